Context: an optimization exercise on an open-source flow, tuned for small area and a short achievable clock period. The choices shown serve that exercise and are no tape-out recipe.
Only simulation tests tie the RTL to the original design; equivalence was not proved.
Order is by start time. A run may have started before the one above it ended, and the first run may already hold edits.
The series may have gaps, and a smaller design here may also do less where the tests do not look.
No activity file was given, so power comes from the tool's default toggle rates.

==> flow/design.v <==
module pipe_core (
    input             clk,
    input             rst,           
    input      [1:0]  policy,        
    output     [31:0] imem_addr,
    input      [55:0] imem_rdata,
    output reg        dmem_re,
    output reg        dmem_we,
    output reg        dmem_wide,     
    output reg [31:0] dmem_addr,
    output reg [31:0] dmem_wdata,
    input      [31:0] dmem_rdata,
    input      [4:0]  dbg_reg_sel,
    output     [31:0] dbg_reg_val,
    output            halted,
    output            done,
    output     [31:0] cycle_count,
    output     [31:0] hit_count,
    output     [31:0] miss_count
);
    localparam [1:0] ALU_PASS = 2'd0, ALU_ADD = 2'd1, ALU_SUB = 2'd2;
    localparam [7:0] OPC_BZ = 8'd7, OPC_BGE = 8'd8, OPC_BNE = 8'd9;
    localparam [1:0] POL_ANT = 2'd0, POL_AT = 2'd1, POL_BIT2 = 2'd2, POL_LVL2 = 2'd3;
    function [1:0] d_alu_op;
        input [7:0] op;
        case (op)
            8'd1:    d_alu_op = ALU_ADD;
            8'd2:    d_alu_op = ALU_SUB;
            default: d_alu_op = ALU_PASS;
        endcase
    endfunction
    function [1:0] d_alu_src;
        input [7:0] op;
        case (op)
            8'd1:                    d_alu_src = 2'd1;
            8'd3, 8'd4, 8'd5, 8'd6:  d_alu_src = 2'd2;
            default:                 d_alu_src = 2'd0;
        endcase
    endfunction
    function [2:0] d_mem_read;
        input [7:0] op;
        case (op)
            8'd3:    d_mem_read = 3'd4;
            8'd4:    d_mem_read = 3'd1;
            default: d_mem_read = 3'd0;
        endcase
    endfunction
    function [2:0] d_mem_write;
        input [7:0] op;
        case (op)
            8'd5:    d_mem_write = 3'd4;
            8'd6:    d_mem_write = 3'd1;
            default: d_mem_write = 3'd0;
        endcase
    endfunction
    function d_reg_write;
        input [7:0] op;
        d_reg_write = (op == 8'd1) || (op == 8'd2) || (op == 8'd3) || (op == 8'd4);
    endfunction
    function d_mem_to_reg;
        input [7:0] op;
        d_mem_to_reg = (op == 8'd3) || (op == 8'd4);
    endfunction
    function d_is_branch;
        input [7:0] op;
        d_is_branch = (op == OPC_BZ) || (op == OPC_BGE) || (op == OPC_BNE);
    endfunction
    function [31:0] d_exe_cycles;
        input [7:0] op;
        d_exe_cycles = (op >= 8'd1 && op <= 8'd10) ? 32'd1 : 32'd0;
    endfunction
    function d_halt;
        input [7:0] op;
        d_halt = (op == 8'd10);
    endfunction
    reg [31:0] pc_q;
    reg [9:0]  ghr_q;
    reg        halted_q;
    reg [31:0] cycle_q, hit_q, miss_q;
    reg [63:0] lock_q;                   
    reg        if_obf_q;
    reg [7:0]  ifr_op_q;
    reg [4:0]  ifr_rd_q, ifr_rs1_q, ifr_rs2_q;
    reg [31:0] ifr_imm_q;
    reg        ifr_pt_q;
    reg [31:0] ifr_rpc_q;
    reg [9:0]  ifr_pidx_q;
    reg [1:0]  ifr_pst_q;
    reg [9:0]  ifr_gsnap_q;
    reg        id_obf_q;
    reg [7:0]  idr_op_q;
    reg [4:0]  idr_rd_q, idr_rs1_q, idr_rs2_q;
    reg [31:0] idr_imm_q;
    reg        idr_pt_q;
    reg [31:0] idr_rpc_q;
    reg [9:0]  idr_pidx_q;
    reg [1:0]  idr_pst_q;
    reg [9:0]  idr_gsnap_q;
    reg [31:0] idr_v1_q, idr_v2_q;
    reg        idr_r1_q, idr_r2_q;
    reg        ex_ibf_q;
    reg [31:0] ex_wait_q;
    reg [7:0]  exl_op_q;
    reg [4:0]  exl_rd_q;
    reg [31:0] exl_imm_q;
    reg        exl_pt_q;
    reg [31:0] exl_rpc_q;
    reg [9:0]  exl_pidx_q;
    reg [1:0]  exl_pst_q;
    reg [9:0]  exl_gsnap_q;
    reg [31:0] exl_v1_q, exl_v2_q;
    reg        ex_obf_q;
    reg [7:0]  exr_op_q;
    reg [4:0]  exr_rd_q;
    reg [31:0] exr_alu_q, exr_sd_q;
    reg        mem_obf_q;
    reg [7:0]  memr_op_q;
    reg [4:0]  memr_rd_q;
    reg [31:0] memr_alu_q, memr_md_q;
    wire [1023:0] rf_flat;
    wire [2047:0] pht_flat;
    reg        step;
    reg [31:0] n_pc;
    reg [9:0]  n_ghr;
    reg        n_halted;
    reg [31:0] n_cycle, n_hit, n_miss;
    reg [63:0] lk;
    reg        n_if_obf;
    reg [7:0]  n_ifr_op;
    reg [4:0]  n_ifr_rd, n_ifr_rs1, n_ifr_rs2;
    reg [31:0] n_ifr_imm;
    reg        n_ifr_pt;
    reg [31:0] n_ifr_rpc;
    reg [9:0]  n_ifr_pidx;
    reg [1:0]  n_ifr_pst;
    reg [9:0]  n_ifr_gsnap;
    reg        n_id_obf;
    reg [7:0]  n_idr_op;
    reg [4:0]  n_idr_rd, n_idr_rs1, n_idr_rs2;
    reg [31:0] n_idr_imm;
    reg        n_idr_pt;
    reg [31:0] n_idr_rpc;
    reg [9:0]  n_idr_pidx;
    reg [1:0]  n_idr_pst;
    reg [9:0]  n_idr_gsnap;
    reg [31:0] n_idr_v1, n_idr_v2;
    reg        n_idr_r1, n_idr_r2;
    reg        n_ex_ibf;
    reg [31:0] n_ex_wait;
    reg [7:0]  n_exl_op;
    reg [4:0]  n_exl_rd;
    reg [31:0] n_exl_imm;
    reg        n_exl_pt;
    reg [31:0] n_exl_rpc;
    reg [9:0]  n_exl_pidx;
    reg [1:0]  n_exl_pst;
    reg [9:0]  n_exl_gsnap;
    reg [31:0] n_exl_v1, n_exl_v2;
    reg        n_ex_obf;
    reg [7:0]  n_exr_op;
    reg [4:0]  n_exr_rd;
    reg [31:0] n_exr_alu, n_exr_sd;
    reg        n_mem_obf;
    reg [7:0]  n_memr_op;
    reg [4:0]  n_memr_rd;
    reg [31:0] n_memr_alu, n_memr_md;
    reg        rf_we;
    reg [4:0]  rf_wa;
    reg [31:0] rf_wd;
    reg        pht_we;
    reg [9:0]  pht_wa;
    reg [1:0]  pht_wd;
    reg [7:0]  wbl_op;
    reg [4:0]  wbl_rd;
    reg [31:0] wbl_alu, wbl_md, wb_val;
    reg [31:0] fwd_val;
    reg        no_closer;
    reg [1:0]  own;
    reg [7:0]  meml_op;
    reg [4:0]  meml_rd;
    reg [31:0] meml_alu, meml_sd, mem_data;
    reg [31:0] alu_a, alu_b, alu_res;
    reg        taken, redirect;
    reg [9:0]  hist;
    reg [7:0]  idl_op;
    reg [4:0]  idl_rd, idl_rs1, idl_rs2;
    reg [31:0] idl_imm;
    reg        idl_pt;
    reg [31:0] idl_rpc;
    reg [9:0]  idl_pidx;
    reg [1:0]  idl_pst;
    reg [9:0]  idl_gsnap;
    reg [7:0]  f_op;
    reg [15:0] f_regword;
    reg [31:0] f_imm;
    reg [9:0]  f_idx;
    reg [1:0]  f_state;
    wire done_w = halted_q
                  && !(if_obf_q  && ifr_op_q  != 8'd0)
                  && !(id_obf_q  && idr_op_q  != 8'd0)
                  && !(ex_ibf_q  && exl_op_q  != 8'd0)
                  && !(ex_obf_q  && exr_op_q  != 8'd0)
                  && !(mem_obf_q && memr_op_q != 8'd0);
    always @* begin
        step        = !done_w;
        n_pc        = pc_q;
        n_ghr       = ghr_q;
        n_halted    = halted_q;
        n_cycle     = cycle_q;
        n_hit       = hit_q;
        n_miss      = miss_q;
        lk          = lock_q;
        n_if_obf    = if_obf_q;
        n_ifr_op    = ifr_op_q;
        n_ifr_rd    = ifr_rd_q;
        n_ifr_rs1   = ifr_rs1_q;
        n_ifr_rs2   = ifr_rs2_q;
        n_ifr_imm   = ifr_imm_q;
        n_ifr_pt    = ifr_pt_q;
        n_ifr_rpc   = ifr_rpc_q;
        n_ifr_pidx  = ifr_pidx_q;
        n_ifr_pst   = ifr_pst_q;
        n_ifr_gsnap = ifr_gsnap_q;
        n_id_obf    = id_obf_q;
        n_idr_op    = idr_op_q;
        n_idr_rd    = idr_rd_q;
        n_idr_rs1   = idr_rs1_q;
        n_idr_rs2   = idr_rs2_q;
        n_idr_imm   = idr_imm_q;
        n_idr_pt    = idr_pt_q;
        n_idr_rpc   = idr_rpc_q;
        n_idr_pidx  = idr_pidx_q;
        n_idr_pst   = idr_pst_q;
        n_idr_gsnap = idr_gsnap_q;
        n_idr_v1    = idr_v1_q;
        n_idr_v2    = idr_v2_q;
        n_idr_r1    = idr_r1_q;
        n_idr_r2    = idr_r2_q;
        n_ex_ibf    = ex_ibf_q;
        n_ex_wait   = ex_wait_q;
        n_exl_op    = exl_op_q;
        n_exl_rd    = exl_rd_q;
        n_exl_imm   = exl_imm_q;
        n_exl_pt    = exl_pt_q;
        n_exl_rpc   = exl_rpc_q;
        n_exl_pidx  = exl_pidx_q;
        n_exl_pst   = exl_pst_q;
        n_exl_gsnap = exl_gsnap_q;
        n_exl_v1    = exl_v1_q;
        n_exl_v2    = exl_v2_q;
        n_ex_obf    = ex_obf_q;
        n_exr_op    = exr_op_q;
        n_exr_rd    = exr_rd_q;
        n_exr_alu   = exr_alu_q;
        n_exr_sd    = exr_sd_q;
        n_mem_obf   = mem_obf_q;
        n_memr_op   = memr_op_q;
        n_memr_rd   = memr_rd_q;
        n_memr_alu  = memr_alu_q;
        n_memr_md   = memr_md_q;
        rf_we = 1'b0;  rf_wa = 5'd0;  rf_wd = 32'd0;
        pht_we = 1'b0; pht_wa = 10'd0; pht_wd = 2'd0;
        dmem_re = 1'b0; dmem_we = 1'b0; dmem_wide = 1'b0;
        dmem_addr = 32'd0; dmem_wdata = 32'd0;
        wbl_op = 8'd0; wbl_rd = 5'd0; wbl_alu = 32'd0; wbl_md = 32'd0; wb_val = 32'd0;
        fwd_val = 32'd0; no_closer = 1'b0; own = 2'd0;
        meml_op = 8'd0; meml_rd = 5'd0; meml_alu = 32'd0; meml_sd = 32'd0; mem_data = 32'd0;
        alu_a = 32'd0; alu_b = 32'd0; alu_res = 32'd0;
        taken = 1'b0; redirect = 1'b0; hist = 10'd0;
        idl_op = 8'd0; idl_rd = 5'd0; idl_rs1 = 5'd0; idl_rs2 = 5'd0; idl_imm = 32'd0;
        idl_pt = 1'b0; idl_rpc = 32'd0; idl_pidx = 10'd0; idl_pst = 2'd0; idl_gsnap = 10'd0;
        f_op = 8'd0; f_regword = 16'd0; f_imm = 32'd0; f_idx = 10'd0; f_state = 2'd0;
        if (step) begin
            if (n_mem_obf) begin
                wbl_op  = memr_op_q;
                wbl_rd  = memr_rd_q;
                wbl_alu = memr_alu_q;
                wbl_md  = memr_md_q;
                n_mem_obf = 1'b0;
            end
            if (d_halt(wbl_op))
                n_halted = 1'b1;
            if (d_reg_write(wbl_op) && wbl_rd != 5'd0) begin
                wb_val = d_mem_to_reg(wbl_op) ? wbl_md : wbl_alu;
                rf_we  = 1'b1;
                rf_wa  = wbl_rd;
                rf_wd  = wb_val;
                lk[2*wbl_rd +: 2] = lk[2*wbl_rd +: 2] - 2'd1;
            end
            if (n_id_obf && d_reg_write(memr_op_q) && memr_rd_q != 5'd0) begin
                fwd_val = d_mem_to_reg(memr_op_q) ? memr_md_q : memr_alu_q;
                own = (d_reg_write(n_idr_op) && n_idr_rd == memr_rd_q) ? 2'd1 : 2'd0;
                no_closer = (lk[2*memr_rd_q +: 2] - own) == 2'd0;
                if (!n_idr_r1 && n_idr_rs1 == memr_rd_q && no_closer) begin
                    n_idr_v1 = fwd_val;
                    n_idr_r1 = 1'b1;
                end
                if (!n_idr_r2 && n_idr_rs2 == memr_rd_q && no_closer) begin
                    n_idr_v2 = fwd_val;
                    n_idr_r2 = 1'b1;
                end
            end
            if (n_ex_obf) begin
                meml_op  = exr_op_q;
                meml_rd  = exr_rd_q;
                meml_alu = exr_alu_q;
                meml_sd  = exr_sd_q;
                n_ex_obf = 1'b0;
            end
            mem_data = 32'd0;
            if (d_mem_read(meml_op) == 3'd4) begin
                dmem_re   = 1'b1;
                dmem_wide = 1'b1;
                dmem_addr = meml_alu;
                mem_data  = dmem_rdata;
            end else if (d_mem_read(meml_op) == 3'd1) begin
                dmem_re   = 1'b1;
                dmem_addr = meml_alu;
                mem_data  = {24'd0, dmem_rdata[7:0]};
            end else if (d_mem_write(meml_op) == 3'd4) begin
                dmem_we    = 1'b1;
                dmem_wide  = 1'b1;
                dmem_addr  = meml_alu;
                dmem_wdata = meml_sd;
            end else if (d_mem_write(meml_op) == 3'd1) begin
                dmem_we    = 1'b1;
                dmem_addr  = meml_alu;
                dmem_wdata = meml_sd;
            end
            n_memr_op  = meml_op;
            n_memr_rd  = meml_rd;
            n_memr_alu = meml_alu;
            n_memr_md  = mem_data;
            n_mem_obf  = 1'b1;
            if (n_id_obf && !n_ex_ibf && d_reg_write(exr_op_q) && exr_rd_q != 5'd0
                && d_mem_read(exr_op_q) == 3'd0) begin
                if (!n_idr_r1 && n_idr_rs1 == exr_rd_q) begin
                    n_idr_v1 = exr_alu_q;
                    n_idr_r1 = 1'b1;
                end
                if (!n_idr_r2 && n_idr_rs2 == exr_rd_q) begin
                    n_idr_v2 = exr_alu_q;
                    n_idr_r2 = 1'b1;
                end
            end
            if (!n_ex_ibf && !n_ex_obf) begin
                if (n_id_obf) begin
                    if (n_idr_r1 && n_idr_r2) begin
                        n_exl_op    = n_idr_op;
                        n_exl_rd    = n_idr_rd;
                        n_exl_imm   = n_idr_imm;
                        n_exl_pt    = n_idr_pt;
                        n_exl_rpc   = n_idr_rpc;
                        n_exl_pidx  = n_idr_pidx;
                        n_exl_pst   = n_idr_pst;
                        n_exl_gsnap = n_idr_gsnap;
                        n_exl_v1    = n_idr_v1;
                        n_exl_v2    = n_idr_v2;
                        n_ex_ibf    = 1'b1;
                        n_id_obf    = 1'b0;
                        n_ex_wait   = ((d_exe_cycles(n_idr_op) > 32'd1) ? d_exe_cycles(n_idr_op) : 32'd1) - 32'd1;
                    end
                end else begin
                    n_exl_op    = 8'd0;
                    n_exl_rd    = 5'd0;
                    n_exl_imm   = 32'd0;
                    n_exl_pt    = 1'b0;
                    n_exl_rpc   = 32'd0;
                    n_exl_pidx  = 10'd0;
                    n_exl_pst   = 2'd0;
                    n_exl_gsnap = 10'd0;
                    n_exl_v1    = 32'd0;
                    n_exl_v2    = 32'd0;
                    n_ex_ibf    = 1'b1;
                    n_ex_wait   = 32'd0;
                end
            end
            if (n_ex_ibf && !n_ex_obf) begin
                if (n_ex_wait != 32'd0) begin
                    n_ex_wait = n_ex_wait - 32'd1;
                end else begin
                    alu_a = n_exl_v1;
                    case (d_alu_src(n_exl_op))
                        2'd1:    alu_b = n_exl_imm;
                        2'd2:    alu_b = n_exl_imm + n_exl_v1;
                        default: alu_b = n_exl_v2;
                    endcase
                    case (d_alu_op(n_exl_op))
                        ALU_ADD: alu_res = alu_a + alu_b;
                        ALU_SUB: alu_res = alu_a - alu_b;
                        default: alu_res = alu_b;
                    endcase
                    if (d_is_branch(n_exl_op)) begin
                        case (n_exl_op)
                            OPC_BZ:  taken = (n_exl_v1 == 32'd0);
                            OPC_BGE: taken = ($signed(n_exl_v1) >= $signed(n_exl_v2));
                            default: taken = (n_exl_v1 != n_exl_v2);
                        endcase
                        if (policy == POL_BIT2 || policy == POL_LVL2) begin
                            pht_we = 1'b1;
                            pht_wa = n_exl_pidx;
                            if (taken)
                                pht_wd = (n_exl_pst == 2'd3) ? 2'd3 : n_exl_pst + 2'd1;
                            else
                                pht_wd = (n_exl_pst == 2'd0) ? 2'd0 : n_exl_pst - 2'd1;
                        end
                        if (taken != n_exl_pt) begin
                            n_miss = n_miss + 32'd1;
                            if (n_id_obf && d_reg_write(n_idr_op) && n_idr_rd != 5'd0)
                                lk[2*n_idr_rd +: 2] = lk[2*n_idr_rd +: 2] - 2'd1;
                            n_id_obf = 1'b0;
                            n_if_obf = 1'b0;
                            n_pc = n_exl_pt ? n_exl_rpc : n_exl_imm;
                            if (policy == POL_LVL2) begin
                                hist  = n_exl_pt ? n_exl_gsnap : n_exl_pidx;
                                n_ghr = {hist[8:0], taken};
                            end
                            redirect = 1'b1;
                        end else begin
                            n_hit = n_hit + 32'd1;
                        end
                    end
                    n_exr_op  = n_exl_op;
                    n_exr_rd  = n_exl_rd;
                    n_exr_alu = alu_res;
                    n_exr_sd  = n_exl_v2;
                    n_ex_obf  = 1'b1;
                    n_ex_ibf  = 1'b0;
                end
            end
            if (!n_id_obf) begin
                if (n_if_obf) begin
                    idl_op    = n_ifr_op;
                    idl_rd    = n_ifr_rd;
                    idl_rs1   = n_ifr_rs1;
                    idl_rs2   = n_ifr_rs2;
                    idl_imm   = n_ifr_imm;
                    idl_pt    = n_ifr_pt;
                    idl_rpc   = n_ifr_rpc;
                    idl_pidx  = n_ifr_pidx;
                    idl_pst   = n_ifr_pst;
                    idl_gsnap = n_ifr_gsnap;
                    n_if_obf  = 1'b0;
                end
                n_idr_op    = idl_op;
                n_idr_rd    = idl_rd;
                n_idr_rs1   = idl_rs1;
                n_idr_rs2   = idl_rs2;
                n_idr_imm   = idl_imm;
                n_idr_pt    = idl_pt;
                n_idr_rpc   = idl_rpc;
                n_idr_pidx  = idl_pidx;
                n_idr_pst   = idl_pst;
                n_idr_gsnap = idl_gsnap;
                if (idl_rs1 == 5'd0)
                    n_idr_v1 = 32'd0;
                else if (rf_we && rf_wa == idl_rs1)
                    n_idr_v1 = rf_wd;
                else
                    n_idr_v1 = rf_flat[32*idl_rs1 +: 32];
                if (idl_rs2 == 5'd0)
                    n_idr_v2 = 32'd0;
                else if (rf_we && rf_wa == idl_rs2)
                    n_idr_v2 = rf_wd;
                else
                    n_idr_v2 = rf_flat[32*idl_rs2 +: 32];
                n_idr_r1 = (idl_rs1 == 5'd0) || (lk[2*idl_rs1 +: 2] == 2'd0);
                n_idr_r2 = (idl_rs2 == 5'd0) || (lk[2*idl_rs2 +: 2] == 2'd0);
                if (d_reg_write(idl_op) && idl_rd != 5'd0)
                    lk[2*idl_rd +: 2] = lk[2*idl_rd +: 2] + 2'd1;
                n_id_obf = 1'b1;
            end
            if (!n_halted && !n_if_obf && !redirect) begin
                f_op      = imem_rdata[7:0];
                f_regword = imem_rdata[23:8];
                f_imm     = imem_rdata[55:24];
                n_ifr_op    = f_op;
                n_ifr_rd    = f_regword[4:0];
                n_ifr_rs1   = f_regword[9:5];
                n_ifr_rs2   = f_regword[14:10];
                n_ifr_imm   = f_imm;
                n_ifr_pt    = 1'b0;
                n_ifr_rpc   = 32'd0;
                n_ifr_pidx  = 10'd0;
                n_ifr_pst   = 2'd0;
                n_ifr_gsnap = 10'd0;
                n_pc        = pc_q + 32'd8;
                if (d_is_branch(f_op)) begin
                    case (policy)
                        POL_ANT: n_ifr_pt = 1'b0;
                        POL_AT:  n_ifr_pt = 1'b1;
                        default: begin
                            f_idx = (policy == POL_LVL2) ? n_ghr : pc_q[12:3];
                            if (pht_we && pht_wa == f_idx)
                                f_state = pht_wd;
                            else
                                f_state = pht_flat[2*f_idx +: 2];
                            n_ifr_pidx = f_idx;
                            n_ifr_pst  = f_state;
                            n_ifr_pt   = f_state[1];
                            if (policy == POL_LVL2) begin
                                if (f_state[1])
                                    n_ifr_gsnap = n_ghr;
                                n_ghr = {n_ghr[8:0], f_state[1]};
                            end
                        end
                    endcase
                    if (n_ifr_pt) begin
                        n_ifr_rpc = pc_q + 32'd8;
                        n_pc      = f_imm;
                    end
                end
                n_if_obf = 1'b1;
            end
            n_cycle = n_cycle + 32'd1;
        end
    end
    always @(posedge clk) begin
        if (rst) begin
            pc_q      <= 32'd0;
            ghr_q     <= 10'd0;
            halted_q  <= 1'b0;
            cycle_q   <= 32'd0;
            hit_q     <= 32'd0;
            miss_q    <= 32'd0;
            lock_q    <= 64'd0;
            if_obf_q  <= 1'b0;
            id_obf_q  <= 1'b0;
            ex_ibf_q  <= 1'b0;
            ex_obf_q  <= 1'b0;
            mem_obf_q <= 1'b0;
            ex_wait_q <= 32'd0;
            ifr_op_q  <= 8'd0;  ifr_rd_q <= 5'd0; ifr_rs1_q <= 5'd0; ifr_rs2_q <= 5'd0;
            ifr_imm_q <= 32'd0; ifr_pt_q <= 1'b0; ifr_rpc_q <= 32'd0;
            ifr_pidx_q <= 10'd0; ifr_pst_q <= 2'd0; ifr_gsnap_q <= 10'd0;
            idr_op_q  <= 8'd0;  idr_rd_q <= 5'd0; idr_rs1_q <= 5'd0; idr_rs2_q <= 5'd0;
            idr_imm_q <= 32'd0; idr_pt_q <= 1'b0; idr_rpc_q <= 32'd0;
            idr_pidx_q <= 10'd0; idr_pst_q <= 2'd0; idr_gsnap_q <= 10'd0;
            idr_v1_q  <= 32'd0; idr_v2_q <= 32'd0; idr_r1_q <= 1'b1; idr_r2_q <= 1'b1;
            exl_op_q  <= 8'd0;  exl_rd_q <= 5'd0; exl_imm_q <= 32'd0; exl_pt_q <= 1'b0;
            exl_rpc_q <= 32'd0; exl_pidx_q <= 10'd0; exl_pst_q <= 2'd0; exl_gsnap_q <= 10'd0;
            exl_v1_q  <= 32'd0; exl_v2_q <= 32'd0;
            exr_op_q  <= 8'd0;  exr_rd_q <= 5'd0; exr_alu_q <= 32'd0; exr_sd_q <= 32'd0;
            memr_op_q <= 8'd0;  memr_rd_q <= 5'd0; memr_alu_q <= 32'd0; memr_md_q <= 32'd0;
        end else begin
            pc_q      <= n_pc;
            ghr_q     <= n_ghr;
            halted_q  <= n_halted;
            cycle_q   <= n_cycle;
            hit_q     <= n_hit;
            miss_q    <= n_miss;
            lock_q    <= {lk[63:2], 2'b00};
            if_obf_q  <= n_if_obf;
            id_obf_q  <= n_id_obf;
            ex_ibf_q  <= n_ex_ibf;
            ex_obf_q  <= n_ex_obf;
            mem_obf_q <= n_mem_obf;
            ex_wait_q <= n_ex_wait;
            ifr_op_q  <= n_ifr_op;  ifr_rd_q <= n_ifr_rd; ifr_rs1_q <= n_ifr_rs1; ifr_rs2_q <= n_ifr_rs2;
            ifr_imm_q <= n_ifr_imm; ifr_pt_q <= n_ifr_pt; ifr_rpc_q <= n_ifr_rpc;
            ifr_pidx_q <= n_ifr_pidx; ifr_pst_q <= n_ifr_pst; ifr_gsnap_q <= n_ifr_gsnap;
            idr_op_q  <= n_idr_op;  idr_rd_q <= n_idr_rd; idr_rs1_q <= n_idr_rs1; idr_rs2_q <= n_idr_rs2;
            idr_imm_q <= n_idr_imm; idr_pt_q <= n_idr_pt; idr_rpc_q <= n_idr_rpc;
            idr_pidx_q <= n_idr_pidx; idr_pst_q <= n_idr_pst; idr_gsnap_q <= n_idr_gsnap;
            idr_v1_q  <= n_idr_v1;  idr_v2_q <= n_idr_v2; idr_r1_q <= n_idr_r1; idr_r2_q <= n_idr_r2;
            exl_op_q  <= n_exl_op;  exl_rd_q <= n_exl_rd; exl_imm_q <= n_exl_imm; exl_pt_q <= n_exl_pt;
            exl_rpc_q <= n_exl_rpc; exl_pidx_q <= n_exl_pidx; exl_pst_q <= n_exl_pst; exl_gsnap_q <= n_exl_gsnap;
            exl_v1_q  <= n_exl_v1;  exl_v2_q <= n_exl_v2;
            exr_op_q  <= n_exr_op;  exr_rd_q <= n_exr_rd; exr_alu_q <= n_exr_alu; exr_sd_q <= n_exr_sd;
            memr_op_q <= n_memr_op; memr_rd_q <= n_memr_rd; memr_alu_q <= n_memr_alu; memr_md_q <= n_memr_md;
        end
    end
    assign rf_flat[31:0] = 32'd0;
    genvar g;
    generate
        for (g = 1; g < 32; g = g + 1) begin : gen_rf
            reg [31:0] r;
            always @(posedge clk) begin
                if (rst)
                    r <= 32'd0;
                else if (rf_we && rf_wa == g)
                    r <= rf_wd;
            end
            assign rf_flat[32*g +: 32] = r;
        end
        for (g = 0; g < 1024; g = g + 1) begin : gen_pht
            reg [1:0] c;
            always @(posedge clk) begin
                if (rst)
                    c <= 2'd0;
                else if (pht_we && pht_wa == g)
                    c <= pht_wd;
            end
            assign pht_flat[2*g +: 2] = c;
        end
    endgenerate
    assign imem_addr   = pc_q;
    assign dbg_reg_val = rf_flat[32*dbg_reg_sel +: 32];
    assign halted      = halted_q;
    assign done        = done_w;
    assign cycle_count = cycle_q;
    assign hit_count   = hit_q;
    assign miss_count  = miss_q;
endmodule
==> flow/run.sh <==
#!/bin/bash
# synth_recipe.tcl (not shown) runs the flow's synth.tcl, then flattens the netlist and writes it again
# the make line also repeats each setting of config.mk as NAME=value (left out here)
make -C /OpenROAD-flow-scripts/flow DESIGN_CONFIG=/design/flow/config.mk WORK_HOME=/design/flow/orfs CLKGATE_MAP_FILE= SYNTH_SCRIPT=/design/flow/synth_recipe.tcl finish
==> flow/config.mk <==
export PLATFORM = sky130hd
export DESIGN_NAME = pipe_core
export DESIGN_NICKNAME = pipe_core
export VERILOG_FILES = /design/flow/design.v
export SDC_FILE = /design/flow/constraint.sdc
export NUM_CORES = 8
export LEC_CHECK = 0
export CAP_MARGIN = 20
export CORE_MARGIN = 2
export CORE_UTILIZATION = 40
export PLACE_DENSITY = 0.6
export SLEW_MARGIN = 20
==> flow/constraint.sdc <==
create_clock -name core_clock -period 15.0 [get_ports {clk}]
set_input_delay 3.0000 -clock core_clock [delete_from_list [all_inputs] [get_ports {clk}]]
set_output_delay 3.0000 -clock core_clock [all_outputs]
set_load 0.01 [all_outputs]
==> results of run 1 <==
power breakdown:
group | switching, mW | internal [mW]
Sequential | 0.0896 | 10.3
Combinational | 2.22 | 0.844
Clock | 4.81 | 6.41
Total | 7.12 | 17.6
cells by family (layout without fill, tap and decap cells):
logic type / Yosys count / in the layout / synth area share
XOR/XNOR: 238 / 238 / 0.0102
multiplexers: 1890 / 1890 / 0.117
buffers and inverters: 2918 / 2034 / 0.0553
flip-flops: 3878 / 3878 / 0.374
AO/OA/AOI/OAI: 6876 / 6876 / 0.195
AND/OR/NAND/NOR: 11700 / 11700 / 0.241
adder cells (fa/ha/maj): 115 / 115 / 0.00700
other: 0 / 57 / 0
layout make-up:
class / count / area [um^2]
Inverter: 125 / 474
Sequential cell: 3878 / 77700
Clock buffer: 651 / 13000
Tap cell: 6916 / 8650
Clock inverter: 135 / 1760
Fill cell: 51500 / 285000
Timing Repair Buffer: 1123 / 10300
Multi-Input combinational cell: 20900 / 120000
Antenna cell: 57 / 143
critical path: cells and delay by family (launching register included):
family,cells,cell delay [ps]
AO/OA/AOI/OAI,31,10290
buffers and inverters,3,1530
AND/OR/NAND/NOR,6,1230
adder cells (fa/ha/maj),2,830
flip-flops,1,410
XOR/XNOR,1,220
timing repair:
item / in CTS / in global routing
hold buffers: 0 / 0
setup buffers: 0 / 2
resized for setup: 1 / 16
gates cloned: 0 / 0
pin swaps: 0 / 1
endpoints found under the setup margin: 22 / 84
Yosys cell counts, drive strengths merged (21+ instances only):
master   number
a211oi      429
xor2        125
nor2b       103
a21boi       68
o221ai      185
o211ai       65
dfxtp      3878
nor4         64
or3          81
nand2      6591
inv         120
mux2        188
mux4        401
o41ai        23
a211o        21
and2        112
buf         481
nand4        84
o211a        26
o21a         22
o31ai        54
o2111ai      38
nand3      2899
clkbuf     2311
a2bb2oi      29
a311oi      147
and3        132
o21ai       906
a2111oi      48
ha          112
a22o        107
a31oi       128
mux2i      1301
nor3        294
a21o         28
a21oi      3994
nand2b       46
o22ai       105
a32oi        22
a221oi      131
a22oi       176
xnor2       113
nor2       1270
per-stage QoR:
step / setup TNS [ps] / instances / cell area, um^2 / setup slack [ps] / hold WS [ps]
final: 0 / 33700 / 232000 / 354 / 414
after detailed placement: -929 / 32900 / 217000 / -108 / 440
after global routing: -7.08 / 33700 / 232000 / -7.08 / 462
after global placement: -1730 / 32900 / 217000 / -130 / 434
after CTS: 0 / 33700 / 232000 / 70.1 / 422
after floorplan: 0 / 27700 / 207000 / 506 / 427
final timing paths:
check | slack [ps] | depth (start not counted) | startpoint | to
worst max register to register | 350 | 43 | memr_rd_q[0]$_SDFFE_PP0N_ | ifr_pst_q[0]$_SDFFE_PP0P_
worst min register to register | 410 | 2 | ifr_gsnap_q[3]$_SDFFE_PP0P_ | idr_gsnap_q[3]$_SDFFE_PP0P_
worst max-delay path | 350 | 43 | memr_rd_q[0]$_SDFFE_PP0N_ | ifr_pst_q[0]$_SDFFE_PP0P_
worst min-delay path | 410 | 2 | ifr_gsnap_q[3]$_SDFFE_PP0P_ | idr_gsnap_q[3]$_SDFFE_PP0P_
routing by layer:
layer | global-route usage | share of wire | vias to the layer above
met5 | 0.0153 | 0.00078 | -
met4 | 0.168 | 0.058 | 54
met3 | 0.123 | 0.15 | 2983
met2 | 0.489 | 0.40 | 14200
met1 | 0.461 | 0.39 | 104000
li1 | - | - | 95000
==> run summary, run 1 <==
top_reg_cell synth=dfxtp_1; clk latency of the worst-skew pair=~1100 ps; Most common cell on crit path=a211oi_1; Area contributors post-synth=dfxtp_1 37%, nand2_1 12%, a21oi_1 9.6%; Die Area=approximately 0.52 mm^2; CP Max Fanout=26; first-pass GRT wire length=1360 mm; fin nets=~27000; Die H=between 700 and 800 um; GP Congestion=between 0.9 and 1; Port Buf Inserts=about 320; max FFs per register=between 2000 and 2500; row count=~260; Initial Utilization=0.401; most frequent cells in the layout=6560 x nand2_1, 3952 x a21oi_1, 3863 x dfxtp_1; sequential area share after synthesis=0.374; WP data required=16020 ps; DP HPWL=about 580 mm; area grow syn2layout=11.9%; Synth Warn #=1; TritonCTS clock tree=built; grt total ovfl=0; final worst-path cycle share=0.976; Avg WL per Cell=about 28 um; Largest regs=gen_pht.c: 2048 flops, gen_rf.r: 992 flops, lock_q: 62 flops; status=complete, no violations; htree depth=5; I/O Pins=around 330; Final min period=about 15000 ps; Final Util=0.449; Worst EP arrival=roughly 16000 ps; clock-pin transition on the worst setup and hold timing paths=60 ps; Syn Std Cell Area=0.207 mm^2; clk root buf=clkbuf_16; residual DRC count=0; share of the synthesized area in the top cell type=0.374; most common cell after layout, fill and taps aside=nand2_1; Slowest-stage cell, CP=o41ai_1; Peak Freq=68.3 MHz; Hold Path Class=flop to flop; Yosys reg bits=3878; Largest Register=gen_pht.c; setup violators final=0; Rel. slew slack=0.0768; fin. max-slew vios=0; CTS sink cnt=3878; crit-path max cell delay=1000 ps; startpoint types=flop; FFs w/ async S/R, synth=0; clock skew=105 ps; total power=around 25 mW; Crit. End Element=flop; die width=724 um; initial antenna violation count=83; maximum vdd drop=between 100 and 150 uV; DRT Wirelength=between 900 and 1000 mm; Slew @ Worst Pin=1370 ps; via count=around 220k; Starting DRT DRC Count=between 30000 and 40000; CORE AREA=0.517 mm^2; Longest Clk Path Bufs=4; antenna viol nets, final=0; Via density=around 6.4; share of layout cells above drive strength 1=0.0927; Leak Pwr=about 75 nW; Crit Path Category=flop to flop; largest net degree at the start of global routing=roughly 240; Syn Nets=about 28000; Max Cap Viol=0; vias in the first global route=around 190k; largest area contributor in the netlist=dfxtp_1; Cells after Synth=about 28000; Power Dens Cells=approximately 110 mW/mm^2; Avg Cell Area, Syn=between 7 and 8 um^2; Hold Vio Cnt, Final=0; DRT Pass-1 Iters=9; Num CTS Buffers=between 400 and 500; number of synthesized flops with an enable pin=0; Total GRT Usage=0.345; count of cell types in the netlist=roughly 120
==> run 2, diff against run 1 <==
==> flow/design.v (replaced) <==
module pipe_core (
    input             clk,
    input             rst,           
    input      [1:0]  policy,        
    output     [31:0] imem_addr,
    input      [55:0] imem_rdata,
    output            dmem_re,
    output            dmem_we,
    output            dmem_wide,     
    output     [31:0] dmem_addr,
    output     [31:0] dmem_wdata,
    input      [31:0] dmem_rdata,
    input      [4:0]  dbg_reg_sel,
    output     [31:0] dbg_reg_val,
    output            halted,
    output            done,
    output     [31:0] cycle_count,
    output     [31:0] hit_count,
    output     [31:0] miss_count
);
    localparam [3:0] C_ADDI = 4'd1, C_SUB = 4'd2, C_LDW = 4'd3, C_LDB = 4'd4,
                     C_STW = 4'd5, C_STB = 4'd6, C_BZ = 4'd7, C_BGE = 4'd8,
                     C_BNE = 4'd9, C_HALT = 4'd10;
    reg [31:0] pc_q;
    reg [9:0]  ghr_q;
    reg        halted_q;
    reg [31:0] cycle_q, hit_q, miss_q;
    reg [1:0]  pol_q;                    
    reg        f_v;
    reg [3:0]  f_c;
    reg        f_wr;                     
    reg [4:0]  f_rd, f_rs1, f_rs2;
    reg [31:0] f_imm;                    
    reg        f_pt;
    reg [9:0]  f_pidx;
    reg [1:0]  f_pst;
    reg        d_v;
    reg [3:0]  d_c;
    reg        d_wr;
    reg [4:0]  d_rd, d_rs1, d_rs2;
    reg [31:0] d_imm;
    reg        d_pt;
    reg [9:0]  d_pidx;
    reg [1:0]  d_pst;
    reg [31:0] d_v1, d_v2;
    reg        d_r1, d_r2;
    reg        q_eqm1, q_eqm2;           
    reg        q_eqe1, q_eqe2;           
    reg        q_mfok;                   
    reg        q_efok;                   
    reg        e_v;
    reg [3:0]  e_c;
    reg        e_wr;
    reg [4:0]  e_rd;
    reg [31:0] e_alu, e_sd;
    reg        m_wr, m_halt, m_nz;
    reg [4:0]  m_rd;
    reg [31:0] m_val;
    wire [1023:0] rf_flat;
    wire [2047:0] pht_flat;
    wire done_w = halted_q && !(f_v && f_c != 4'd0) && !(d_v && d_c != 4'd0)
                  && !(e_v && e_c != 4'd0) && !m_nz;
    wire n_halted = halted_q | m_halt;
    wire fm1 = !d_r1 && q_mfok && q_eqm1;
    wire fm2 = !d_r2 && q_mfok && q_eqm2;
    wire fe1 = !d_r1 && !fm1 && q_efok && q_eqe1;
    wire fe2 = !d_r2 && !fm2 && q_efok && q_eqe2;
    wire [31:0] v1 = fm1 ? m_val : fe1 ? e_alu : d_v1;
    wire [31:0] v2 = fm2 ? m_val : fe2 ? e_alu : d_v2;
    wire r1 = d_r1 | fm1 | fe1;
    wire r2 = d_r2 | fm2 | fe2;
    wire go   = !d_v || (r1 && r2);          
    wire x_ld = (d_c == C_LDW) || (d_c == C_LDB);
    wire xw   = d_v && d_wr;
    wire is_sub = (d_c == C_SUB);
    wire [31:0] alu = is_sub ? (v1 - v2) : (v1 + d_imm);
    wire br  = d_v && (d_c == C_BZ || d_c == C_BGE || d_c == C_BNE);
    reg  taken;
    always @* begin
        case (d_c)
            C_BZ:    taken = (v1 == 32'd0);
            C_BGE:   taken = ($signed(v1) >= $signed(v2));
            default: taken = (v1 != v2);
        endcase
    end
    wire resolve = go && br;
    wire pht_we = resolve && pol_q[1];
    wire [1:0] pht_wd = taken ? ((d_pst == 2'd3) ? 2'd3 : d_pst + 2'd1)
                              : ((d_pst == 2'd0) ? 2'd0 : d_pst - 2'd1);
    wire mis = resolve && (taken != d_pt);
    wire e_ld = (e_c == C_LDW) || (e_c == C_LDB);
    assign dmem_re    = e_v && e_ld;
    assign dmem_we    = e_v && (e_c == C_STW || e_c == C_STB);
    assign dmem_wide  = (e_c == C_LDW) || (e_c == C_STW);
    assign dmem_addr  = e_alu;
    assign dmem_wdata = e_sd;
    wire [31:0] mem_val = !e_ld ? e_alu : (e_c == C_LDW) ? dmem_rdata : {24'd0, dmem_rdata[7:0]};
    wire [31:0] rf1 = (m_wr && m_rd == f_rs1) ? m_val : rf_flat[32*f_rs1 +: 32];
    wire [31:0] rf2 = (m_wr && m_rd == f_rs2) ? m_val : rf_flat[32*f_rs2 +: 32];
    wire mw = e_v && e_wr;
    wire f1_x = f_rs1 == d_rd, f1_e = f_rs1 == e_rd;
    wire f2_x = f_rs2 == d_rd, f2_e = f_rs2 == e_rd;
    wire d1_e = d_rs1 == e_rd, d2_e = d_rs2 == e_rd;
    wire nr1 = f_rs1 == 5'd0 || !((xw && f1_x) || (mw && f1_e));
    wire nr2 = f_rs2 == 5'd0 || !((xw && f2_x) || (mw && f2_e));
    wire [7:0]  i_op  = imem_rdata[7:0];
    wire [31:0] i_imm = imem_rdata[55:24];
    wire [3:0]  i_c   = (i_op[7:4] != 4'd0 || i_op[3:0] > 4'd10) ? 4'd11 : i_op[3:0];
    wire i_br = (i_op == 8'd7) || (i_op == 8'd8) || (i_op == 8'd9);
    wire i_rw = (i_op == 8'd1) || (i_op == 8'd2) || (i_op == 8'd3) || (i_op == 8'd4);
    wire [9:0] p_idx = (pol_q == 2'd3) ? ghr_q : pc_q[12:3];
    wire [1:0] p_st  = (pht_we && d_pidx == p_idx) ? pht_wd : pht_flat[2*p_idx +: 2];
    wire p_t = (policy == 2'd1) || (policy[1] && p_st[1]);
    wire f_free = !f_v || go;
    wire fetch = !n_halted && !mis && f_free;
    wire [31:0] pc8 = pc_q + 32'd8;
    always @(posedge clk) begin
        pol_q <= policy;
        if (rst) begin
            pc_q     <= 32'd0;
            ghr_q    <= 10'd0;
            halted_q <= 1'b0;
            cycle_q  <= 32'd0;
            hit_q    <= 32'd0;
            miss_q   <= 32'd0;
            f_v      <= 1'b0;
            d_v      <= 1'b0;
            e_v      <= 1'b0;
            e_wr     <= 1'b0;
            q_mfok   <= 1'b0;
            q_efok   <= 1'b0;
            m_wr     <= 1'b0;
            m_halt   <= 1'b0;
            m_nz     <= 1'b0;
        end else begin
            halted_q <= n_halted;
            if (!done_w)
                cycle_q <= cycle_q + 32'd1;
            if (resolve && !mis)
                hit_q <= hit_q + 32'd1;
            if (mis)
                miss_q <= miss_q + 32'd1;
            m_wr   <= mw;
            m_halt <= e_v && e_c == C_HALT;
            m_nz   <= e_v && e_c != 4'd0;
            e_v <= go && d_v;
            if (go)
                e_wr <= xw;
            q_mfok <= mw && !(go && xw && d_rd == e_rd);
            if (go) begin
                d_v    <= f_v && !mis;
                q_efok <= xw && !x_ld;
            end
            if (fetch) begin
                f_v <= 1'b1;
                pc_q <= (i_br && p_t) ? i_imm : pc8;
                if (i_br && policy == 2'd3)
                    ghr_q <= {ghr_q[8:0], p_st[1]};
            end else if (mis) begin
                f_v <= 1'b0;
                pc_q <= d_imm;
                if (pol_q == 2'd3)
                    ghr_q <= {d_pidx[8:0], taken};
            end else if (go) begin
                f_v <= 1'b0;
            end
        end
    end
    always @(posedge clk) begin
        m_rd  <= e_rd;
        m_val <= mem_val;
        if (go) begin
            e_c   <= d_c;
            e_rd  <= d_rd;
            e_alu <= alu;
            e_sd  <= v2;
        end
        if (go) begin
            d_c    <= f_c;
            d_wr   <= f_wr;
            d_rd   <= f_rd;
            d_rs1  <= f_rs1;
            d_rs2  <= f_rs2;
            d_imm  <= f_imm;
            d_pt   <= f_pt;
            d_pidx <= f_pidx;
            d_pst  <= f_pst;
            d_v1   <= rf1;
            d_v2   <= rf2;
            d_r1   <= nr1;
            d_r2   <= nr2;
            q_eqm1 <= f1_e;
            q_eqm2 <= f2_e;
            q_eqe1 <= f1_x;
            q_eqe2 <= f2_x;
        end else begin
            d_v1   <= v1;
            d_v2   <= v2;
            d_r1   <= r1;
            d_r2   <= r2;
            q_eqm1 <= d1_e;
            q_eqm2 <= d2_e;
            q_eqe1 <= d1_e;
            q_eqe2 <= d2_e;
        end
        if (f_free) begin
            f_c    <= i_c;
            f_wr   <= i_rw && imem_rdata[12:8] != 5'd0;
            f_rd   <= imem_rdata[12:8];
            f_rs1  <= imem_rdata[17:13];
            f_rs2  <= imem_rdata[22:18];
            f_imm  <= (i_br && p_t) ? pc8 : i_imm;
            f_pt   <= p_t;
            f_pidx <= p_idx;
            f_pst  <= p_st;
        end
    end
    wire [31:0] rf_wd  = rst ? 32'd0 : m_val;
    wire [31:0] pa, pb;                  
    wire [63:0] pht_wrow;                
    assign rf_flat[31:0] = 32'd0;
    genvar g;
    generate
        for (g = 1; g < 32; g = g + 1) begin : gen_rf
            reg [31:0] r;
            always @(posedge clk)
                if (rst || (m_wr && m_rd == g))
                    r <= rf_wd;
            assign rf_flat[32*g +: 32] = r;
        end
        for (g = 0; g < 32; g = g + 1) begin : gen_pre
            assign pa[g] = rst || (pht_we && d_pidx[4:0] == g);
            assign pb[g] = rst || (d_pidx[9:5] == g);
            assign pht_wrow[2*g +: 2] = pht_wd & {2{!rst && d_pidx[9:5] == g}};
        end
        for (g = 0; g < 1024; g = g + 1) begin : gen_pht
            reg [1:0] c;
            always @(posedge clk)
                if (pa[g % 32] && pb[g / 32])
                    c <= pht_wrow[2*(g / 32) +: 2];
            assign pht_flat[2*g +: 2] = c;
        end
    endgenerate
    assign imem_addr   = pc_q;
    assign dbg_reg_val = rf_flat[32*dbg_reg_sel +: 32];
    assign halted      = halted_q;
    assign done        = done_w;
    assign cycle_count = cycle_q;
    assign hit_count   = hit_q;
    assign miss_count  = miss_q;
endmodule
==> run 2 against run 1 <==
Compared with the run above: still clean on timing, DRC and antenna; register-to-register slack better by 6500 ps; die area decreased by 21%; routed wire length is 39% lower; critical path type is now input pin to primary output; highest routed layer unchanged.
==> run summary, run 2 <==
status=complete, no violations; Area contributors post-synth=edfxtp_1 59%, mux4_2 9.5%, nand2_1 3.5%; most frequent cells in the layout=3243 x edfxtp_1, 1534 x nand2_1, 1404 x nor2_1; DRT Wirelength=582 mm (-39%); Starting DRT DRC Count=16600 (-50%); Die Area=0.415 mm^2 (-21%); most frequent cell after synthesis=edfxtp_1; Cell Chain, Critical Path=buf_8 > buf_12 > buf_4 > mux2_2 > a22o_1 > mux4_2 > mux2_2 > clkdlybuf4s50_1; residual DRC count=0 (unchanged); setup violators final=0 (unchanged); clock-pin transition on the worst setup and hold timing paths=70 ps (about the same); Post CTS Setup Buffer Count=0 (unchanged); Syn Nets=12600 (-55%); Internal Pwr Total=18.5 mW (+5.1%); DRT Pass-1 Iters=8 (-1); Synth Warn #=1 (unchanged); max FFs per register=2048 (unchanged); WP data required=12000 ps (-4020 ps); RR Startpoint=pol_q[0]$_DFF_P_; clk latency of the worst-skew pair=1000 ps (-110 ps); antenna viol nets, final=0 (unchanged); sw frac=0.279 (-0.00885); Largest Register=gen_pht.c; area grow syn2layout=13.6%; vias in the first global route=109000 (-44%); setup TNS=0 ps (unchanged); number of synthesized flops with an enable pin=3243 (+3243); fin nets=12700 (-52%); Via density=6.29 (-1.6%); count of cell types in the netlist=101 (-17%); I/O Pins=326 (unchanged); final worst-path cycle share=0.658 (-0.318); multi-input logic area=0.0580 mm^2 (-52%); GP Congestion=0.901 (-8.8%); most frequent cells after synthesis=3243 x edfxtp_1, 1545 x nand2_1, 1471 x nor2_1; top_reg_cell synth=edfxtp_1; Cells after Synth=12400 (-55%); Slowest-stage cell, CP=buf_4; Most common cell on crit path=mux2_2; Initial Utilization=0.402 (+0.00105); startpoint types=input pin; Avg WL per Cell=31.8 um (+12%); final worst slack=5130 ps (+4770 ps); RSZ-0062 raised after global routing=no; sequential power share=0.486 (+0.064); FFs w/ async S/R, synth=0 (unchanged); Worst EP arrival=6870 ps (-8800 ps); CORE AREA=0.407 mm^2 (-21%); share of the synthesized area in the top cell type=0.595 (+0.220); Yosys reg bits=3500 (-9.7%); sequential cell area=0.103 mm^2 (+32%); clk root buf=clkbuf_16; CP Max Fanout=85 (+230%); die width=644 um (-11%); DP Worst Slack=5080 ps (+5190 ps); Syn Std Cell Area=0.164 mm^2 (-21%); clock skew=81.7 ps (-23.7 ps); grt total ovfl=0 (unchanged); TritonCTS clock tree=built; maximum vdd drop=104 uV (+2.7%); htree depth=5 (unchanged); most common cell after layout, fill and taps aside=edfxtp_1; Final min period=9870 ps (-4770 ps); Slew @ Worst Pin=1290 ps (-84.5 ps); Peak Freq=101 MHz (+48%); Crit. End Element=primary output; Die H=644 um (-11%); final instance area=0.186 mm^2 (-20%); cts hold-fix bufs=0 (unchanged); Comb pwr share=0.162 (+0.038); largest net degree at the start of global routing=149 (-38%); hold_sp=f_imm[3]$_DFFE_PN_; CP Launch Point=dbg_reg_sel[1]; Power Dens Cells=138 mW/mm^2 (+29%); row count=234 (-11%); fin. max-slew vios=0 (unchanged); Largest regs=gen_pht.c: 2048 flops, gen_rf.r: 992 flops; Hold Vio Cnt, Final=0 (unchanged); non-filler cells, final=18300 (-46%); cell total after placement=17600 (-47%); Rel. slew slack=0.134 (+0.0569); first-pass GRT wire length=814 mm (-40%); fillers=36400 (-29%); crit-path max cell delay=760 ps (-240 ps); Hold Path Class=flop to flop; post-cts sizing count=0 (-1); Num CTS Buffers=361 (-17%); largest area contributor in the netlist=edfxtp_1; CTS sink cnt=3500 (-9.7%); sequential area share after synthesis=0.626 (+0.252); DP HPWL=337 mm (-41%); Longest Clk Path Bufs=4 (unchanged); Total GRT Usage=0.272 (-0.0732); via count=115000 (-47%); clock group share of total power=0.352 (-0.102); Port Buf Inserts=324 (unchanged); initial antenna violation count=39 (-53%); Max Cap Viol=0 (unchanged); Crit Path Category=input pin to primary output; P_sw=7.16 mW (+0.58%); area post-placement=0.174 mm^2 (-20%); share of layout cells above drive strength 1=0.159 (+0.0662); Avg Cell Area, Syn=13.2 um^2 (+75%); Leak Pwr=64.8 nW (-14%)
[run 2: cell count changes in the layout (fill, tap and decap cells not counted), moves of 292 or more]
cell      before   now
mux4_2       401   693
dfxtp_1     3863   257
buf_4        715   379
edfxtp_1       0  3243
o21ai_0      886   267
mux2i_1     1300   537
nand2_1     6560  1534
a21oi_1     3952   465
nand3_1     2871   674
[run 2: area by class of cell]
type / instances / share of cell area
clock inverters: 199 / 0.0105
repair buffers: 726 / 0.0352
well taps: 5428 / 0.0365
flip-flops and latches: 3500 / 0.551
multi-input cells: 7841 / 0.312
clock buffers: 466 / 0.0522
inverters: 92 / 0.00207
diodes: 28 / 0.000377
[run 2: critical path: cells and delay by family]
| family | cells | cell delay [ps] |
|---|---|---|
| mux | 3 | 1240 |
| compound gates | 1 | 180 |
| buf+inv | 4 | 2290 |
[run 2: metrics by stage]
step                power (mW)  utilization  hold WS (ps)
floorplan                 14.8            -           346
global placement          16.6        0.428           401
detailed placement        16.7        0.428           405
CTS                       25.6        0.456           416
global route              26.3        0.457           419
finish                    25.7        0.457           415
[run 2: final timing paths]
path,endpoint,slack (ps),cells after the start
min reg2reg,d_imm[3]$_DFFE_PN_,410,0
min,d_imm[3]$_DFFE_PN_,410,0
max,dbg_reg_val[15],5130,8
max reg2reg,pc_q[27]$_SDFFE_PP0P_,6890,19
[run 2: cell families (layout without fill, tap and decap cells)]
family / count (synthesis) / after routing / share of synthesized area
multiplexers: 1393 / 1393 / 0.140
AND/OR/NAND/NOR: 4306 / 4306 / 0.113
adder cells (fa/ha/maj): 71 / 71 / 0.00549
other: 0 / 28 / 0
buffers and inverters: 1108 / 1483 / 0.0278
flip-flops: 3500 / 3500 / 0.626
AO/OA/AOI/OAI: 1860 / 1860 / 0.0763
XOR/XNOR: 211 / 211 / 0.0113
[run 2: routing by layer]
layer	part of all wire	vias up	global-route usage
li1	-	47800	-
met3	0.12	1362	0.0615
met5	0.00020	-	0
met2	0.45	7325	0.417
met4	0.053	10	0.125
met1	0.38	58500	0.369
[run 2: power groups by stage]
stage | combinational, mW | sequential, mW | clock, mW
finish | 4.17 | 12.5 | 9.02
global route | 4.37 | 12.5 | 9.45
CTS | 4.07 | 12.4 | 9.07
detailed placement | 4.05 | 12.6 | 0
global placement | 4.02 | 12.6 | 0
floorplan | 2.54 | 12.3 | 0
==> run 3, diff against run 2 <==
--- a/flow/config.mk
+++ b/flow/config.mk
@@ -9,4 +9,5 @@
 export CORE_MARGIN = 2
-export CORE_UTILIZATION = 40
-export PLACE_DENSITY = 0.6
+export CORE_UTILIZATION = 55
+export PLACE_DENSITY = 0.65
+export SETUP_SLACK_MARGIN = 5
 export SLEW_MARGIN = 20
==> run 3 against run 2 <==
Compared with the run above: synthesized cell count is the same; total power barely moved; maximum frequency is 2.3% higher; critical path depth is 1 lower; sequential power hardly changed.
==> run summary, run 3 <==
DRT Wirelength=573 mm (-1.5%); DRT Pass-1 Iters=6 (-2); Final Util=0.621 (+0.164); first-pass GRT wire length=805 mm (-1.1%); Final min period=9650 ps (-223 ps); max FFs per register=2048 (unchanged); Syn Nets=12600 (unchanged); met2 Use GR=0.568 (+0.151); Comb pwr share=0.164 (+0.002); via count=117000 (+1.4%); met3 Usage GRT=0.0872 (+0.0257); clock skew=92.8 ps (+11.1 ps); CORE AREA=0.297 mm^2 (-27%); Crit. End Element=primary output; status=complete, no violations; final instance area=0.184 mm^2 (-1.1%); share of layout cells above drive strength 1=0.155 (-0.00350); TritonCTS clock tree=built; RR Startpoint=pol_q[0]$_DFF_P_; Critical Path Sink=dbg_reg_val[18]; grt total ovfl=0 (unchanged); most frequent cells in the layout=3243 x edfxtp_1, 1534 x nand2_1, 1418 x nor2_1; Port Buf Inserts=324 (unchanged); WP data required=12000 ps (about the same); startpoint types=input pin; Cells after Synth=12400 (unchanged); most common cell after layout, fill and taps aside=edfxtp_1; Die Area=0.302 mm^2 (-27%); met1 usage=0.484 (+0.116); Total GRT Usage=0.373 (+0.101); clock-pin transition on the worst setup and hold timing paths=60 ps (about the same); final worst-path cycle share=0.643 (-0.0149); sw frac=0.280 (+0.000790); R2R depth=19 (unchanged); fin nets=12700 (-0.22%); area grow syn2layout=12.4%; RSZ-0062 raised after global routing=no; Largest Register=gen_pht.c; Power Dens Cells=140 mW/mm^2 (+1.1%); Worst R2R End=pc_q[18]$_SDFFE_PP0P_; cts hold-fix bufs=0 (unchanged); FFs w/ async S/R, synth=0 (unchanged); Worst EP arrival=6650 ps (-220 ps); clock group share of total power=0.351 (about the same); Slew @ Worst Pin=1280 ps (-3.20 ps); Die H=550 um (-15%); busiest grt layer=met2; Peak Freq=104 MHz (+2.3%); GP Congestion=0.942 (+4.5%); Initial Utilization=0.552 (+0.150); P_sw=7.18 mW (+0.35%); maximum vdd drop=119 uV (+15%); DP HPWL=332 mm (-1.6%); Longest Clk Path Bufs=4 (unchanged); Max Cap Viol=0 (unchanged); area post-placement=0.172 mm^2 (-1.2%); CTS sink cnt=3500 (unchanged); clk root buf=clkbuf_16; CP Max Fanout=79 (-7.1%); largest net degree at the start of global routing=158 (+6.0%); clk latency of the worst-skew pair=1000 ps (about the same); Starting DRT DRC Count=18300 (+10%); cell total after placement=16100 (-8.7%); Hold Vio Cnt, Final=0 (unchanged); Area contributors post-synth=edfxtp_1 59%, mux4_2 9.5%, nand2_1 3.5%; CP Launch Point=dbg_reg_sel[0]; I/O Pins=326 (unchanged); slack of the worst reg-to-reg path=7250 ps (+360 ps); most frequent cells after synthesis=3243 x edfxtp_1, 1545 x nand2_1, 1471 x nor2_1; Leak Pwr=64.7 nW (-0.25%); antenna viol nets, final=0 (unchanged); top_reg_cell synth=edfxtp_1; sequential area share after synthesis=0.626 (unchanged); non-filler cells, final=16800 (-8.3%); Via density=6.96 (+11%); vias in the first global route=113000 (+3.1%); share of the synthesized area in the top cell type=0.595 (unchanged); setup TNS=0 ps (unchanged); count of cell types in the netlist=101 (unchanged); Yosys reg bits=3500 (unchanged); Internal Pwr Total=18.5 mW (about the same); die width=550 um (-15%); largest area contributor in the netlist=edfxtp_1; Num CTS Buffers=368 (+1.9%); Rel. slew slack=0.141 (+0.00732); fin. max-slew vios=0 (unchanged); residual DRC count=0 (unchanged); sequential power share=0.486 (about the same); row count=200 (-15%); Avg WL per Cell=34.2 um (+7.4%); Largest regs=gen_pht.c: 2048 flops, gen_rf.r: 992 flops; Hold Path Class=flop to flop; htree depth=5 (unchanged); Syn Std Cell Area=0.164 mm^2 (unchanged); Synth Warn #=1 (unchanged); Crit Path Category=input pin to primary output; initial antenna violation count=32 (-18%); setup violators final=0 (unchanged); number of synthesized flops with an enable pin=3243 (unchanged); most frequent cell after synthesis=edfxtp_1; Avg Cell Area, Syn=13.2 um^2 (unchanged)
-- run 3: cell counts after synthesis --
Identical to the previous run, type by type.
-- run 3: critical path, stage by stage --
cell	delay (ps)
buf_12	490
buf_6	620
buf_6	510
mux4_2	580
mux4_2	500
mux2_2	330
clkdlybuf4s50_1	500
-- run 3: through the flow --
step / power, mW / worst slack [ps] / hold slack (ps)
floorplan: 14.8 / 6710 / 346
detailed placement: 16.7 / 4610 / 405
finish: 25.7 / 5350 / 412
CTS: 25.5 / 5070 / 419
global route: 26.3 / 5130 / 417
global placement: 16.6 / 4640 / 402
-- run 3: cell families (layout without fill, tap and decap cells) --
group           after synthesis  after routing  synth area share
mux                        1393           1393             0.140
buf+inv                    1108           1450            0.0278
fa+ha+maj                    71             71           0.00549
flops                      3500           3500             0.626
other cells                   0             31                 0
xor+xnor                    211            211            0.0113
compound gates             1860           1860            0.0763
simple gates               4306           4306             0.113
-- run 3: timing repair --
item                                    CTS  global route
endpoints found under the setup margin    7             7
resized for setup                         2             1
setup buffers                             0             0
hold endpoints to repair                  0             0
-- run 3: layout make-up --
class	count	area (um^2)
diodes	31	77.6
clock inverters	224	2100
well taps	3939	4930
flip-flops and latches	3500	103000
clock buffers	443	9640
fillers	22300	113000
inverters	92	383
multi-input cells	7841	58000
repair buffers	691	6310
-- run 3: how the worst min path moves through the flow --
stage	start	end	slack (ps)	cells past startpoint
6_report	f_imm[16]$_DFFE_PN_	d_imm[16]$_DFFE_PN_	410	0
5_1_grt	f_imm[16]$_DFFE_PN_	d_imm[16]$_DFFE_PN_	420	0
4_1_cts	f_pidx[3]$_DFFE_PN_	d_pidx[3]$_DFFE_PN_	420	0
3_5_place_dp	f_pidx[3]$_DFFE_PN_	d_pidx[3]$_DFFE_PN_	400	0
3_3_place_gp	f_pidx[9]$_DFFE_PN_	d_pidx[9]$_DFFE_PN_	400	0
2_1_floorplan	e_rd[0]$_DFFE_PN_	m_rd[0]$_DFF_P_	350	0
-- run 3: power groups by stage --
stage                     clock (mW)  sequential, mW  combinational, mW
after floorplan                    0            12.3               2.54
after global placement             0            12.6               4.00
after detailed placement           0            12.6               4.06
after CTS                       9.03            12.4               4.08
after global routing            9.40            12.5               4.38
final                           9.00            12.5               4.20
-- run 3: metal layers --
layer,vias up,wire length [um]
li1,47700,-
met3,1783,72300
met2,8524,258000
met4,16,42700
met5,-,134
met1,58600,200000
==> run 4, diff against run 3 <==
--- a/flow/design.v
+++ b/flow/design.v
@@ -27,3 +27,5 @@
     reg [31:0] cycle_q, hit_q, miss_q;
-    reg [1:0]  pol_q;                    
+    reg        pw_v;
+    reg [9:0]  pw_idx;
+    reg [1:0]  pw_d;
     reg        f_v;
@@ -35,3 +37,3 @@
     reg [9:0]  f_pidx;
-    reg [1:0]  f_pst;
+    reg        f_pst0;                   
     reg        d_v;
@@ -39,3 +41,3 @@
     reg        d_wr;
-    reg [4:0]  d_rd, d_rs1, d_rs2;
+    reg [4:0]  d_rd;
     reg [31:0] d_imm;
@@ -43,3 +45,3 @@
     reg [9:0]  d_pidx;
-    reg [1:0]  d_pst;
+    reg        d_pst0;
     reg [31:0] d_v1, d_v2;
@@ -60,2 +62,12 @@
     wire [2047:0] pht_flat;
+    function [31:0] rf_read;
+        input [1023:0] f;
+        input [4:0]    a;
+        integer i;
+        begin
+            rf_read = 32'd0;
+            for (i = 1; i < 32; i = i + 1)
+                rf_read = rf_read | (f[32*i +: 32] & {32{a == i}});
+        end
+    endfunction
     wire done_w = halted_q && !(f_v && f_c != 4'd0) && !(d_v && d_c != 4'd0)
@@ -86,3 +98,4 @@
     wire resolve = go && br;
-    wire pht_we = resolve && pol_q[1];
+    wire pht_we = resolve && policy[1];
+    wire [1:0] d_pst = {d_pt, d_pst0};
     wire [1:0] pht_wd = taken ? ((d_pst == 2'd3) ? 2'd3 : d_pst + 2'd1)
@@ -97,4 +110,4 @@
     wire [31:0] mem_val = !e_ld ? e_alu : (e_c == C_LDW) ? dmem_rdata : {24'd0, dmem_rdata[7:0]};
-    wire [31:0] rf1 = (m_wr && m_rd == f_rs1) ? m_val : rf_flat[32*f_rs1 +: 32];
-    wire [31:0] rf2 = (m_wr && m_rd == f_rs2) ? m_val : rf_flat[32*f_rs2 +: 32];
+    wire [31:0] rf1 = (m_wr && m_rd == f_rs1) ? m_val : rf_read(rf_flat, f_rs1);
+    wire [31:0] rf2 = (m_wr && m_rd == f_rs2) ? m_val : rf_read(rf_flat, f_rs2);
     wire mw = e_v && e_wr;
@@ -102,3 +115,2 @@
     wire f2_x = f_rs2 == d_rd, f2_e = f_rs2 == e_rd;
-    wire d1_e = d_rs1 == e_rd, d2_e = d_rs2 == e_rd;
     wire nr1 = f_rs1 == 5'd0 || !((xw && f1_x) || (mw && f1_e));
@@ -110,4 +122,5 @@
     wire i_rw = (i_op == 8'd1) || (i_op == 8'd2) || (i_op == 8'd3) || (i_op == 8'd4);
-    wire [9:0] p_idx = (pol_q == 2'd3) ? ghr_q : pc_q[12:3];
-    wire [1:0] p_st  = (pht_we && d_pidx == p_idx) ? pht_wd : pht_flat[2*p_idx +: 2];
+    wire [9:0] p_idx = (policy == 2'd3) ? ghr_q : pc_q[12:3];
+    wire [1:0] p_st  = (pht_we && d_pidx == p_idx) ? pht_wd :
+                       (pw_v && pw_idx == p_idx)   ? pw_d   : pht_flat[2*p_idx +: 2];
     wire p_t = (policy == 2'd1) || (policy[1] && p_st[1]);
@@ -117,3 +130,2 @@
     always @(posedge clk) begin
-        pol_q <= policy;
         if (rst) begin
@@ -134,3 +146,5 @@
             m_nz     <= 1'b0;
+            pw_v     <= 1'b0;
         end else begin
+            pw_v     <= pht_we;
             halted_q <= n_halted;
@@ -161,3 +175,3 @@
                 pc_q <= d_imm;
-                if (pol_q == 2'd3)
+                if (policy == 2'd3)
                     ghr_q <= {d_pidx[8:0], taken};
@@ -171,2 +185,4 @@
         m_val <= mem_val;
+        pw_idx <= d_pidx;
+        pw_d   <= pht_wd;
         if (go) begin
@@ -181,4 +197,2 @@
             d_rd   <= f_rd;
-            d_rs1  <= f_rs1;
-            d_rs2  <= f_rs2;
             d_imm  <= f_imm;
@@ -186,3 +200,3 @@
             d_pidx <= f_pidx;
-            d_pst  <= f_pst;
+            d_pst0 <= f_pst0;
             d_v1   <= rf1;
@@ -200,6 +214,4 @@
             d_r2   <= r2;
-            q_eqm1 <= d1_e;
-            q_eqm2 <= d2_e;
-            q_eqe1 <= d1_e;
-            q_eqe2 <= d2_e;
+            q_eqm1 <= q_eqe1;
+            q_eqm2 <= q_eqe2;
         end
@@ -214,3 +226,3 @@
             f_pidx <= p_idx;
-            f_pst  <= p_st;
+            f_pst0 <= p_st[0];
         end
@@ -231,5 +243,5 @@
         for (g = 0; g < 32; g = g + 1) begin : gen_pre
-            assign pa[g] = rst || (pht_we && d_pidx[4:0] == g);
-            assign pb[g] = rst || (d_pidx[9:5] == g);
-            assign pht_wrow[2*g +: 2] = pht_wd & {2{!rst && d_pidx[9:5] == g}};
+            assign pa[g] = rst || (pw_v && pw_idx[4:0] == g);
+            assign pb[g] = rst || (pw_idx[9:5] == g);
+            assign pht_wrow[2*g +: 2] = pw_d & {2{!rst && pw_idx[9:5] == g}};
         end
@@ -244,3 +256,10 @@
     assign imem_addr   = pc_q;
-    assign dbg_reg_val = rf_flat[32*dbg_reg_sel +: 32];
+    reg [31:0] dbg_v;
+    integer dk;
+    always @* begin
+        dbg_v = 32'd0;
+        for (dk = 0; dk < 8; dk = dk + 1)
+            dbg_v = dbg_v | (rf_flat[32*(4*dk + dbg_reg_sel[1:0]) +: 32] & {32{dbg_reg_sel[4:2] == dk}});
+    end
+    assign dbg_reg_val = dbg_v;
     assign halted      = halted_q;
==> flow/flow/run.sh (new file) <==
#!/bin/bash
# Layout flow: the standard ORFS layout (standard.sh, unchanged synthesis and
# steps), with the repair_timing setup margin raised so that the optimiser keeps
# working on paths well inside the 15 ns clock. The SDC is the standard flow's, unchanged.
# make's full output goes to make.log here; ORFS's own step logs stay under orfs/logs.
set -euo pipefail
bash standard.sh SETUP_SLACK_MARGIN=8 finish > make.log 2>&1
==> flow/standard.sh (new file) <==
#!/bin/bash
# synth_recipe.tcl (not shown) runs the flow's synth.tcl, then flattens the netlist and writes it again
# the make line also repeats each setting of config.mk as NAME=value (left out here)
make -C /OpenROAD-flow-scripts/flow DESIGN_CONFIG=/design/flow/config.mk WORK_HOME=/design/flow/orfs CLKGATE_MAP_FILE= SYNTH_SCRIPT=/design/flow/synth_recipe.tcl "${@:-finish}"
--- a/flow/config.mk
+++ b/flow/config.mk
@@ -9,5 +9,6 @@
 export CORE_MARGIN = 2
-export CORE_UTILIZATION = 55
-export PLACE_DENSITY = 0.65
-export SETUP_SLACK_MARGIN = 5
+export CORE_UTILIZATION = 40
+export CTS_CLUSTER_DIAMETER = 60
+export CTS_CLUSTER_SIZE = 20
+export PLACE_DENSITY = 0.62
 export SLEW_MARGIN = 20
removed: flow/run.sh
==> run 4 against run 3 <==
Compared with the run above: sequential power about the same; final cell count increased by 11%; cell area increased by 1.2%; critical endpoint is now dbg_reg_val[7].
==> run summary, run 4 <==
RSZ-0062 raised after global routing=yes; Final Util=0.472 (-0.149); Worst EP arrival=5230 ps (-1420 ps); Syn Nets=12900 (+1.9%); Synth Warn #=1 (unchanged); htree depth=5 (unchanged); share of layout cells above drive strength 1=0.159 (+0.00338); clk latency of the worst-skew pair=980 ps (-20 ps); CORE AREA=0.395 mm^2 (+33%); fin nets=13200 (+3.9%); Rel. slew slack=0.0828 (-0.0583); TritonCTS clock tree=built; top_reg_cell synth=edfxtp_1; WP data required=12000 ps (about the same); largest net degree at the start of global routing=144 (-8.9%); row count=231 (+16%); vias in the first global route=119000 (+5.6%); most frequent cell after synthesis=edfxtp_1; Port Buf Inserts=324 (unchanged); fillers=34700 (+55%); met2 WL post-DR=289 mm (+12%); DRT Wirelength=728 mm (+27%); Peak Freq=122 MHz (+17%); slack of the worst reg-to-reg path=8320 ps (+1070 ps); I/O Pins=326 (unchanged); Via density=7.06 (+1.5%); grt total ovfl=0 (unchanged); R2R depth=19 (unchanged); count of cell types in the netlist=109 (+7.9%); area post-placement=0.169 mm^2 (-1.6%); met3 routed WL=132 mm (+83%); clk root buf=clkbuf_16; initial antenna violation count=83 (+160%); first-pass GRT wire length=972 mm (+21%); DP HPWL=392 mm (+18%); clock group share of total power=0.329 (-0.022); clock skew=110 ps (+17.3 ps); sequential area share after synthesis=0.647 (+0.0208); Crit Path Category=input pin to primary output; final worst-path cycle share=0.548 (-0.0949); status=complete, no violations; Leak Pwr=64.0 nW (-1.1%); P_sw=7.69 mW (+7.0%); Starting DRT DRC Count=27100 (+48%); Comb pwr share=0.160 (-0.004); Area contributors post-synth=edfxtp_1 61%, nor2_1 3.8%, mux4_2 3.8%; clock-pin transition on the worst setup and hold timing paths=80 ps (+20 ps); most frequent cells after synthesis=3233 x edfxtp_1, 1613 x nor2_1, 1419 x nand2_1; Yosys reg bits=3499 (-0.029%); WL met1=242 mm (+21%); setup TNS=0 ps (unchanged); Slew @ Worst Pin=1380 ps (+93.2 ps); Largest regs=gen_pht.c: 2048 flops, gen_rf.r: 992 flops; area grow syn2layout=17.6%; final instance area=0.186 mm^2 (+1.2%); Worst Hold Path Cells=0 (unchanged); Final min period=8230 ps (-1420 ps); Avg Cell Area, Syn=12.5 um^2 (-5.1%); setup violators final=0 (unchanged); startpoint types=input pin; die width=633 um (+15%); Largest Register=gen_pht.c; Hold Path Class=flop to flop; sw frac=0.309 (+0.0291); Die Area=0.401 mm^2 (+33%); largest area contributor in the netlist=edfxtp_1; Crit. End Element=primary output; maximum vdd drop=91.9 uV (-23%); cts hold-fix bufs=0 (unchanged); Longest Clk Path Bufs=4 (unchanged); Num CTS Buffers=292 (-21%); Max Cap Viol=0 (unchanged); Cells after Synth=12700 (+1.9%); Syn Std Cell Area=0.158 mm^2 (-3.3%); CP Max Fanout=33 (-58%); CTS sink cnt=3499 (-0.029%); most common cell after layout, fill and taps aside=edfxtp_1; Total GRT Usage=0.347 (-0.0257); FFs w/ async S/R, synth=0 (unchanged); sequential power share=0.512 (+0.026); Die H=633 um (+15%); Hold Vio Cnt, Final=0 (unchanged); most frequent cells in the layout=3233 x edfxtp_1, 1481 x nor2_1, 1407 x nand2_1; Initial Utilization=0.401 (-0.151); Internal Pwr Total=17.2 mW (-7.0%); Power Dens Cells=134 mW/mm^2 (-4.2%); DRT Pass-1 Iters=14 (+8); number of synthesized flops with an enable pin=3233 (-0.31%); share of the synthesized area in the top cell type=0.613 (+0.0185); via count=131000 (+12%); residual DRC count=0 (unchanged); max layer used=met5; GP Congestion=0.994 (+5.6%); antenna viol nets, final=0 (unchanged); Avg WL per Cell=39.2 um (+15%); fin. max-slew vios=0 (unchanged); max FFs per register=2048 (unchanged)
run 4: changes by cell type after synthesis, moves of 166 or more:
cell      before  now
a221oi_1      25  205
nand4_1       53  219
a22oi_1       40  664
a21oi_1      500  325
mux4_2       693  264
mux2i_1      542  201
run 4: routing by layer:
metal	GRT usage	up-vias
met3	0.172	3842
met5	0.00761	-
met4	0.225	53
met2	0.475	13600
li1	-	49900
met1	0.431	63600
run 4: what timing repair did:
item / in CTS / in global routing
hold endpoints to repair: 0 / 0
setup endpoints to repair: 99 / 109
resized for setup: 471 / 185
setup buffers: 91 / 82
pin swaps: 61 / 73
cloned: 82 / 27
run 4: cell type report:
type | instances | area [um^2] | area share
Timing Repair inverter | 8 | 95.1 | 0.000511
Multi-Input combinational cell | 8055 | 54300 | 0.292
Inverter | 87 | 417 | 0.00224
Antenna cell | 83 | 208 | 0.00112
Sequential cell | 3499 | 102000 | 0.550
Tap cell | 5242 | 6560 | 0.0352
Clock buffer | 315 | 7640 | 0.0410
Clock inverter | 209 | 2270 | 0.0122
Timing Repair Buffer | 1045 | 12300 | 0.0660
run 4: power by group through the flow:
stage                     registers (mW)  clock network, mW  logic (mW)
after global placement              12.8                  0        3.40
final                               12.7               8.17        3.98
after floorplan                     12.3                  0        2.01
after global routing                12.7               8.50        4.07
after CTS                           12.6               8.13        3.66
after detailed placement            12.8                  0        3.43
run 4: logic make-up (layout without fill, tap and decap cells):
| family | Yosys count | count (layout) | share of synthesized area |
|---|---|---|---|
| buffers and inverters | 1143 | 1664 | 0.0296 |
| other | 0 | 83 | 0 |
| muxes | 540 | 540 | 0.0558 |
| xor gates and xnor gates | 210 | 210 | 0.0116 |
| and+or+nand+nor | 4640 | 4650 | 0.129 |
| adders and majority gates | 70 | 70 | 0.00561 |
| DFF | 3499 | 3499 | 0.647 |
| AOI/OAI and AO/OA | 2584 | 2585 | 0.121 |
run 4: final timing paths:
kind	from	endpoint
setup / recovery	dbg_reg_sel[3]	dbg_reg_val[7]
hold / removal	f_imm[0]$_DFFE_PN_	d_imm[0]$_DFFE_PN_
setup reg to reg	q_mfok$_SDFF_PP0_	miss_q[28]$_SDFFE_PP0P_
hold reg to reg	f_imm[0]$_DFFE_PN_	d_imm[0]$_DFFE_PN_
run 4: critical path, cell delays in order:
cell     delay (ps)
buf_4           280
and3b_2         270
buf_12          260
a22oi_2         240
nand4_1         720
buf_2           410
run 4: per-stage QoR:
stage / instances / worst slack, ps / total power [mW] / hold WS [ps]
global placement: 17600 / 3920 / 16.2 / 375
global route: 18500 / 6860 / 25.3 / 398
CTS: 18300 / 6950 / 24.4 / 401
floorplan: 12700 / 7720 / 14.3 / 369
detailed placement: 17600 / 3930 / 16.3 / 389
finish: 18500 / 6770 / 24.9 / 396
==> run 5, diff against run 4 <==
--- a/flow/config.mk
+++ b/flow/config.mk
@@ -9,3 +9,3 @@
 export CORE_MARGIN = 2
-export CORE_UTILIZATION = 40
+export CORE_UTILIZATION = 50
 export CTS_CLUSTER_DIAMETER = 60
==> run 5 against run 4 <==
Compared with the run above: sequential power barely moved; hold slack improved by 19 ps; count of clock-buffer cells in the layout grew 11; flip-flop and latch count unchanged; largest cell class unchanged; via count fell by 0.17%; non-clock buffer count grew 63; first-iteration DRC count grew 0.41%; clock power barely moved; register-to-register slack improved by 210 ps; routed wire length up 0.94%; sequential share of layout area is 0.28 points higher; critical endpoint is now dbg_reg_val[1].
==> run summary, run 5 <==
status=complete, no violations; WP data required=12000 ps (about the same); DRT Wirelength=734 mm (+0.94%); Final min period=8130 ps (-96.8 ps); slack of the worst reg-to-reg path=8530 ps (+210 ps); Via density=7.47 (+5.8%); share of layout cells above drive strength 1=0.156 (-0.00241); RR Startpoint=d_r1$_DFF_P_; Cells after Synth=12700 (unchanged); first-pass GRT wire length=980 mm (+0.77%); Min-Delay Endpoint=d_imm[25]$_DFFE_PN_; Internal Pwr Total=17.3 mW (+0.39%); sequential power share=0.510 (-0.002); Starting DRT DRC Count=27300 (+0.41%); fillers=25000 (-28%); Hold Vio Cnt, Final=0 (unchanged); sw frac=0.307 (-0.00235); setup TNS=0 ps (unchanged); via count=131000 (-0.17%); htree depth=5 (unchanged); R2R depth=17 (-2); max FFs per register=2048 (unchanged); FFs w/ async S/R, synth=0 (unchanged); Die Area=0.321 mm^2 (-20%); Worst R2R End=miss_q[24]$_SDFFE_PP0P_; Crit. End Element=primary output; Largest regs=gen_pht.c: 2048 flops, gen_rf.r: 992 flops; CORE AREA=0.315 mm^2 (-20%); final worst slack=6870 ps (+96.8 ps); I/O Pins=326 (unchanged); initial antenna violation count=65 (-22%); Slew @ Worst Pin=1410 ps (+34.9 ps); area grow syn2layout=17.0%; CP delay by family, top=buffers and inverters; sequential cell area=0.102 mm^2 (about the same); Hold Path Class=flop to flop; clock group share of total power=0.328 (about the same); largest net degree at the start of global routing=114 (-21%); CTS sink cnt=3499 (unchanged); residual DRC count=0 (unchanged); die width=567 um (-10%); Avg Cell Area, Syn=12.5 um^2 (unchanged); number of synthesized flops with an enable pin=3233 (unchanged); Crit Path Category=input pin to primary output; hold_sp=f_imm[25]$_DFFE_PN_; most common cell after layout, fill and taps aside=edfxtp_1; clk root buf=clkbuf_16; Port Buf Inserts=324 (unchanged); Num CTS Buffers=289 (-1.0%); Area contributors post-synth=edfxtp_1 61%, nor2_1 3.8%, mux4_2 3.8%; most frequent cells in the layout=3233 x edfxtp_1, 1491 x nor2_1, 1412 x nand2_1; antenna viol nets, final=0 (unchanged); Rel. slew slack=0.0595 (-0.0233); total power=24.9 mW (about the same); Leak Pwr=64.2 nW (+0.40%); final worst-path cycle share=0.542 (-0.00645); TritonCTS clock tree=built; most frequent cell after synthesis=edfxtp_1; Peak Freq=123 MHz (+1.2%); top_reg_cell synth=edfxtp_1; P_sw=7.63 mW (-0.71%); fin nets=13200 (+0.42%); DRT Pass-1 Iters=17 (+3); sequential area share after synthesis=0.647 (unchanged); most frequent cells after synthesis=3233 x edfxtp_1, 1613 x nor2_1, 1419 x nand2_1; maximum vdd drop=109 uV (+19%); Cell Chain, Critical Path=buf_16 > buf_4 > buf_16 > mux4_2 > a22oi_1 > nand4_1 > buf_2; Longest Clk Path Bufs=4 (unchanged); Power Dens Cells=134 mW/mm^2 (+0.56%); startpoint types=input pin; setup violators final=0 (unchanged); multi-input logic area=0.0540 mm^2 (-0.41%); Initial Utilization=0.503 (+0.102); cell total after placement=16600 (-6.1%); DP Worst Slack=4400 ps (+463 ps); crit-path max cell delay=690 ps (-30 ps); Comb pwr share=0.162 (+0.002); count of cell types in the netlist=109 (unchanged); Synth Warn #=1 (unchanged); fin. max-slew vios=0 (unchanged); Yosys reg bits=3499 (unchanged); Slowest-stage cell, CP=nand4_1; RSZ-0062 raised after global routing=yes; Worst EP arrival=5130 ps (-100 ps); vias in the first global route=120000 (+1.2%); largest area contributor in the netlist=edfxtp_1; CP Max Fanout=14 (-58%); Largest Register=gen_pht.c; Avg WL per Cell=42.0 um (+7.0%); Syn Nets=12900 (unchanged); Worst Hold Path Cells=0 (unchanged); grt total ovfl=0 (unchanged); Die H=567 um (-10%); cts hold-fix bufs=0 (unchanged); Buf+Inv Stages, Crit Path=4 (+1); clock-pin transition on the worst setup and hold timing paths=70 ps (about the same); Most common cell on crit path=buf_16; non-filler cells, final=17500 (-5.7%); clk latency of the worst-skew pair=1000 ps (+20 ps); row count=206 (-11%); Total GRT Usage=0.438 (+0.0909); clock skew=91.5 ps (-18.6 ps); Syn Std Cell Area=0.158 mm^2 (unchanged); DP HPWL=392 mm (+0.19%); GP Congestion=1.01 (+1.3%); share of the synthesized area in the top cell type=0.613 (unchanged); Max Cap Viol=0 (unchanged)
==> run 5: layout make-up <==
| type | count | area share |
|---|---|---|
| clock inverters | 190 | 0.0121 |
| repair buffers | 1108 | 0.0698 |
| diodes | 67 | 0.000905 |
| multi-input cells | 8048 | 0.292 |
| repair inverters | 10 | 0.000777 |
| inverters | 87 | 0.00232 |
| clock buffers | 326 | 0.0413 |
| flip-flops and latches | 3499 | 0.553 |
| well taps | 4160 | 0.0281 |
==> run 5: cells by family after synthesis <==
family                     synth area share
AOI/OAI and AO/OA                     0.121
xor gates and xnor gates             0.0116
adders and majority gates           0.00561
buffers and inverters                0.0296
DFF                                   0.647
muxes                                0.0558
and+or+nand+nor                       0.129
==> run 5: metrics by stage <==
stage          cell area [um^2]   util  hold WS (ps)
2_1_floorplan            159000      -           369
3_3_place_gp             168000  0.532           401
3_5_place_dp             168000  0.533           405
4_1_cts                  182000  0.579           423
5_1_grt                  185000  0.588           431
6_report                 185000  0.588           416
==> run 5: how the worst max path moves through the flow <==
stage	startpoint	to	slack, ps	depth (start not counted)
after CTS	dbg_reg_sel[0]	dbg_reg_val[1]	7110	6
after detailed placement	policy[1]	pc_q[24]$_SDFFE_PP0P_	4400	18
final	dbg_reg_sel[1]	dbg_reg_val[1]	6870	7
after floorplan	dbg_reg_sel[0]	dbg_reg_val[31]	7720	6
after global routing	dbg_reg_sel[1]	dbg_reg_val[7]	6930	9
after global placement	policy[1]	f_imm[2]$_DFFE_PN_	4490	17
==> run 5: routing by layer <==
metal	up-vias	routed length, um	share of wire	track usage
met5	-	473	0.00064	0.00491
met4	46	72400	0.099	0.325
met3	3809	118000	0.16	0.171
met2	13000	304000	0.41	0.624
met1	63900	239000	0.33	0.540
li1	49900	-	-	-
==> run 5: repair_timing <==
| action | 4_1_cts | 5_1_grt |
|---|---|---|
| gates resized for setup | 491 | 164 |
| endpoints found under the setup margin | 99 | 120 |
| pin swaps | 62 | 56 |
| gates cloned | 82 | 19 |
| setup buffers | 93 | 149 |
==> run 5: power groups by stage <==
stage	Combinational, mW	Sequential, mW	Clock [mW]
global placement	3.43	12.8	0
finish	4.03	12.7	8.17
detailed placement	3.48	12.8	0
floorplan	2.01	12.3	0
CTS	3.72	12.6	8.12
global route	4.11	12.7	8.45
==> run 6, diff against run 5 <==
==> flow/flow/run.sh (replaced) <==
#!/bin/bash
# Layout flow: the standard ORFS layout (standard.sh: unchanged synthesis and
# steps; the standard flow's SDC unchanged), with
#  - the repair_timing setup margin raised, so the optimiser keeps working on
#    paths well inside the 15 ns clock;
#  - one extra step between global and detailed routing (flow/eco.tcl): the gates
#    that drive the dbg_reg_val output buffers are sized up and those buffers made
#    plain buffers (the dbg_reg_sel -> dbg_reg_val path is the critical one), then
#    placement is legalised and global routing updated incrementally.
# Each tool's full output goes to a log here: make_grt.log, eco.log, make_finish.log
# (ORFS's own step logs stay under orfs/logs).
set -euo pipefail
bash standard.sh SETUP_SLACK_MARGIN=8 grt > make_grt.log 2>&1
openroad -no_init -exit flow/eco.tcl > eco.log 2>&1
bash standard.sh SETUP_SLACK_MARGIN=8 finish > make_finish.log 2>&1
==> flow/flow/eco.tcl (new file) <==
# ECO on the global-routed layout, between ORFS's grt and route steps.
set R orfs/results/sky130hd/pipe_core/base
set P $::env(FLOW_HOME)/platforms/sky130hd
read_liberty $P/lib/sky130_fd_sc_hd__tt_025C_1v80.lib
read_db $R/5_1_grt.odb
read_sdc $R/5_1_grt.sdc
source $P/setRC.tcl
set_global_routing_layer_adjustment met1-met5 0.2
set_routing_layers -clock met3-met5
set_routing_layers -signal met1-met5
set_propagated_clock [all_clocks]
estimate_parasitics -global_routing
set ws0 [worst_slack -max]
puts "ECO: worst setup slack before $ws0"

# the next larger drive of a cell (x1 -> x4, else x2), or ""
proc bigger {m} {
  if {![regexp {^(sky130_fd_sc_hd__\w+?)_(\d+)$} $m -> base drv]} { return "" }
  foreach d {4 2} {
    if {$d > $drv && [[ord::get_db] findMaster "${base}_$d"] ne "NULL"} { return "${base}_$d" }
  }
  return ""
}

global_route -start_incremental
set block [ord::get_db_block]
foreach port [get_ports {dbg_reg_val[*]}] {
  set net [$block findNet [get_full_name $port]]
  set buf ""
  foreach it [$net getITerms] { if {[$it isOutputSignal]} { set buf [$it getInst] } }
  if {$buf eq ""} continue
  set in ""
  foreach it [$buf getITerms] { if {[$it isInputSignal]} { set in [$it getNet] } }
  set drv ""
  if {$in ne ""} { foreach it [$in getITerms] { if {[$it isOutputSignal]} { set drv [$it getInst] } } }
  if {$drv ne "" && ![string match "*df*" [[$drv getMaster] getName]]} {
    set n [bigger [[$drv getMaster] getName]]
    if {$n ne ""} { puts "ECO: [$drv getName] [[$drv getMaster] getName] -> $n"; replace_cell [$drv getName] $n }
  }
  set m [[$buf getMaster] getName]
  if {![regexp {__buf_(4|6|8|12|16)$} $m]} { puts "ECO: [$buf getName] $m -> buf_4"; replace_cell [$buf getName] sky130_fd_sc_hd__buf_4 }
}
detailed_placement
global_route -end_incremental
estimate_parasitics -global_routing
set ws1 [worst_slack -max]
puts "ECO: worst setup slack after $ws1"
check_placement
if {$ws1 > $ws0} {
  write_db $R/5_1_grt.odb
  puts "ECO: written"
} else {
  puts "ECO: no gain, layout left as it was"
}
==> run 6 against run 5 <==
Compared with the run above: highest routed layer unchanged; maximum frequency is 2.9% higher; utilization is 0.17 points higher; sequential power hardly changed.
==> run summary, run 6 <==
Synth Warn #=1 (unchanged); Syn Std Cell Area=0.158 mm^2 (unchanged); Most common cell on crit path=bufbuf_16; vias in the first global route=120000 (unchanged); row count=206 (unchanged); top_reg_cell synth=edfxtp_1; Starting DRT DRC Count=29000 (+6.4%); via count=130000 (-0.18%); setup TNS=0 ps (unchanged); crit-path max cell delay=510 ps (-180 ps); most common cell after layout, fill and taps aside=edfxtp_1; Area contributors post-synth=edfxtp_1 61%, nor2_1 3.8%, mux4_2 3.8%; die width=567 um (unchanged); I/O Pins=326 (unchanged); DP Worst Slack=4400 ps (unchanged); RSZ-0062 raised after global routing=yes; status=complete, no violations; TritonCTS clock tree=built; grt total ovfl=0 (unchanged); antenna viol nets, final=0 (unchanged); Die H=567 um (unchanged); setup violators final=0 (unchanged); Slew @ Worst Pin=1390 ps (-25.2 ps); maximum vdd drop=109 uV (about the same); CP delay by family, top=buffers and inverters; Initial Utilization=0.503 (unchanged); final worst-path cycle share=0.527 (-0.0152); Buf+Inv Stages, Crit Path=3 (-1); first-pass GRT wire length=980 mm (unchanged); initial antenna violation count=65 (unchanged); startpoint types=input pin; Cells after Synth=12700 (unchanged); share of layout cells above drive strength 1=0.159 (+0.00264); post-synthesis simple-gate area fraction=0.129 (unchanged); Compound-Gate Fraction of Synth Area=0.121 (unchanged); fin. max-slew vios=0 (unchanged); largest net degree at the start of global routing=114 (unchanged); Avg Cell Area, Syn=12.5 um^2 (unchanged); Adder-Cell Fraction of Synth Area=0.00561 (unchanged); fin nets=13200 (unchanged); Slowest-stage cell, CP=mux4_2; GP Congestion=1.01 (unchanged); Largest Register=gen_pht.c; Peak Freq=127 MHz (+2.9%); area post-placement=0.168 mm^2 (unchanged); htree depth=5 (unchanged); FFs w/ async S/R, synth=0 (unchanged); number of synthesized flops with an enable pin=3233 (unchanged); mux contribution to synthesized area=0.0558 (unchanged); Worst EP arrival=4900 ps (-230 ps); Rel. slew slack=0.0764 (+0.0168); Port Buf Inserts=324 (unchanged); WP data required=12000 ps (about the same); Die Area=0.321 mm^2 (unchanged); residual DRC count=0 (unchanged); clock skew=86.3 ps (-5.21 ps); Hold Vio Cnt, Final=0 (unchanged); clk root buf=clkbuf_16; Final min period=7900 ps (-228 ps); Yosys reg bits=3499 (unchanged); Total GRT Usage=0.438 (unchanged); Largest regs=gen_pht.c: 2048 flops, gen_rf.r: 992 flops; most frequent cells after synthesis=3233 x edfxtp_1, 1613 x nor2_1, 1419 x nand2_1; Syn Nets=12900 (unchanged); DRT Pass-1 Iters=17 (unchanged); Power Dens Cells=134 mW/mm^2 (-0.13%); max FFs per register=2048 (unchanged); Crit. End Element=primary output; Max Cap Viol=0 (unchanged); Avg WL per Cell=42.0 um (about the same); final worst slack=7100 ps (+228 ps); final instance area=0.186 mm^2 (+0.28%); XOR/XNOR Fraction of Synth Area=0.0116 (unchanged); Leak Pwr=64.3 nW (+0.17%); Longest Clk Path Bufs=4 (unchanged); share of the synthesized area in the top cell type=0.613 (unchanged); CORE AREA=0.315 mm^2 (unchanged); Hold Path Class=flop to flop; sequential area share after synthesis=0.647 (unchanged); largest area contributor in the netlist=edfxtp_1; most frequent cells in the layout=3233 x edfxtp_1, 1491 x nor2_1, 1412 x nand2_1; Num CTS Buffers=289 (unchanged); clock-pin transition on the worst setup and hold timing paths=70 ps (about the same); CP Max Fanout=8 (-6); clk latency of the worst-skew pair=990 ps (about the same); area grow syn2layout=17.3%; Via density=7.46 (-0.13%); DRT Wirelength=734 mm (about the same); most frequent cell after synthesis=edfxtp_1; DP HPWL=392 mm (unchanged); combinational family with the most area after synthesis=simple AND/OR/NAND/NOR gates; CTS sink cnt=3499 (unchanged); Cell Chain, Critical Path=bufbuf_16 > bufbuf_16 > mux4_2 > a22oi_1 > nand4_4 > buf_4; count of cell types in the netlist=109 (unchanged); Crit Path Category=input pin to primary output
[run 6: cell counts after synthesis]
Identical to the previous run, type by type.
[run 6: per-stage QoR]
| stage | utilization | total power, mW | hold slack, ps | instances |
|---|---|---|---|---|
| after CTS | 0.579 | 24.4 | 423 | 17300 |
| after global placement | 0.532 | 16.2 | 401 | 16600 |
| final | 0.590 | 24.9 | 414 | 17500 |
| after global routing | 0.588 | 25.3 | 431 | 17400 |
| after detailed placement | 0.533 | 16.3 | 405 | 16600 |
| after floorplan | - | 14.3 | 369 | 12700 |
[run 6: cell families after synthesis]
kind of cell	Yosys count
adders and majority gates	70
buffers and inverters	1143
DFF	3499
xor gates and xnor gates	210
AOI/OAI and AO/OA	2584
and+or+nand+nor	4640
muxes	540
[run 6: what timing repair did]
item                                    CTS  global route
pin swaps                                62            56
endpoints found under the setup margin   99           120
gates resized for setup                 491           164
hold buffers                              0             0
cloned                                   82            19
setup buffers                            93           149
[run 6: worst paths after layout]
path	slack (ps)	to	cells after the start	from
max	7100	dbg_reg_val[24]	6	dbg_reg_sel[0]
min reg2reg	410	d_imm[25]$_DFFE_PN_	0	f_imm[25]$_DFFE_PN_
min	410	d_imm[25]$_DFFE_PN_	0	f_imm[25]$_DFFE_PN_
max reg2reg	8480	miss_q[24]$_SDFFE_PP0P_	17	d_r1$_DFF_P_
[run 6: routing by layer]
layer  global-route usage  routed length (um)  share of wire  up-vias
met3                0.171              118000           0.16     3848
met1                0.540              239000           0.33    63500
met2                0.624              306000           0.42    13200
li1                     -                   -              -    49900
met4                0.325               71800          0.098       38
met5              0.00491                 310        0.00042        -
[run 6: power breakdown]
group	internal [mW]	switching, mW	leakage (nW)
logic	1.44	2.63	25.2
registers	11.7	0.961	34.3
clock network	4.11	4.05	4.81
total	17.3	7.64	64.3
[run 6: worst register-to-register path: stages (launching register included)]
cell      delay [ps]
dfxtp_1          400
nand3b_1         200
buf_4            310
o21ai_0          900
inv_1            210
ha_1             350
nand4_1          160
or4_1            640
o32ai_1          310
nor3_1           100
a21boi_2         360
nor4_1           150
nor3b_4          230
buf_4            470
nand4_2          300
or4_1            750
or3_1            440
a21oi_1          160
[run 6: area by class of cell]
| type | instances | area, um^2 |
|---|---|---|
| antenna | 59 | 148 |
| clock buffer | 326 | 7660 |
| clock inverter | 190 | 2250 |
| fill | 24900 | 129000 |
| inverter | 87 | 429 |
| multi-input combinational | 8048 | 54500 |
| sequential | 3499 | 102000 |
| tap | 4160 | 5200 |
| timing repair buffer | 1108 | 13000 |
| timing repair inverter | 10 | 144 |
==> run 7, diff against run 6 <==
--- a/flow/flow/run.sh
+++ b/flow/flow/run.sh
@@ -5,2 +5,3 @@
 #    paths well inside the 15 ns clock;
+#  - clock tree synthesis without dummy loads (same sink clustering as config.mk);
 #  - one extra step between global and detailed routing (flow/eco.tcl): the gates
@@ -12,4 +13,5 @@
 set -euo pipefail
-bash standard.sh SETUP_SLACK_MARGIN=8 grt > make_grt.log 2>&1
+CTS="CTS_ARGS=-sink_clustering_enable -repair_clock_nets -sink_clustering_size 20 -sink_clustering_max_diameter 60 -dont_use_dummy_load"
+bash standard.sh SETUP_SLACK_MARGIN=8 "$CTS" grt > make_grt.log 2>&1
 openroad -no_init -exit flow/eco.tcl > eco.log 2>&1
-bash standard.sh SETUP_SLACK_MARGIN=8 finish > make_finish.log 2>&1
+bash standard.sh SETUP_SLACK_MARGIN=8 "$CTS" finish > make_finish.log 2>&1
==> run 7 against run 6 <==
Compared with the run above: still clean on timing, DRC and antenna; non-clock buffer count is 40 lower; maximum frequency is 0.88% lower; sequential share of layout area is 0.88 points higher; setup slack worse by 70 ps; combinational power hardly changed; utilization is 0.92 points lower; first-iteration DRC count is 0.93% lower; flip-flop and latch count stayed put; critical path depth is 6 higher; register-to-register slack hardly changed.
==> run summary, run 7 <==
status=complete, no violations; largest net degree at the start of global routing=114 (unchanged); CP delay by family, top=buffers and inverters; Worst EP arrival=4970 ps (+70 ps); fin nets=13200 (-0.30%); Adder-Cell Fraction of Synth Area=0.00561 (unchanged); vias in the first global route=120000 (-0.35%); crit-path max cell delay=340 ps (-170 ps); Compound-Gate Fraction of Synth Area=0.121 (unchanged); XOR/XNOR Fraction of Synth Area=0.0116 (unchanged); antenna viol nets, final=0 (unchanged); Hold Path Class=flop to flop; RR Startpoint=d_r1$_DFF_P_; Hold Vio Cnt, Final=0 (unchanged); FFs w/ async S/R, synth=0 (unchanged); Crit. End Element=primary output; Crit Path Category=input pin to primary output; residual DRC count=0 (unchanged); most frequent cells after synthesis=3233 x edfxtp_1, 1613 x nor2_1, 1419 x nand2_1; Slew @ Worst Pin=1420 ps (+39.1 ps); I/O Pins=326 (unchanged); setup TNS=0 ps (unchanged); die width=567 um (unchanged); Synth Warn #=1 (unchanged); fin. max-slew vios=0 (unchanged); DP HPWL=392 mm (unchanged); WP data required=12000 ps (about the same); sequential area share after synthesis=0.647 (unchanged); Cell Chain, Critical Path=buf_16 > buf_16 > buf_6 > buf_6 > buf_6 > buf_4 > mux2_2 > a22oi_2 > nor2_1 > a21oi_1 > nand4_4 > buf_4; GP Congestion=1.01 (unchanged); Longest Clk Path Bufs=4 (unchanged); Min-Delay Endpoint=d_imm[18]$_DFFE_PN_; combinational family with the most area after synthesis=simple AND/OR/NAND/NOR gates; hold_sp=f_imm[18]$_DFFE_PN_; RSZ-0062 raised after global routing=yes; Die Area=0.321 mm^2 (unchanged); number of synthesized flops with an enable pin=3233 (unchanged); via count=130000 (-0.24%); startpoint types=input pin; Yosys reg bits=3499 (unchanged); Worst R2R End=miss_q[24]$_SDFFE_PP0P_; non-filler cells, final=17200 (-1.5%); setup violators final=0 (unchanged); count of cell types in the netlist=109 (unchanged); Worst Hold Path Cells=0 (unchanged); Area contributors post-synth=edfxtp_1 61%, nor2_1 3.8%, mux4_2 3.8%; row count=206 (unchanged); Port Buf Inserts=324 (unchanged); max FFs per register=2048 (unchanged); Initial Utilization=0.503 (unchanged); Die H=567 um (unchanged); most common cell after layout, fill and taps aside=edfxtp_1; DRT Pass-1 Iters=17 (unchanged); grt total ovfl=0 (unchanged); Power Dens Cells=129 mW/mm^2 (-4.0%); Cells after Synth=12700 (unchanged); CTS sink cnt=3499 (unchanged); Buf+Inv Stages, Crit Path=7 (+4); Via density=7.55 (+1.2%); clk root buf=clkbuf_16; slack of the worst reg-to-reg path=8480 ps (about the same); Total GRT Usage=0.437 (-0.00123); most frequent cell after synthesis=edfxtp_1; share of the synthesized area in the top cell type=0.613 (unchanged); top_reg_cell synth=edfxtp_1; Leak Pwr=62.9 nW (-2.2%); Num CTS Buffers=289 (unchanged); clock-pin transition on the worst setup and hold timing paths=60 ps (about the same); Peak Freq=125 MHz (-0.88%); Syn Std Cell Area=0.158 mm^2 (unchanged); final worst-path cycle share=0.531 (+0.00465); cell total after placement=16600 (unchanged); Final min period=7970 ps (+69.8 ps); area post-placement=0.168 mm^2 (unchanged); post-synthesis simple-gate area fraction=0.129 (unchanged); CORE AREA=0.315 mm^2 (unchanged); share of layout cells above drive strength 1=0.145 (-0.0141); most frequent cells in the layout=3233 x edfxtp_1, 1492 x nor2_1, 1411 x nand2_1; final instance area=0.183 mm^2 (-1.6%); CP Launch Point=dbg_reg_sel[1]; R2R depth=17 (unchanged); clock skew=142 ps (+55.3 ps); area grow syn2layout=15.5%; Avg Cell Area, Syn=12.5 um^2 (unchanged); Largest regs=gen_pht.c: 2048 flops, gen_rf.r: 992 flops; Rel. slew slack=0.0503 (-0.0261); mux contribution to synthesized area=0.0558 (unchanged); Avg WL per Cell=42.7 um (+1.6%); TritonCTS clock tree=built; Slowest-stage cell, CP=mux2_2; Syn Nets=12900 (unchanged); largest area contributor in the netlist=edfxtp_1; Largest Register=gen_pht.c; clk latency of the worst-skew pair=990 ps (about the same); Starting DRT DRC Count=28700 (-0.93%); Max Cap Viol=0 (unchanged); cts hold-fix bufs=0 (unchanged); Most common cell on crit path=buf_6; CP Max Fanout=8 (unchanged); DRT Wirelength=735 mm (about the same); maximum vdd drop=96.2 uV (-12%); first-pass GRT wire length=977 mm (-0.32%); htree depth=5 (unchanged); initial antenna violation count=72 (+11%)
[run 7: cell counts after synthesis]
Identical to the previous run, type by type.
[run 7: worst max-delay path by stage]
stage | end | slack, ps | cells after the start
2_1_floorplan | dbg_reg_val[31] | 7720 | 6
3_3_place_gp | f_imm[2]$_DFFE_PN_ | 4490 | 17
3_5_place_dp | pc_q[24]$_SDFFE_PP0P_ | 4400 | 18
4_1_cts | dbg_reg_val[7] | 7100 | 6
5_1_grt | dbg_reg_val[1] | 6900 | 6
6_report | dbg_reg_val[25] | 7030 | 12
[run 7: cell type report]
| cell class | count | area, um^2 |
|---|---|---|
| diodes | 69 | 173 |
| clock buffers | 289 | 7230 |
| fillers | 25200 | 132000 |
| inverters | 87 | 427 |
| multi-input cells | 8049 | 54500 |
| flip-flops and latches | 3499 | 102000 |
| well taps | 4160 | 5200 |
| repair buffers | 1068 | 12800 |
| repair inverters | 10 | 140 |
[run 7: stage by stage]
step | hold WS (ps) | setup WS, ps | util | total power, mW
final | 393 | 7030 | 0.580 | 23.6
after global routing | 413 | 6900 | 0.578 | 23.9
after CTS | 401 | 7100 | 0.570 | 23.1
after detailed placement | 405 | 4400 | 0.533 | 16.3
after global placement | 401 | 4490 | 0.532 | 16.2
after floorplan | 369 | 7720 | - | 14.3
[run 7: where the power goes]
| group | switching (mW) | leakage (nW) | internal (mW) | total, mW |
|---|---|---|---|---|
| Combinational | 2.64 | 25.0 | 1.44 | 4.07 |
| Clock | 3.40 | 3.56 | 3.40 | 6.79 |
| Sequential | 0.958 | 34.3 | 11.7 | 12.7 |
[run 7: cells by family (layout without fill, tap and decap cells)]
| group | count (synthesis) | count (layout) |
|---|---|---|
| and+or+nand+nor | 4640 | 4644 |
| DFF | 3499 | 3499 |
| AOI/OAI and AO/OA | 2584 | 2585 |
| buffers and inverters | 1143 | 1454 |
| muxes | 540 | 540 |
| xor gates and xnor gates | 210 | 210 |
| adders and majority gates | 70 | 70 |
| other | 0 | 69 |
[run 7: what timing repair did]
| action | 4_1_cts | 5_1_grt |
|---|---|---|
| cloned | 75 | 32 |
| setup buffers | 94 | 103 |
| gates resized for setup | 488 | 170 |
| setup endpoints to repair | 99 | 123 |
| pin swaps | 62 | 54 |
[run 7: metal layers]
| metal | GRT usage | vias up | share of wire |
|---|---|---|---|
| met1 | 0.538 | 63400 | 0.32 |
| met5 | 0.00565 | - | 0.00064 |
| met2 | 0.622 | 13400 | 0.41 |
| met3 | 0.172 | 3858 | 0.16 |
| li1 | - | 49600 | - |
| met4 | 0.323 | 35 | 0.098 |
[run 7: worst reg2reg max path, delay by kind of cell (launching register included)]
kind,cells,cell delay [ps]
flip-flops,1,400
AND/OR/NAND/NOR,9,2980
buffers and inverters,3,970
AO/OA/AOI/OAI,4,1730
adder cells (fa/ha/maj),1,350
==> run 8, diff against run 7 <==
--- a/flow/flow/run.sh
+++ b/flow/flow/run.sh
@@ -5,3 +5,4 @@
 #    paths well inside the 15 ns clock;
-#  - clock tree synthesis without dummy loads (same sink clustering as config.mk);
+#  - clock tree synthesis without dummy loads, leaf buffers clkbuf_8 (same sink
+#    clustering as config.mk);
 #  - one extra step between global and detailed routing (flow/eco.tcl): the gates
@@ -13,3 +14,3 @@
 set -euo pipefail
-CTS="CTS_ARGS=-sink_clustering_enable -repair_clock_nets -sink_clustering_size 20 -sink_clustering_max_diameter 60 -dont_use_dummy_load"
+CTS="CTS_ARGS=-sink_clustering_enable -repair_clock_nets -sink_clustering_size 16 -sink_clustering_max_diameter 50 -dont_use_dummy_load -sink_clustering_buffer sky130_fd_sc_hd__clkbuf_8"
 bash standard.sh SETUP_SLACK_MARGIN=8 "$CTS" grt > make_grt.log 2>&1
--- a/flow/config.mk
+++ b/flow/config.mk
@@ -10,4 +10,4 @@
 export CORE_UTILIZATION = 50
-export CTS_CLUSTER_DIAMETER = 60
-export CTS_CLUSTER_SIZE = 20
+export CTS_CLUSTER_DIAMETER = 50
+export CTS_CLUSTER_SIZE = 16
 export PLACE_DENSITY = 0.62
==> run 8 against run 7 <==
Compared with the run above: still clean; synthesized cell count unchanged; utilization down 0.21 points; total power down 3.8%; sequential power about the same; clock skew down 21 ps; routed wire length down 0.24%; maximum frequency up 0.31%; combinational power about the same; first-iteration DRC count down 2.3%; critical endpoint is now dbg_reg_val[6]; largest power group unchanged.
==> run summary, run 8 <==
DP HPWL=392 mm (unchanged); DRT Pass-1 Iters=14 (-3); I/O Pins=326 (unchanged); CORE AREA=0.315 mm^2 (unchanged); Syn Std Cell Area=0.158 mm^2 (unchanged); grt total ovfl=0 (unchanged); FFs w/ async S/R, synth=0 (unchanged); Power Dens Cells=124 mW/mm^2 (-3.5%); Largest regs=gen_pht.c: 2048 flops, gen_rf.r: 992 flops; setup TNS=0 ps (unchanged); clk latency of the worst-skew pair=990 ps (about the same); clock skew=120 ps (-21.2 ps); Largest Register=gen_pht.c; Longest Clk Path Bufs=4 (unchanged); TritonCTS clock tree=built; Worst EP arrival=4950 ps (-20 ps); most frequent cells in the layout=3233 x edfxtp_1, 1491 x nor2_1, 1411 x nand2_1; largest net degree at the start of global routing=114 (unchanged); status=complete, no violations; WP data required=12000 ps (about the same); via count=130000 (+0.11%); Hold Vio Cnt, Final=0 (unchanged); total power=22.7 mW (-3.8%); Num CTS Buffers=391 (+35%); Syn Nets=12900 (unchanged); Starting DRT DRC Count=28100 (-2.3%); die width=567 um (unchanged); area post-placement=0.168 mm^2 (unchanged); Final min period=7950 ps (-24.8 ps); cts hold-fix bufs=0 (unchanged); sequential power share=0.560 (+0.021); setup violators final=0 (unchanged); Peak Freq=126 MHz (+0.31%); clock group share of total power=0.259 (-0.029); clk root buf=clkbuf_16; Max Cap Viol=0 (unchanged); residual DRC count=0 (unchanged); antenna viol nets, final=0 (unchanged); Leak Pwr=62.7 nW (-0.37%); most common cell after layout, fill and taps aside=edfxtp_1; max FFs per register=2048 (unchanged); GP Congestion=1.01 (unchanged); clock-pin transition on the worst setup and hold timing paths=80 ps (+20 ps); htree depth=5 (unchanged); Initial Utilization=0.503 (unchanged); first-pass GRT wire length=976 mm (about the same); number of synthesized flops with an enable pin=3233 (unchanged); Slowest-stage cell, CP=mux4_2; Total GRT Usage=0.436 (-0.000744); fin. max-slew vios=0 (unchanged); fillers=25300 (+0.41%); Via density=7.50 (-0.75%); Rel. slew slack=0.0978 (+0.0476); CP delay by family, top=buffers and inverters; maximum vdd drop=124 uV (+29%); initial antenna violation count=66 (-8.3%); sequential area share after synthesis=0.647 (unchanged); DP Worst Slack=4400 ps (unchanged); CP Max Fanout=6 (-2); Avg Cell Area, Syn=12.5 um^2 (unchanged); top_reg_cell synth=edfxtp_1; Synth Warn #=1 (unchanged); Internal Pwr Total=15.7 mW (-5.0%); Cells after Synth=12700 (unchanged); Die H=567 um (unchanged); most frequent cells after synthesis=3233 x edfxtp_1, 1613 x nor2_1, 1419 x nand2_1; startpoint types=input pin; Avg WL per Cell=42.2 um (-1.1%); Crit. End Element=primary output; final worst slack=7050 ps (+24.8 ps); Cell Chain, Critical Path=buf_16 > buf_6 > buf_6 > buf_16 > buf_12 > buf_4 > mux4_2 > a22oi_1 > nand4_4 > buf_4; most frequent cell after synthesis=edfxtp_1; Buf+Inv Stages, Crit Path=7 (unchanged); RSZ-0062 raised after global routing=yes; Area contributors post-synth=edfxtp_1 61%, nor2_1 3.8%, mux4_2 3.8%; final instance area=0.182 mm^2 (-0.36%); Slew @ Worst Pin=1350 ps (-71.3 ps); fin nets=13300 (+1.2%); sw frac=0.306 (+0.00895); Port Buf Inserts=324 (unchanged); Die Area=0.321 mm^2 (unchanged); share of layout cells above drive strength 1=0.157 (+0.0121); Comb pwr share=0.181 (+0.008); Hold Path Class=flop to flop; largest area contributor in the netlist=edfxtp_1; crit-path max cell delay=490 ps (+150 ps); CTS sink cnt=3499 (unchanged); final worst-path cycle share=0.530 (-0.00165); vias in the first global route=121000 (+0.75%); P_sw=6.93 mW (-0.92%); Crit Path Category=input pin to primary output; row count=206 (unchanged); Yosys reg bits=3499 (unchanged); area grow syn2layout=15.1%; DRT Wirelength=733 mm (-0.24%); share of the synthesized area in the top cell type=0.613 (unchanged); count of cell types in the netlist=109 (unchanged)
run 8: cell counts after synthesis:
Identical to the previous run, type by type.
run 8: layer usage:
| layer | vias to the layer above | GRT usage | share of wire |
|---|---|---|---|
| li1 | 49800 | - | - |
| met3 | 3801 | 0.174 | 0.16 |
| met5 | - | 0.00640 | 0.00069 |
| met2 | 13100 | 0.622 | 0.42 |
| met4 | 41 | 0.323 | 0.096 |
| met1 | 63600 | 0.534 | 0.33 |
run 8: worst paths after layout:
kind | start | to | slack, ps | cells past startpoint
worst max-delay path | dbg_reg_sel[0] | dbg_reg_val[6] | 7050 | 10
worst min-delay path | f_imm[6]$_DFFE_PN_ | d_imm[6]$_DFFE_PN_ | 400 | 0
worst max register to register | q_mfok$_SDFF_PP0_ | miss_q[24]$_SDFFE_PP0P_ | 8450 | 19
worst min register to register | f_imm[6]$_DFFE_PN_ | d_imm[6]$_DFFE_PN_ | 400 | 0
run 8: cells by family after synthesis:
family / count (synthesis) / synth area share
buffers and inverters: 1143 / 0.0296
and+or+nand+nor: 4640 / 0.129
xor gates and xnor gates: 210 / 0.0116
DFF: 3499 / 0.647
adders and majority gates: 70 / 0.00561
AOI/OAI and AO/OA: 2584 / 0.121
muxes: 540 / 0.0558
run 8: what timing repair did:
action	in CTS	in global routing
pin swaps	67	78
gates resized for setup	527	183
setup endpoints to repair	99	111
cloned	76	29
setup buffers	117	136
endpoints found under the hold margin	0	0
run 8: power groups by stage:
| stage | registers, mW | clock network [mW] | logic, mW |
|---|---|---|---|
| after floorplan | 12.3 | 0 | 2.01 |
| after global placement | 12.8 | 0 | 3.43 |
| after detailed placement | 12.8 | 0 | 3.48 |
| after CTS | 12.6 | 5.83 | 3.72 |
| after global routing | 12.7 | 6.17 | 4.14 |
| final | 12.7 | 5.88 | 4.09 |
run 8: cell type report:
type | count | area [um^2] | share of cell area
Inverter | 87 | 424 | 0.00233
Clock buffer | 391 | 5800 | 0.0318
Timing Repair inverter | 11 | 155 | 0.000852
Tap cell | 4160 | 5200 | 0.0286
Multi-Input combinational cell | 8050 | 54700 | 0.300
Sequential cell | 3499 | 102000 | 0.562
Timing Repair Buffer | 1120 | 13300 | 0.0732
Antenna cell | 62 | 155 | 0.000852
run 8: per-stage QoR:
| stage | std cells | hold WS, ps | utilization |
|---|---|---|---|
| after floorplan | 12700 | 369 | - |
| after global placement | 16600 | 401 | 0.532 |
| after detailed placement | 16600 | 405 | 0.533 |
| after CTS | 17100 | 394 | 0.567 |
| after global routing | 17300 | 404 | 0.576 |
| final | 17400 | 402 | 0.578 |
==> run 9, diff against run 8 <==
--- a/flow/flow/run.sh
+++ b/flow/flow/run.sh
@@ -10,4 +10,7 @@
 #    plain buffers (the dbg_reg_sel -> dbg_reg_val path is the critical one), then
-#    placement is legalised and global routing updated incrementally.
-# Each tool's full output goes to a log here: make_grt.log, eco.log, make_finish.log
+#    placement is legalised and global routing updated incrementally; then a second
+#    session (flow/eco_rm.tcl) removes single-load buffer chains on those paths.
+# Each ECO session writes the layout back only if the worst slack improves.
+# Each tool's full output goes to a log here: make_grt.log, eco.log, eco_rm.log,
+# make_finish.log
 # (ORFS's own step logs stay under orfs/logs).
@@ -17,2 +20,3 @@
 openroad -no_init -exit flow/eco.tcl > eco.log 2>&1
+openroad -no_init -exit flow/eco_rm.tcl > eco_rm.log 2>&1
 bash standard.sh SETUP_SLACK_MARGIN=8 "$CTS" finish > make_finish.log 2>&1
==> flow/flow/eco_rm.tcl (new file) <==
# Second ECO session on the global-routed layout (after flow/eco.tcl): buffers
# that feed a single pin on a dbg_reg_val output's worst path (chains left by the
# repair step) are removed; then placement is legalised and global routing
# updated incrementally. The layout is written back only if timing improves.
set R orfs/results/sky130hd/pipe_core/base
set P $::env(FLOW_HOME)/platforms/sky130hd
read_liberty $P/lib/sky130_fd_sc_hd__tt_025C_1v80.lib
read_db $R/5_1_grt.odb
read_sdc $R/5_1_grt.sdc
source $P/setRC.tcl
set_global_routing_layer_adjustment met1-met5 0.2
set_routing_layers -clock met3-met5
set_routing_layers -signal met1-met5
set_propagated_clock [all_clocks]
estimate_parasitics -global_routing
set ws0 [worst_slack -max]
puts "ECO2: worst setup slack before $ws0"
global_route -start_incremental
set rm {}
foreach port [get_ports {dbg_reg_val[*]}] {
  set path [lindex [find_timing_paths -to $port -path_delay max] 0]
  foreach ref [get_property $path points] {
    set pin [get_property $ref pin]
    if {[get_property $pin direction] ne "output"} continue
    if {[catch {set inst [get_cells -of_objects $pin]}]} continue
    set name [get_full_name $inst]
    if {![regexp {^(rebuffer|place|clone|split)} $name]} continue
    if {![regexp {buf} [get_property [get_lib_cells -of_objects $inst] name]]} continue
    set loads [get_pins -of_objects [get_nets -of_objects $pin] -filter "direction==input"]
    if {[llength $loads] == 1 && [lsearch $rm $name] < 0} { lappend rm $name }
  }
}
puts "ECO2: removing [llength $rm] buffers: $rm"
if {[llength $rm]} { remove_buffers {*}$rm }
detailed_placement
global_route -end_incremental
estimate_parasitics -global_routing
set ws1 [worst_slack -max]
puts "ECO2: worst setup slack after $ws1"
check_placement
if {$ws1 > $ws0} {
  write_db $R/5_1_grt.odb
  puts "ECO2: written"
} else {
  puts "ECO2: no gain, layout left as it was"
}
==> run 9 against run 8 <==
Compared with the run above: still clean on timing, DRC and antenna; critical path type unchanged; clock skew is 1.5 ps higher; sequential power about the same; critical endpoint is now dbg_reg_val[19]; non-clock buffer count decreased by 23.
==> run summary, run 9 <==
Power Dens Cells=125 mW/mm^2 (about the same); most frequent cells after synthesis=3233 x edfxtp_1, 1613 x nor2_1, 1419 x nand2_1; Slew @ Worst Pin=1380 ps (+24.2 ps); combinational family with the most area after synthesis=simple AND/OR/NAND/NOR gates; largest net degree at the start of global routing=114 (unchanged); share of the synthesized area in the top cell type=0.613 (unchanged); cts hold-fix bufs=0 (unchanged); Total GRT Usage=0.436 (unchanged); fillers=25300 (-0.016%); DRT Wirelength=733 mm (about the same); Cells after Synth=12700 (unchanged); clk root buf=clkbuf_16; via count=130000 (+0.068%); Worst EP arrival=4890 ps (-60 ps); final instance area=0.182 mm^2 (-0.11%); first-pass GRT wire length=976 mm (unchanged); most frequent cells in the layout=3233 x edfxtp_1, 1491 x nor2_1, 1411 x nand2_1; FFs w/ async S/R, synth=0 (unchanged); XOR/XNOR Fraction of Synth Area=0.0116 (unchanged); row count=206 (unchanged); antenna viol nets, final=0 (unchanged); TritonCTS clock tree=built; Crit. End Element=primary output; clock skew=122 ps (+1.47 ps); Crit Path Category=input pin to primary output; Die Area=0.321 mm^2 (unchanged); status=complete, no violations; Worst Hold Path Cells=0 (unchanged); final worst-path cycle share=0.526 (-0.00336); clock-pin transition on the worst setup and hold timing paths=90 ps (about the same); Leak Pwr=62.6 nW (-0.19%); htree depth=5 (unchanged); WP data required=12000 ps (about the same); Syn Std Cell Area=0.158 mm^2 (unchanged); Adder-Cell Fraction of Synth Area=0.00561 (unchanged); RSZ-0062 raised after global routing=yes; most common cell after layout, fill and taps aside=edfxtp_1; Longest Clk Path Bufs=4 (unchanged); Buf+Inv Stages, Crit Path=6 (-1); post-synthesis simple-gate area fraction=0.129 (unchanged); fin. max-slew vios=0 (unchanged); max FFs per register=2048 (unchanged); Peak Freq=127 MHz (+0.64%); vias in the first global route=121000 (unchanged); Compound-Gate Fraction of Synth Area=0.121 (unchanged); R2R depth=19 (unchanged); Num CTS Buffers=391 (unchanged); Die H=567 um (unchanged); share of layout cells above drive strength 1=0.156 (-0.00148); grt total ovfl=0 (unchanged); residual DRC count=0 (unchanged); GP Congestion=1.01 (unchanged); count of cell types in the netlist=109 (unchanged); Slowest-stage cell, CP=mux4_2; Max Cap Viol=0 (unchanged); Cell Chain, Critical Path=buf_16 > buf_8 > buf_12 > buf_16 > buf_4 > mux4_2 > a22oi_1 > nand4_4 > buf_4; CP Max Fanout=8 (+2); Area contributors post-synth=edfxtp_1 61%, nor2_1 3.8%, mux4_2 3.8%; CORE AREA=0.315 mm^2 (unchanged); DP HPWL=392 mm (unchanged); area grow syn2layout=14.9%; Avg WL per Cell=42.3 um (+0.16%); largest area contributor in the netlist=edfxtp_1; maximum vdd drop=124 uV (about the same); initial antenna violation count=66 (unchanged); Largest regs=gen_pht.c: 2048 flops, gen_rf.r: 992 flops; I/O Pins=326 (unchanged); CP delay by family, top=buffers and inverters; most frequent cell after synthesis=edfxtp_1; total power=22.7 mW (about the same); setup violators final=0 (unchanged); sequential area share after synthesis=0.647 (unchanged); Hold Slack=393 ps (-9.02 ps); clk latency of the worst-skew pair=990 ps (about the same); Starting DRT DRC Count=28000 (-0.33%); crit-path max cell delay=490 ps (about the same); number of synthesized flops with an enable pin=3233 (unchanged); Via density=7.51 (+0.21%); Hold Path Class=flop to flop; number of cells on the critical path=9 (-1); DRT Pass-1 Iters=13 (-1); mux contribution to synthesized area=0.0558 (unchanged); Final min period=7890 ps (-50.3 ps); Hold Vio Cnt, Final=0 (unchanged); fin nets=13300 (-0.17%); Port Buf Inserts=324 (unchanged); area post-placement=0.168 mm^2 (unchanged); Rel. slew slack=0.0817 (-0.0161); Avg Cell Area, Syn=12.5 um^2 (unchanged); Syn Nets=12900 (unchanged); Yosys reg bits=3499 (unchanged); Largest Register=gen_pht.c; cell total after placement=16600 (unchanged); startpoint types=input pin; Synth Warn #=1 (unchanged); setup TNS=0 ps (unchanged); CTS sink cnt=3499 (unchanged); top_reg_cell synth=edfxtp_1; non-filler cells, final=17400 (-0.14%); Initial Utilization=0.503 (unchanged); die width=567 um (unchanged)
[run 9: changes by cell type in the layout (fill, tap and decap cells not counted)]
cell     before  now
buf_4       540  525
buf_6        47   39
diode_2      62   60
[run 9: repair_timing]
action                                 in CTS  in global routing
cloned                                     76                 29
setup buffers                             117                136
setup endpoints to repair                  99                111
pin swaps                                  67                 78
resized for setup                         527                183
endpoints found under the hold margin       0                  0
[run 9: worst paths after layout]
kind	to	slack, ps	start
worst max-delay path	dbg_reg_val[19]	7110	dbg_reg_sel[0]
worst min-delay path	d_imm[6]$_DFFE_PN_	390	f_imm[6]$_DFFE_PN_
worst max register to register	miss_q[24]$_SDFFE_PP0P_	8410	q_mfok$_SDFF_PP0_
worst min register to register	d_imm[6]$_DFFE_PN_	390	f_imm[6]$_DFFE_PN_
[run 9: per-layer routing]
metal  up-vias  global-route usage  part of all wire
met5         -             0.00640           0.00062
met3      3855               0.174              0.16
li1      49700                   -                 -
met1     63700               0.534              0.32
met2     13100               0.622              0.41
met4        33               0.323             0.098
[run 9: logic make-up after synthesis]
logic type,after synthesis
xor gates and xnor gates,210
adders and majority gates,70
buffers and inverters,1143
AOI/OAI and AO/OA,2584
muxes,540
and+or+nand+nor,4640
DFF,3499
[run 9: area by class of cell]
| class | instances | area [um^2] | area share |
|---|---|---|---|
| inverters | 87 | 424 | 0.00233 |
| clock buffers | 391 | 5800 | 0.0319 |
| repair buffers | 1097 | 13100 | 0.0721 |
| repair inverters | 11 | 155 | 0.000853 |
| multi-input cells | 8050 | 54700 | 0.301 |
| diodes | 60 | 150 | 0.000825 |
| flip-flops and latches | 3499 | 102000 | 0.563 |
| well taps | 4160 | 5200 | 0.0286 |
[run 9: metrics by stage]
stage          utilization  setup slack, ps
4_1_cts              0.567             7110
2_1_floorplan            -             7720
6_report             0.578             7110
5_1_grt              0.576             6900
3_5_place_dp         0.533             4400
3_3_place_gp         0.532             4490
[run 9: power by group]
group / internal (mW) / switching, mW
logic: 1.45 / 2.64
registers: 11.7 / 0.954
clock network: 2.54 / 3.33
==> run 10, diff against run 9 <==
--- a/flow/flow/run.sh
+++ b/flow/flow/run.sh
@@ -5,4 +5,3 @@
 #    paths well inside the 15 ns clock;
-#  - clock tree synthesis without dummy loads, leaf buffers clkbuf_8 (same sink
-#    clustering as config.mk);
+#  - clock tree synthesis without dummy loads (same sink clustering as config.mk);
 #  - one extra step between global and detailed routing (flow/eco.tcl): the gates
@@ -17,3 +16,3 @@
 set -euo pipefail
-CTS="CTS_ARGS=-sink_clustering_enable -repair_clock_nets -sink_clustering_size 16 -sink_clustering_max_diameter 50 -dont_use_dummy_load -sink_clustering_buffer sky130_fd_sc_hd__clkbuf_8"
+CTS="CTS_ARGS=-sink_clustering_enable -repair_clock_nets -sink_clustering_size 20 -sink_clustering_max_diameter 60 -dont_use_dummy_load"
 bash standard.sh SETUP_SLACK_MARGIN=8 "$CTS" grt > make_grt.log 2>&1
--- a/flow/config.mk
+++ b/flow/config.mk
@@ -9,6 +9,6 @@
 export CORE_MARGIN = 2
-export CORE_UTILIZATION = 50
-export CTS_CLUSTER_DIAMETER = 50
-export CTS_CLUSTER_SIZE = 16
-export PLACE_DENSITY = 0.62
+export CORE_UTILIZATION = 55
+export CTS_CLUSTER_DIAMETER = 60
+export CTS_CLUSTER_SIZE = 20
+export PLACE_DENSITY = 0.66
 export SLEW_MARGIN = 20
==> run 10 against run 9 <==
Compared with the run above: clock power increased by about 10%; sequential share of layout area up 0.29 points; synthesized cell count unchanged; still clean.
==> run summary, run 10 <==
status=complete, no violations; antenna viol nets, final=0 (unchanged); multi-input logic area=0.0547 mm^2 (about the same); Crit Path Category=input pin to primary output; final worst-path cycle share=0.523 (-0.00330); htree depth=5 (unchanged); CTS sink cnt=3499 (unchanged); Largest regs=gen_pht.c: 2048 flops, gen_rf.r: 992 flops; Peak Freq=127 MHz (+0.63%); largest net degree at the start of global routing=99 (-13%); RSZ-0062 raised after global routing=yes; most common cell after layout, fill and taps aside=edfxtp_1; Syn Std Cell Area=0.158 mm^2 (unchanged); Die H=540 um (-4.6%); setup violators final=0 (unchanged); Area contributors post-synth=edfxtp_1 61%, nor2_1 3.8%, mux4_2 3.8%; Cells after Synth=12700 (unchanged); GP Congestion=1.02 (+1.7%); post-synthesis simple-gate area fraction=0.129 (unchanged); area grow syn2layout=14.4%; clk root buf=clkbuf_16; Leak Pwr=62.1 nW (-0.69%); first-pass GRT wire length=969 mm (-0.66%); maximum vdd drop=101 uV (-19%); Rel. slew slack=0.0512 (-0.0305); Num CTS Buffers=267 (-32%); number of synthesized flops with an enable pin=3233 (unchanged); Power Dens Cells=128 mW/mm^2 (+2.8%); CP Max Fanout=7 (-1); Max Cap Viol=0 (unchanged); clock-pin transition on the worst setup and hold timing paths=80 ps (about the same); Crit. End Element=primary output; Die Area=0.292 mm^2 (-9.0%); initial antenna violation count=63 (-4.5%); Avg Cell Area, Syn=12.5 um^2 (unchanged); area post-placement=0.167 mm^2 (-0.53%); Total GRT Usage=0.478 (+0.0419); row count=196 (-4.9%); Yosys reg bits=3499 (unchanged); Avg WL per Cell=42.7 um (+1.1%); Port Buf Inserts=324 (unchanged); DRT Pass-1 Iters=14 (+1); top_reg_cell synth=edfxtp_1; fin nets=13100 (-1.8%); Syn Nets=12900 (unchanged); count of cell types in the netlist=109 (unchanged); FFs w/ async S/R, synth=0 (unchanged); mux contribution to synthesized area=0.0558 (unchanged); Longest Clk Path Bufs=4 (unchanged); most frequent cell after synthesis=edfxtp_1; clock skew=104 ps (-17.8 ps); final instance area=0.181 mm^2 (-0.51%); max FFs per register=2048 (unchanged); sequential cell area=0.102 mm^2 (unchanged); residual DRC count=0 (unchanged); I/O Pins=326 (unchanged); CORE AREA=0.286 mm^2 (-9.3%); Synth Warn #=1 (unchanged); DP HPWL=374 mm (-4.6%); Worst EP arrival=4850 ps (-40 ps); Starting DRT DRC Count=27800 (-0.53%); sequential area share after synthesis=0.647 (unchanged); Largest Register=gen_pht.c; XOR/XNOR Fraction of Synth Area=0.0116 (unchanged); Initial Utilization=0.554 (+0.0515); Via density=7.79 (+3.7%); share of the synthesized area in the top cell type=0.613 (unchanged); WP data required=12000 ps (about the same); most frequent cells in the layout=3233 x edfxtp_1, 1493 x nor2_1, 1413 x nand2_1; Final min period=7850 ps (-49.6 ps); vias in the first global route=121000 (-0.063%); fillers=21300 (-16%); combinational family with the most area after synthesis=simple AND/OR/NAND/NOR gates; fin. max-slew vios=0 (unchanged); Adder-Cell Fraction of Synth Area=0.00561 (unchanged); die width=540 um (-4.6%); Hold Path Class=flop to flop; Hold Vio Cnt, Final=0 (unchanged); setup TNS=0 ps (unchanged); Compound-Gate Fraction of Synth Area=0.121 (unchanged); grt total ovfl=0 (unchanged); most frequent cells after synthesis=3233 x edfxtp_1, 1613 x nor2_1, 1419 x nand2_1; Slew @ Worst Pin=1420 ps (+45.8 ps); via count=130000 (-0.028%); TritonCTS clock tree=built; startpoint types=input pin; share of layout cells above drive strength 1=0.141 (-0.0148); clk latency of the worst-skew pair=960 ps (-30 ps); cts hold-fix bufs=0 (unchanged); largest area contributor in the netlist=edfxtp_1; DRT Wirelength=715 mm (-2.5%)
run 10: routing by layer:
layer	track usage	wire (um)
met5	0.0135	261
met4	0.385	76400
met3	0.202	121000
met2	0.668	293000
met1	0.579	225000
run 10: report_power, final:
group | switching, mW | total (mW) | internal [mW]
clock network | 3.32 | 6.47 | 3.15
registers | 0.951 | 12.7 | 11.7
logic | 2.60 | 4.01 | 1.41
run 10: area by class of cell:
type | instances | share of cell area
timing repair inverter | 12 | 0.00115
clock buffer | 267 | 0.0369
tap | 3762 | 0.0260
multi-input combinational | 8053 | 0.302
timing repair buffer | 976 | 0.0646
antenna | 78 | 0.00108
sequential | 3499 | 0.566
inverter | 87 | 0.00221
run 10: worst max-delay path: stages:
cell and delay [ps]:
buf_16 170, buf_6 120, buf_12 100, buf_16 110, buf_12 130, mux4_2 490
a21oi_1 310, nand4_4 190, buf_4 190
run 10: cell families after synthesis:
logic type / count (synthesis)
adder cells (fa/ha/maj): 70
multiplexers: 540
buffers and inverters: 1143
AO/OA/AOI/OAI: 2584
AND/OR/NAND/NOR: 4640
flip-flops: 3499
XOR/XNOR: 210
run 10: what timing repair did:
item                                    CTS  global route
gates resized for setup                 513           149
cloned                                   98             6
endpoints found under the setup margin   99           111
pin swaps                                88            71
setup buffers                           119            53
run 10: through the flow:
stage,instances,worst slack (ps),hold slack [ps],power [mW],utilization
2_1_floorplan,12700,7720,369,14.3,-
3_3_place_gp,16100,4210,401,16.2,0.584
3_5_place_dp,16100,4150,388,16.2,0.584
4_1_cts,16600,7120,400,22.7,0.627
5_1_grt,16700,6960,400,23.5,0.632
6_report,16700,7150,398,23.2,0.634
run 10: worst paths after layout:
| kind | cells past startpoint | endpoint | start | slack, ps |
|---|---|---|---|---|
| max | 9 | dbg_reg_val[25] | dbg_reg_sel[0] | 7150 |
| min | 0 | d_pidx[6]$_DFFE_PN_ | f_pidx[6]$_DFFE_PN_ | 400 |
| max reg2reg | 19 | miss_q[20]$_SDFFE_PP0P_ | q_mfok$_SDFF_PP0_ | 8430 |
| min reg2reg | 0 | d_pidx[6]$_DFFE_PN_ | f_pidx[6]$_DFFE_PN_ | 400 |
==> run 11, diff against run 10 <==
--- a/flow/flow/run.sh
+++ b/flow/flow/run.sh
@@ -5,3 +5,4 @@
 #    paths well inside the 15 ns clock;
-#  - clock tree synthesis without dummy loads (same sink clustering as config.mk);
+#  - clock tree synthesis without dummy loads, leaf buffers clkbuf_8 (same sink
+#    clustering as config.mk);
 #  - one extra step between global and detailed routing (flow/eco.tcl): the gates
@@ -16,3 +17,3 @@
 set -euo pipefail
-CTS="CTS_ARGS=-sink_clustering_enable -repair_clock_nets -sink_clustering_size 20 -sink_clustering_max_diameter 60 -dont_use_dummy_load"
+CTS="CTS_ARGS=-sink_clustering_enable -repair_clock_nets -sink_clustering_size 16 -sink_clustering_max_diameter 50 -dont_use_dummy_load -sink_clustering_buffer sky130_fd_sc_hd__clkbuf_8"
 bash standard.sh SETUP_SLACK_MARGIN=8 "$CTS" grt > make_grt.log 2>&1
--- a/flow/config.mk
+++ b/flow/config.mk
@@ -10,4 +10,4 @@
 export CORE_UTILIZATION = 55
-export CTS_CLUSTER_DIAMETER = 60
-export CTS_CLUSTER_SIZE = 20
+export CTS_CLUSTER_DIAMETER = 50
+export CTS_CLUSTER_SIZE = 16
 export PLACE_DENSITY = 0.66
==> run 11 against run 10 <==
Compared with the run above: synthesized cell count unchanged; largest power group unchanged; critical path type unchanged; register-to-register slack lost 60 ps; combinational power grew 1%; critical endpoint is now dbg_reg_val[29]; critical path depth up 5; highest routed layer unchanged; largest cell class unchanged; still clean on timing, DRC and antenna; via count is 0.24% higher; routed wire length rose by 0.82%; cell area down 0.21%; global-route usage is 0.21 points higher; sequential share of layout area up 0.12 points; setup slack improved by 7.6 ps.
==> run summary, run 11 <==
TritonCTS clock tree=built; Final min period=7840 ps (-7.65 ps); clock skew=110 ps (+6.04 ps); WP data required=12000 ps (about the same); DP Worst Slack=4150 ps (unchanged); sequential power share=0.564 (+0.016); grt total ovfl=0 (unchanged); Longest Clk Path Bufs=4 (unchanged); Cells after Synth=12700 (unchanged); Syn Nets=12900 (unchanged); setup violators final=0 (unchanged); Largest regs=gen_pht.c: 2048 flops, gen_rf.r: 992 flops; Num CTS Buffers=378 (+42%); final worst-path cycle share=0.523 (about the same); non-filler cells, final=16900 (+0.92%); DRT Pass-1 Iters=15 (+1); Worst R2R End=miss_q[20]$_SDFFE_PP0P_; clk latency of the worst-skew pair=980 ps (+20 ps); Hold Path Class=flop to flop; fin nets=13200 (+1.3%); Max Cap Viol=0 (unchanged); antenna viol nets, final=0 (unchanged); Avg WL per Cell=42.7 um (-0.10%); Via density=7.74 (-0.68%); final worst slack=7160 ps (+7.65 ps); Die H=540 um (unchanged); count of cell types in the netlist=109 (unchanged); most frequent cell after synthesis=edfxtp_1; FFs w/ async S/R, synth=0 (unchanged); area grow syn2layout=14.1%; Worst EP arrival=4840 ps (about the same); clk root buf=clkbuf_16; area post-placement=0.167 mm^2 (unchanged); via count=131000 (+0.24%); CP Launch Point=dbg_reg_sel[1]; largest net degree at the start of global routing=99 (unchanged); initial antenna violation count=67 (+6.3%); residual DRC count=0 (unchanged); Comb pwr share=0.180 (+0.007); maximum vdd drop=89.9 uV (-11%); share of layout cells above drive strength 1=0.151 (+0.0107); met2 Use GR=0.668 (about the same); startpoint types=input pin; DP HPWL=374 mm (unchanged); Power Dens Cells=125 mW/mm^2 (-2.7%); most common cell after layout, fill and taps aside=edfxtp_1; cell total after placement=16100 (unchanged); sw frac=0.305 (+0.00841); GP Congestion=1.02 (unchanged); CTS sink cnt=3499 (unchanged); largest area contributor in the netlist=edfxtp_1; Area contributors post-synth=edfxtp_1 61%, nor2_1 3.8%, mux4_2 3.8%; first-pass GRT wire length=974 mm (+0.46%); share of the synthesized area in the top cell type=0.613 (unchanged); Hold Vio Cnt, Final=0 (unchanged); Die Area=0.292 mm^2 (unchanged); clock group share of total power=0.256 (-0.023); htree depth=5 (unchanged); top_reg_cell synth=edfxtp_1; Rel. slew slack=0.0348 (-0.0164); status=complete, no violations; I/O Pins=326 (unchanged); Critical Path Sink=dbg_reg_val[29]; busiest grt layer=met2; slack of the worst reg-to-reg path=8370 ps (-60 ps); Internal Pwr Total=15.6 mW (-4.0%); most frequent cells after synthesis=3233 x edfxtp_1, 1613 x nor2_1, 1419 x nand2_1; CP Max Fanout=7 (unchanged); Synth Warn #=1 (unchanged); fin. max-slew vios=0 (unchanged); met1 usage=0.580 (+0.00103); Largest Register=gen_pht.c; CORE AREA=0.286 mm^2 (unchanged); sequential area share after synthesis=0.647 (unchanged); die width=540 um (unchanged); Slew @ Worst Pin=1450 ps (+24.6 ps); most frequent cells in the layout=3233 x edfxtp_1, 1485 x nor2_1, 1413 x nand2_1; clock-pin transition on the worst setup and hold timing paths=70 ps (about the same); Starting DRT DRC Count=27500 (-1.3%); Yosys reg bits=3499 (unchanged); Crit. End Element=primary output; DRT Wirelength=721 mm (+0.82%); Total GRT Usage=0.480 (+0.00212); RSZ-0062 raised after global routing=yes; Avg Cell Area, Syn=12.5 um^2 (unchanged); Crit Path Category=input pin to primary output; Leak Pwr=62.2 nW (about the same); met3 Usage GRT=0.209 (+0.00699); P_sw=6.86 mW (-0.13%); max FFs per register=2048 (unchanged); setup TNS=0 ps (unchanged); vias in the first global route=122000 (+1.2%); Peak Freq=128 MHz (about the same); Port Buf Inserts=324 (unchanged); R2R depth=19 (unchanged); final instance area=0.181 mm^2 (-0.21%); Syn Std Cell Area=0.158 mm^2 (unchanged); number of synthesized flops with an enable pin=3233 (unchanged); row count=196 (unchanged); RR Startpoint=q_mfok$_SDFF_PP0_; Initial Utilization=0.554 (unchanged)
[run 11: cell counts after synthesis]
No cell type changed its count.
[run 11: logic make-up after synthesis]
kind of cell | after synthesis | synth area share
buffers and inverters | 1143 | 0.0296
and+or+nand+nor | 4640 | 0.129
DFF | 3499 | 0.647
muxes | 540 | 0.0558
AOI/OAI and AO/OA | 2584 | 0.121
xor gates and xnor gates | 210 | 0.0116
adders and majority gates | 70 | 0.00561
[run 11: timing repair]
| action | in CTS | in global routing |
|---|---|---|
| hold endpoints to repair | 0 | 0 |
| endpoints found under the setup margin | 99 | 112 |
| gates cloned | 99 | 14 |
| gates resized for setup | 483 | 180 |
| pin swaps | 80 | 87 |
| setup buffers | 138 | 59 |
| hold buffers | 0 | 0 |
[run 11: how the worst min path moves through the flow]
stage / depth (start not counted) / slack (ps) / to / startpoint
after floorplan: 0 / 370 / pw_idx[9]$_DFF_P_ / d_pidx[9]$_DFFE_PN_
after global placement: 0 / 400 / d_pidx[4]$_DFFE_PN_ / f_pidx[4]$_DFFE_PN_
after detailed placement: 0 / 390 / pw_idx[9]$_DFF_P_ / d_pidx[9]$_DFFE_PN_
after CTS: 0 / 390 / d_imm[25]$_DFFE_PN_ / f_imm[25]$_DFFE_PN_
after global routing: 0 / 400 / d_imm[25]$_DFFE_PN_ / f_imm[25]$_DFFE_PN_
final: 0 / 400 / d_imm[25]$_DFFE_PN_ / f_imm[25]$_DFFE_PN_
[run 11: worst max-delay path, stage by stage]
cell and delay, ps:
buf_16 140, buf_12 160, nor2b_4 160, buf_4 140, buf_6 100, buf_6 110, buf_12 140, buf_4 130
buf_6 120, a22oi_2 160, nor2_2 70, a21oi_2 150, nand4_4 80, buf_4 160
[run 11: through the flow]
| stage | power [mW] | utilization | hold WS [ps] |
|---|---|---|---|
| after floorplan | 14.3 | - | 369 |
| after global placement | 16.2 | 0.584 | 401 |
| after detailed placement | 16.2 | 0.584 | 388 |
| after CTS | 22.0 | 0.624 | 390 |
| after global routing | 22.8 | 0.630 | 400 |
| final | 22.5 | 0.632 | 397 |
[run 11: cell type report]
| cell class | count | area, um^2 |
|---|---|---|
| multi-input combinational | 8055 | 54800 |
| tap | 3762 | 4710 |
| antenna | 63 | 158 |
| sequential | 3499 | 102000 |
| timing repair buffer | 1033 | 12400 |
| clock buffer | 378 | 5620 |
| timing repair inverter | 11 | 140 |
| fill | 21400 | 105000 |
| inverter | 87 | 400 |
[run 11: power groups by stage]
stage,Clock (mW),Combinational (mW),Sequential (mW)
after global routing,6.05,4.08,12.7
final,5.77,4.05,12.7
after floorplan,0,2.01,12.3
after detailed placement,0,3.43,12.8
after CTS,5.71,3.73,12.6
after global placement,0,3.37,12.8
[run 11: layer usage]
metal | up-vias | share of wire | routed length, um
li1 | 49600 | - | -
met1 | 63100 | 0.31 | 227000
met2 | 13900 | 0.41 | 294000
met3 | 4031 | 0.17 | 124000
met4 | 34 | 0.10 | 75300
met5 | - | 0.00077 | 557

[what the ideal ports hide]
In the flow no input, the clock included, has a driving cell. The finished layouts below were timed again as built, in two steps. Step 1 assumes that a clkbuf_16 drives the clock port and a buf_2 every other input. Step 2 times the ports against the registers' clock, not the clock port: input delays grow and output delays shrink by t, the midpoint of the rising clock arrivals with the driver on. a / b / c = no drivers / after step 1 / after step 2; a / b = the first two.
run	t, ns	setup slack, ns	worst register clock-pin slew, ns
run 1	1.164	0.354 / 0.354 / 0.354	0.08 / 0.08
run 2	1.071	5.129 / 5.079 / 5.079	0.07 / 0.07
run 3	1.057	5.352 / 5.286 / 5.286	0.07 / 0.07
run 4	1.045	6.775 / 6.511 / 6.511	0.09 / 0.09
run 5	1.068	6.871 / 6.424 / 6.424	0.09 / 0.09
run 6	1.069	7.100 / 6.704 / 6.704	0.09 / 0.09
run 7	1.041	7.030 / 6.699 / 6.699	0.09 / 0.09
run 8	1.038	7.055 / 6.697 / 6.697	0.11 / 0.11
run 9	1.036	7.105 / 6.746 / 6.746	0.11 / 0.11
run 10	1.041	7.155 / 6.765 / 6.765	0.09 / 0.09
run 11	1.047	7.162 / 6.712 / 6.712	0.11 / 0.11
After both steps setup and hold are still met in every run listed. The setup slack of run 11, which loses most, moves by -0.450 ns with the drivers and by -0.450 ns with both steps.
